From an optimization exercise on the open Yosys and OpenROAD flow, aimed at a short achievable clock period and few clock cycles; shortcuts taken in it are not production practice.
Only simulation tests tie the RTL to the original design; equivalence was not proved.
Runs are listed by start time; runs that overlapped did not see each other's results, and the first one shown may already differ from the original design.
The series may have gaps, and a smaller design here may also do less where the tests do not look.
No activity file was given, so power comes from the tool's default toggle rates.

===== design/flow/run.sh =====
#!/bin/bash
# synth_recipe.tcl (not shown) runs the flow's synth.tcl, then flattens the netlist and writes it again
# the make line also repeats each setting of config.mk as NAME=value (left out here)
make -C /OpenROAD-flow-scripts/flow DESIGN_CONFIG=/design/flow/config.mk WORK_HOME=/design/flow/orfs CLKGATE_MAP_FILE= SYNTH_SCRIPT=/design/flow/synth_recipe.tcl finish

===== design/flow/design.v =====
module ptd (
    input  wire        clk,
    input  wire        rst,           
    input  wire [7:0]  reg_addr,      
    input  wire        reg_we,
    input  wire [31:0] reg_wdata,
    output reg  [31:0] reg_rdata,
    input  wire [31:0] rom_size,
    input  wire [31:0] pix_size,
    input  wire [31:0] pkd_size,
    output reg         rom_req,
    output reg  [31:0] rom_addr,
    input  wire        rom_ack,
    input  wire [7:0]  rom_rdata,
    output reg         pix_req,
    output reg         pix_we,
    output reg  [31:0] pix_addr,
    output reg  [7:0]  pix_wdata,
    input  wire        pix_ack,
    input  wire [7:0]  pix_rdata,
    output reg         pkd_req,
    output reg  [31:0] pkd_addr,
    output reg  [7:0]  pkd_wdata,
    input  wire        pkd_ack,
    output wire        busy
);
    localparam [3:0] F_ADDRRANGE  = 4'd1,
                     F_ILLEGAL    = 4'd2,
                     F_ROMBOUNDS  = 4'd3,
                     F_GEOMETRY   = 4'd4,
                     F_PIXBOUNDS  = 4'd5,
                     F_PKDBOUNDS  = 4'd6,
                     F_PIXELRANGE = 4'd7,
                     F_IDUNDER    = 4'd8;
    localparam [7:0] OP_XLATE = 8'd1, OP_DTILE = 8'd2, OP_PACK = 8'd3,
                     OP_COMPOSE = 8'd4, OP_ASSEMBLE = 8'd5;
    localparam [3:0] S_IDLE    = 4'd0,
                     S_DECODE  = 4'd1,
                     S_CHK1    = 4'd2,
                     S_CHK2    = 4'd3,
                     S_PKCHK   = 4'd4,
                     S_FETCH   = 4'd5,
                     S_WRITE   = 4'd6,
                     S_NEXTT   = 4'd7,
                     S_AMAP    = 4'd8,
                     S_AB16    = 4'd9,
                     S_AB4     = 4'd10,
                     S_ATID    = 4'd11,
                     S_PREAD   = 4'd12,
                     S_PWRITE  = 4'd13;
    reg [31:0] r_cmd;
    reg        st_busy, st_done, st_fault;
    reg [3:0]  r_err;
    reg [31:0] r_errinfo;
    reg [23:0] r_xlin;
    reg [21:0] r_xlout;
    reg [31:0] r_src, r_grid, r_vbase, r_vpitch, r_vdim, r_pkbase;
    reg [31:0] r_pklen;
    reg [31:0] r_mapbase, r_b16base, r_b4base, r_tsbase;
    reg [7:0]  r_tbias;
    assign busy = st_busy;
    wire [15:0] gw = r_grid[15:0];
    wire [15:0] gh = r_grid[31:16];
    wire [15:0] vw = r_vdim[15:0];
    wire [15:0] vh = r_vdim[31:16];
    wire [31:0] pitch = r_vpitch;
    reg [3:0]  state;
    reg [7:0]  op;
    reg [49:0] view_end;         
    reg [7:0]  tlat [0:15];      
    reg [3:0]  fidx;             
    reg [32:0] fptr;             
    reg [31:0] line_ptr;         
    reg [2:0]  tx_px, ty_px;     
    reg [15:0] cx, cy;
    reg [31:0] row_base;         
    reg [31:0] cell_org;         
    reg [31:0] map_idx;          
    reg [1:0]  kq, mq;           
    reg [7:0]  id16, id4, tid;
    reg [15:0] py, px;
    reg [1:0]  ps;
    reg [7:0]  pbyte;
    reg [31:0] pk_ptr;
    wire [16:0] vw_p3   = {1'b0, vw} + 17'd3;
    wire [14:0] rb      = vw_p3[16:2];                   
    wire [29:0] pk_len  = vh * rb;                       
    reg [20:0] need_w, need_h;
    always @* begin
        case (op)
            OP_DTILE:    begin need_w = 21'd8;             need_h = 21'd8;             end
            OP_COMPOSE:  begin need_w = {2'b0, gw, 3'b0};  need_h = {2'b0, gh, 3'b0};  end
            OP_ASSEMBLE: begin need_w = {gw, 5'b0};        need_h = {gh, 5'b0};        end
            default:     begin need_w = 21'd0;             need_h = 21'd0;             end
        endcase
    end
    wire [32:0] a_map = {1'b0, r_mapbase} + {1'b0, map_idx};
    wire [32:0] a_b16 = {1'b0, r_b16base} + {23'b0, id16, kq};
    wire [32:0] a_b4  = {1'b0, r_b4base}  + {23'b0, id4, mq};
    wire [7:0]  tid_rel = tid - r_tbias;
    wire [31:0] quad_org = cell_org
                         + (kq[1] ? {pitch[27:0], 4'b0} : 32'd0)
                         + (kq[0] ? 32'd16 : 32'd0)
                         + (mq[1] ? {pitch[28:0], 3'b0} : 32'd0)
                         + (mq[0] ? 32'd8 : 32'd0);
    reg [32:0] rd_off;
    always @* begin
        case (state)
            S_AMAP:  rd_off = a_map;
            S_AB16:  rd_off = a_b16;
            S_AB4:   rd_off = a_b4;
            default: rd_off = fptr;
        endcase
    end
    wire rd_oob = rd_off >= {1'b0, rom_size};
    wire [7:0] b0 = ~tlat[{ty_px, 1'b0}];
    wire [7:0] b1 = ~tlat[{ty_px, 1'b1}];
    wire [1:0] tpix = {b1[3'd7 - tx_px], b0[3'd7 - tx_px]};
    always @* begin
        rom_req   = 1'b0;
        rom_addr  = rd_off[31:0];
        pix_req   = 1'b0;
        pix_we    = 1'b0;
        pix_addr  = line_ptr + {29'b0, tx_px};
        pix_wdata = {6'b0, tpix};
        pkd_req   = 1'b0;
        pkd_addr  = pk_ptr;
        pkd_wdata = pbyte;
        case (state)
            S_FETCH, S_AMAP, S_AB16, S_AB4: rom_req = !rd_oob;
            S_WRITE: begin
                pix_req = 1'b1;
                pix_we  = 1'b1;
            end
            S_PREAD: begin
                pix_req  = (px < vw);
                pix_addr = line_ptr + {16'b0, px};
            end
            S_PWRITE: pkd_req = 1'b1;
            default: ;
        endcase
    end
    always @* begin
        case (reg_addr[7:2])
            6'h00: reg_rdata = 32'h50544401;
            6'h01: reg_rdata = 32'd0;
            6'h02: reg_rdata = r_cmd;
            6'h03: reg_rdata = {29'd0, st_fault, st_done, st_busy};
            6'h04: reg_rdata = {28'd0, r_err};
            6'h05: reg_rdata = r_errinfo;
            6'h06: reg_rdata = {8'd0, r_xlin};
            6'h07: reg_rdata = {10'd0, r_xlout};
            6'h08: reg_rdata = r_src;
            6'h09: reg_rdata = r_grid;
            6'h0A: reg_rdata = r_vbase;
            6'h0B: reg_rdata = r_vpitch;
            6'h0C: reg_rdata = r_vdim;
            6'h0D: reg_rdata = r_pkbase;
            6'h0E: reg_rdata = r_pklen;
            6'h0F: reg_rdata = r_mapbase;
            6'h10: reg_rdata = r_b16base;
            6'h11: reg_rdata = r_b4base;
            6'h12: reg_rdata = r_tsbase;
            6'h13: reg_rdata = {24'd0, r_tbias};
            default: reg_rdata = 32'd0;
        endcase
        if (reg_addr[1:0] != 2'b00) reg_rdata = 32'd0;
    end
    wire host_wr = reg_we && !st_busy && (reg_addr[1:0] == 2'b00);
    wire srst    = host_wr && (reg_addr[7:2] == 6'h01) && reg_wdata[0];
    wire cmd_wr  = host_wr && (reg_addr[7:2] == 6'h02) && !st_fault;
    task automatic raise(input [3:0] code, input [31:0] info);
        begin
            r_err     <= code;
            r_errinfo <= info;
            st_busy   <= 1'b0;
            st_done   <= 1'b0;
            st_fault  <= 1'b1;
            state     <= S_IDLE;
        end
    endtask
    task automatic finish_ok;
        begin
            st_busy <= 1'b0;
            st_done <= 1'b1;
            state   <= S_IDLE;
        end
    endtask
    always @(posedge clk) begin
        if (rst || srst) begin
            r_cmd     <= 32'd0;
            st_busy   <= 1'b0;
            st_done   <= 1'b0;
            st_fault  <= 1'b0;
            r_err     <= 4'd0;
            r_errinfo <= 32'd0;
            r_xlin    <= 24'd0;
            r_xlout   <= 22'd0;
            r_src     <= 32'd0;
            r_grid    <= 32'd0;
            r_vbase   <= 32'd0;
            r_vpitch  <= 32'd0;
            r_vdim    <= 32'd0;
            r_pkbase  <= 32'd0;
            r_pklen   <= 32'd0;
            r_mapbase <= 32'd0;
            r_b16base <= 32'd0;
            r_b4base  <= 32'd0;
            r_tsbase  <= 32'd0;
            r_tbias   <= 8'd0;
            state     <= S_IDLE;
        end else begin
            if (host_wr) begin
                case (reg_addr[7:2])
                    6'h06: r_xlin    <= reg_wdata[23:0];
                    6'h08: r_src     <= reg_wdata;
                    6'h09: r_grid    <= reg_wdata;
                    6'h0A: r_vbase   <= reg_wdata;
                    6'h0B: r_vpitch  <= reg_wdata;
                    6'h0C: r_vdim    <= reg_wdata;
                    6'h0D: r_pkbase  <= reg_wdata;
                    6'h0F: r_mapbase <= reg_wdata;
                    6'h10: r_b16base <= reg_wdata;
                    6'h11: r_b4base  <= reg_wdata;
                    6'h12: r_tsbase  <= reg_wdata;
                    6'h13: r_tbias   <= reg_wdata[7:0];
                    default: ;
                endcase
            end
            case (state)
                S_IDLE: begin
                    if (cmd_wr) begin
                        r_cmd    <= reg_wdata;
                        st_busy  <= 1'b1;
                        st_done  <= 1'b0;
                        st_fault <= 1'b0;
                        op       <= reg_wdata[7:0];
                        state    <= S_DECODE;
                    end
                end
                S_DECODE: begin
                    if (r_cmd[31:8] != 24'd0 || op == 8'd0 || op > OP_ASSEMBLE) begin
                        raise(F_ILLEGAL, r_cmd);
                    end else if (op == OP_XLATE) begin
                        if (r_xlin[15]) begin
                            raise(F_ADDRRANGE, {8'd0, r_xlin});
                        end else begin
                            if (r_xlin[14])
                                r_xlout <= {r_xlin[23:16], r_xlin[13:0]};
                            else
                                r_xlout <= {8'd0, r_xlin[13:0]};
                            finish_ok;
                        end
                    end else begin
                        state <= S_CHK1;
                    end
                end
                S_CHK1: begin
                    if (pitch < {16'd0, vw}) begin
                        raise(F_GEOMETRY, r_vdim);
                    end else if (need_w > {5'd0, vw} || need_h > {5'd0, vh}) begin
                        raise(F_GEOMETRY, r_vdim);
                    end else begin
                        view_end <= {18'd0, r_vbase}
                                  + ({34'd0, vh - 16'd1} * {18'd0, pitch})
                                  + {34'd0, vw};
                        state <= S_CHK2;
                    end
                end
                S_CHK2: begin
                    if (vw != 16'd0 && vh != 16'd0 && view_end > {18'd0, pix_size}) begin
                        raise(F_PIXBOUNDS, r_vbase);
                    end else begin
                        cx       <= 16'd0;
                        cy       <= 16'd0;
                        row_base <= r_vbase;
                        cell_org <= r_vbase;
                        line_ptr <= r_vbase;
                        map_idx  <= 32'd0;
                        fptr     <= {1'b0, r_src};
                        fidx     <= 4'd0;
                        kq       <= 2'd0;
                        mq       <= 2'd0;
                        py       <= 16'd0;
                        px       <= 16'd0;
                        ps       <= 2'd0;
                        pbyte    <= 8'd0;
                        pk_ptr   <= r_pkbase;
                        case (op)
                            OP_PACK:     state <= S_PKCHK;
                            OP_DTILE:    state <= S_FETCH;
                            OP_COMPOSE:  if (gw == 16'd0 || gh == 16'd0) finish_ok;
                                         else state <= S_FETCH;
                            default:     if (gw == 16'd0 || gh == 16'd0) finish_ok;
                                         else state <= S_AMAP;
                        endcase
                    end
                end
                S_PKCHK: begin
                    if (pk_len != 30'd0 &&
                        ({1'b0, r_pkbase} + {3'b0, pk_len}) > {1'b0, pkd_size}) begin
                        raise(F_PKDBOUNDS, r_pkbase);
                    end else if (pk_len == 30'd0) begin
                        r_pklen <= 32'd0;
                        finish_ok;
                    end else begin
                        state <= S_PREAD;
                    end
                end
                S_FETCH: begin
                    if (rd_oob) begin
                        raise(F_ROMBOUNDS, fptr[31:0]);
                    end else if (rom_ack) begin
                        tlat[fidx] <= rom_rdata;
                        fptr       <= fptr + 33'd1;
                        fidx       <= fidx + 4'd1;
                        if (fidx == 4'd15) begin
                            tx_px <= 3'd0;
                            ty_px <= 3'd0;
                            state <= S_WRITE;
                        end
                    end
                end
                S_WRITE: begin
                    if (pix_ack) begin
                        tx_px <= tx_px + 3'd1;
                        if (tx_px == 3'd7) begin
                            line_ptr <= line_ptr + pitch;
                            ty_px    <= ty_px + 3'd1;
                            if (ty_px == 3'd7)
                                state <= S_NEXTT;
                        end
                    end
                end
                S_NEXTT: begin
                    if (op == OP_ASSEMBLE) begin
                        mq <= mq + 2'd1;
                        if (mq != 2'd3) begin
                            state <= S_AB4;
                        end else begin
                            kq <= kq + 2'd1;
                            if (kq != 2'd3) begin
                                state <= S_AB16;
                            end else begin
                                map_idx <= map_idx + 32'd1;
                                if (cx == gw - 16'd1) begin
                                    cx       <= 16'd0;
                                    cy       <= cy + 16'd1;
                                    row_base <= row_base + {pitch[26:0], 5'b0};
                                    cell_org <= row_base + {pitch[26:0], 5'b0};
                                    if (cy == gh - 16'd1) finish_ok;
                                    else state <= S_AMAP;
                                end else begin
                                    cx       <= cx + 16'd1;
                                    cell_org <= cell_org + 32'd32;
                                    state    <= S_AMAP;
                                end
                            end
                        end
                    end else begin
                        fidx <= 4'd0;
                        if (op == OP_DTILE) begin
                            finish_ok;
                        end else if (cx == gw - 16'd1) begin
                            cx       <= 16'd0;
                            cy       <= cy + 16'd1;
                            row_base <= row_base + {pitch[28:0], 3'b0};
                            line_ptr <= row_base + {pitch[28:0], 3'b0};
                            cell_org <= row_base + {pitch[28:0], 3'b0};
                            if (cy == gh - 16'd1) finish_ok;
                            else state <= S_FETCH;
                        end else begin
                            cx       <= cx + 16'd1;
                            line_ptr <= cell_org + 32'd8;
                            cell_org <= cell_org + 32'd8;
                            state    <= S_FETCH;
                        end
                    end
                end
                S_AMAP: begin
                    if (rd_oob) begin
                        raise(F_ROMBOUNDS, a_map[31:0]);
                    end else if (rom_ack) begin
                        id16  <= rom_rdata;
                        kq    <= 2'd0;
                        state <= S_AB16;
                    end
                end
                S_AB16: begin
                    if (rd_oob) begin
                        raise(F_ROMBOUNDS, a_b16[31:0]);
                    end else if (rom_ack) begin
                        id4   <= rom_rdata;
                        mq    <= 2'd0;
                        state <= S_AB4;
                    end
                end
                S_AB4: begin
                    if (rd_oob) begin
                        raise(F_ROMBOUNDS, a_b4[31:0]);
                    end else if (rom_ack) begin
                        tid   <= rom_rdata;
                        state <= S_ATID;
                    end
                end
                S_ATID: begin
                    if (tid < r_tbias) begin
                        raise(F_IDUNDER, {24'd0, tid});
                    end else begin
                        fptr     <= {1'b0, r_tsbase} + {21'd0, tid_rel, 4'b0};
                        fidx     <= 4'd0;
                        line_ptr <= quad_org;
                        state    <= S_FETCH;
                    end
                end
                S_PREAD: begin
                    if (px >= vw) begin
                        state <= S_PWRITE;
                    end else if (pix_ack) begin
                        if (pix_rdata[7:2] != 6'd0) begin
                            raise(F_PIXELRANGE, {py, px});
                        end else begin
                            case (ps)
                                2'd0: pbyte[7:6] <= pix_rdata[1:0];
                                2'd1: pbyte[5:4] <= pix_rdata[1:0];
                                2'd2: pbyte[3:2] <= pix_rdata[1:0];
                                default: pbyte[1:0] <= pix_rdata[1:0];
                            endcase
                            px <= px + 16'd1;
                            ps <= ps + 2'd1;
                            if (ps == 2'd3)
                                state <= S_PWRITE;
                        end
                    end
                end
                S_PWRITE: begin
                    if (pkd_ack) begin
                        pk_ptr <= pk_ptr + 32'd1;
                        pbyte  <= 8'd0;
                        ps     <= 2'd0;
                        if (px >= vw) begin
                            px       <= 16'd0;
                            py       <= py + 16'd1;
                            line_ptr <= line_ptr + pitch;
                            if (py == vh - 16'd1) begin
                                r_pklen <= {2'b0, pk_len};
                                finish_ok;
                            end else begin
                                state <= S_PREAD;
                            end
                        end else begin
                            state <= S_PREAD;
                        end
                    end
                end
                default: state <= S_IDLE;
            endcase
        end
    end
endmodule

===== design/flow/config.mk =====
export PLATFORM = sky130hd
export DESIGN_NAME = ptd
export DESIGN_NICKNAME = ptd
export VERILOG_FILES = /design/flow/design.v
export SDC_FILE = /design/flow/constraint.sdc
export NUM_CORES = 4
export LEC_CHECK = 0
export CAP_MARGIN = 20
export CORE_MARGIN = 2
export CORE_UTILIZATION = 40
export SLEW_MARGIN = 20

===== design/flow/constraint.sdc =====
create_clock -name core_clock -period 12.0 [get_ports {clk}]
set_input_delay 2.4000 -clock core_clock [delete_from_list [all_inputs] [get_ports {clk}]]
set_output_delay 2.4000 -clock core_clock [all_outputs]
set_load 0.01 [all_outputs]

==> impl_metrics.yaml, run 1 <==
clock_tree:
  clock_latency_ps: 830
  cts_made_buffers: 117
  cts_buffer_depth: 3
  cts.sinks: 973
  htreeDepth: 3
  cts_tree: "built"
  root_buffer: "clkbuf_16"
  holdBufCountCts: 0
  clk_pin_slew_worst_paths_ps: 60
synth:
  yosysUniqueCellTypes: 93
  ys_async_sr_fraction: 0
  synth_top_area_share: 0.162
  yosys_warnings: 1
  synth_common_cells: "nand2_1 (1777), inv_1 (892), a21oi_1 (814), fa_1 (686), nor2_1 (674)"
  synth_area_leaders: "edfxtp_1 (16%), fa_1 (15%), dfxtp_1 (11%), ha_1 (9.3%), nand2_1 (7.3%)"
  seq_area_frac_synth: 0.269
  synth-seq-cells: 973
  synthCells: 10500
  post-synth-top-area-cell: "edfxtp_1"
  synthesis.area_sq_um: 90800
  synth.most_common_cell: "nand2_1"
  synth_ff_type: "edfxtp_1"
  synth_edf_count: 491
  synth_area_per_cell_sq_um: 8.63
sta:
  timing.fmax_ghz: 0.0867
  final-setup-viol-count: 0
  finalMaxSlewViolations: 0
  skew_ps: 56.9
  hold_viol: 0
  worst_pin_slew_ps: 1340
  rsz0062_at_grt: "no"
  min_period_ps: 11530
  fin_crit_sh: 0.961
  tns_ps: 0
  maxSlewHeadroom: 0.106
  worst_slack_ps: 471
setup_path:
  cpMostUsedCell: "a211oi_1"
  crit_buf_inv: 3
  crit_slowest_cell: "a211oi_1"
  critPathMaxFanout: 5
  crit_path_end_kind: "output port"
  cp-startpoint: "map_idx[0]"
  crit_path_start_kind: "flip-flop"
  r2r-start: "r_vdim[0]"
  worstPathArrival_ps: 9130
  reg2reg_slack_ps: 550
  max_stage_delay_ps: 710
  ff2ff_path_depth: 44
  critical_path.top_delay_family: "compound AO/OA/AOI/OAI gates"
  required_ps: 9600
  reg2reg_to: "r_errinfo[4]"
  worstPathCellList: "ha_1, fa_1, a211oi_1, o211ai_1, a21oi_1, buf_4, a2111oi_0, buf_4, nor4b_1, o31ai_1, mux2i_1, a211oi_1, nand2_1, ha_1, a211oi_1, o21ai_0, a2111oi_0, a41oi_1, o21bai_1, a32o_1, nor3_1, and3_1, clkdlybuf4s50_1"
  worstSetupPathType: "flip-flop to output port"
global_route:
  grt_pass1_wl_um: 589000
  grt_max_degree: 198
  grt_pass1_vias: 81900
  grt_usage: 0.351
  grt_overflow: 0
  antenna_found_initial: 41
die:
  dieWidth_um: 480
  num_io_pins: 307
  initial_core_util: 0.403
  core_sq_um: 225000
  die_area_sq_um: 231000
  rows: 174
  die_y_um: 480
place:
  hpwl_um: 317000
  place_congestion: 1.05
  place_inst: 13600
  place_area_sq_um: 98300
  port_buffers: 300
  post-place-ws_ps: 158
power:
  vdd_ir_drop_max_mv: 0.150
  power_density_nw_per_um2: 92.1
  total_power_mw: 9.43
  power_leakage_nw: 40.8
layout:
  instances_no_fill: 13800
  final_cell_area_sq_um: 102000
  nFillCells: 21900
  regArea_sq_um: 24400
  area_growth_pct: 12.8
  nets: 12200
  drive_gt1_frac: 0.0682
  multi_input_area_sq_um: 61300
drt:
  vias_per_cell: 6.16
  ant_nets: 0
  wl_per_cell_um: 30.1
  drt_iter0_markers: 11100
  num_vias: 85100
  drc_errors: 0
  wl_um: 415000
  first_pass_iters: 7
min_path:
  hp-start: "r_xlout[17]"
  hold_path_class: "flip-flop to flip-flop"
  whs_path_depth: 2
  whs_endpoint: "r_xlout[17]"
run:
  drv_cap: 0
outcome:
  status: "timing/DRC/antenna clean"
-- worst max path at each step --
stage | endpoint | slack [ps] | cells past startpoint
floorplan | r_errinfo[16] | 610 | 43
global placement | r_err[3] | 140 | 40
detailed placement | r_err[3] | 160 | 41
CTS | r_err[3] | 160 | 40
global route | r_errinfo[9] | 40 | 44
finish | rom_req | 470 | 23
-- cell usage in the layout, fill, tap and decap left out, types with 340 or more instances in the layout --
| master | Yosys | final |
|---|---|---|
| a21oi_1 | 814 | 811 |
| buf_4 | 8 | 340 |
| dfxtp_1 | 482 | 479 |
| edfxtp_1 | 491 | 491 |
| fa_1 | 686 | 686 |
| ha_1 | 672 | 672 |
| inv_1 | 892 | 891 |
| nand2_1 | 1777 | 1773 |
| nor2_1 | 674 | 652 |
| o21ai_0 | 345 | 345 |
| xnor2_1 | 373 | 357 |
-- stage by stage --
step / utilization / hold slack [ps]
final: 0.455 / 452
after floorplan: - / 428
after global placement: 0.436 / 437
after CTS: 0.454 / 450
after global routing: 0.455 / 468
after detailed placement: 0.436 / 443
-- layer usage --
metal / up-vias / track usage / share of wire
li1: 36600 / - / -
met3: 1231 / 0.0894 / 0.11
met1: 41900 / 0.454 / 0.39
met2: 5261 / 0.514 / 0.42
met4: 40 / 0.237 / 0.080
met5: - / 0 / 0.00062
-- what timing repair did --
action	CTS	global route
setup buffers	0	0
resized for setup	0	16
setup endpoints to repair	0	41
-- state kept, by name (all words and copies together) (netlist names), 32 cells and up, named ones only --
| name | count |
|---|---|
| tlat | 128 |
| view_end | 50 |
| fptr | 33 |
| cell_org | 32 |
| line_ptr | 32 |
| map_idx | 32 |
| pk_ptr | 32 |
| r_b16base | 32 |
| r_b4base | 32 |
| r_cmd | 32 |
| r_errinfo | 32 |
| r_grid | 32 |
| r_mapbase | 32 |
| r_pkbase | 32 |
| r_src | 32 |
| r_tsbase | 32 |
| r_vbase | 32 |
| r_vdim | 32 |
| r_vpitch | 32 |
| row_base | 32 |
-- worst min-delay path: stages, from the launching register on --
cell and delay [ps]:
dfxtp_1 310, nand2_1 50, a21oi_1 50
-- report_power, final --
part	total (mW)	switching [mW]	internal [mW]
clock	3.82	1.67	2.16
sequential	3.70	0.103	3.60
combinational	1.91	1.31	0.606
total	9.43	3.08	6.36
-- cell families (layout without fill, tap and decap cells) --
family / Yosys count / after routing / synth area share
buffers and inverters: 1502 / 1768 / 0.0627
flip-flops: 973 / 973 / 0.269
adder cells (fa/ha/maj): 1358 / 1358 / 0.244
multiplexers: 139 / 139 / 0.0221
AND/OR/NAND/NOR: 3713 / 3713 / 0.186
XOR/XNOR: 598 / 598 / 0.0577
AO/OA/AOI/OAI: 2239 / 2239 / 0.159
other: 1 / 25 / 0.0000413
-- final cells by class --
| class | instances | area share |
|---|---|---|
| inverters | 903 | 0.0331 |
| diodes | 19 | 0.000464 |
| clock inverters | 54 | 0.00640 |
| repair buffers | 643 | 0.0546 |
| well taps | 2992 | 0.0365 |
| multi-input cells | 8053 | 0.598 |
| flip-flops and latches | 973 | 0.238 |
| clock buffers | 168 | 0.0329 |
Testbench counts, summed over its fixed seeds: cycles 120,312.
==> run 2, diff against run 1 <==
==> design/flow/design.v (replaced) <==
module ptd (
    input  wire        clk,
    input  wire        rst,           
    input  wire [7:0]  reg_addr,      
    input  wire        reg_we,
    input  wire [31:0] reg_wdata,
    output reg  [31:0] reg_rdata,
    input  wire [31:0] rom_size,
    input  wire [31:0] pix_size,
    input  wire [31:0] pkd_size,
    output reg         rom_req,
    output reg  [31:0] rom_addr,
    input  wire        rom_ack,
    input  wire [7:0]  rom_rdata,
    output reg         pix_req,
    output reg         pix_we,
    output reg  [31:0] pix_addr,
    output reg  [7:0]  pix_wdata,
    input  wire        pix_ack,
    input  wire [7:0]  pix_rdata,
    output reg         pkd_req,
    output reg  [31:0] pkd_addr,
    output reg  [7:0]  pkd_wdata,
    input  wire        pkd_ack,
    output wire        busy
);
    localparam [3:0] F_ADDRRANGE  = 4'd1,
                     F_ILLEGAL    = 4'd2,
                     F_ROMBOUNDS  = 4'd3,
                     F_GEOMETRY   = 4'd4,
                     F_PIXBOUNDS  = 4'd5,
                     F_PKDBOUNDS  = 4'd6,
                     F_PIXELRANGE = 4'd7,
                     F_IDUNDER    = 4'd8;
    localparam [2:0] OP_DTILE = 3'd2, OP_PACK = 3'd3,
                     OP_COMPOSE = 3'd4, OP_ASSEMBLE = 3'd5;
    localparam [1:0] M_IDLE = 2'd0, M_WAIT = 2'd1, M_RUN = 2'd2, M_PACK = 2'd3;
    localparam [3:0] FS_IDLE  = 4'd0,
                     FS_RECA  = 4'd1,
                     FS_RECC  = 4'd2,
                     FS_RECR  = 4'd3,
                     FS_MAPA  = 4'd4,
                     FS_MAPC  = 4'd5,
                     FS_MAPR  = 4'd6,
                     FS_B16A  = 4'd7,
                     FS_B16C  = 4'd8,
                     FS_B16R  = 4'd9,
                     FS_B4A   = 4'd10,
                     FS_B4C   = 4'd11,
                     FS_B4R   = 4'd12,
                     FS_TID   = 4'd13,
                     FS_STOP  = 4'd14;
    reg [31:0] r_cmd;
    reg        st_busy, st_done, st_fault;
    reg [3:0]  r_err;
    reg [31:0] r_errinfo;
    reg [23:0] r_xlin;
    reg [21:0] r_xlout;
    reg [31:0] r_src, r_grid, r_vbase, r_vpitch, r_vdim, r_pkbase;
    reg [31:0] r_pklen;
    reg [31:0] r_mapbase, r_b16base, r_b4base, r_tsbase;
    reg [7:0]  r_tbias;
    assign busy = st_busy;
    wire [15:0] gw = r_grid[15:0];
    wire [15:0] gh = r_grid[31:16];
    wire [15:0] vw = r_vdim[15:0];
    wire [15:0] vh = r_vdim[31:16];
    wire [31:0] pitch = r_vpitch;
    wire [31:0] p8  = {pitch[28:0], 3'b0};
    wire [31:0] p16 = {pitch[27:0], 4'b0};
    wire [31:0] p32 = {pitch[26:0], 5'b0};
    wire [15:0] gw_m1 = gw - 16'd1;
    wire [15:0] gh_m1 = gh - 16'd1;
    always @* begin
        case (reg_addr[7:2])
            6'h00: reg_rdata = 32'h50544401;
            6'h02: reg_rdata = r_cmd;
            6'h03: reg_rdata = {29'd0, st_fault, st_done, st_busy};
            6'h04: reg_rdata = {28'd0, r_err};
            6'h05: reg_rdata = r_errinfo;
            6'h06: reg_rdata = {8'd0, r_xlin};
            6'h07: reg_rdata = {10'd0, r_xlout};
            6'h08: reg_rdata = r_src;
            6'h09: reg_rdata = r_grid;
            6'h0A: reg_rdata = r_vbase;
            6'h0B: reg_rdata = r_vpitch;
            6'h0C: reg_rdata = r_vdim;
            6'h0D: reg_rdata = r_pkbase;
            6'h0E: reg_rdata = r_pklen;
            6'h0F: reg_rdata = r_mapbase;
            6'h10: reg_rdata = r_b16base;
            6'h11: reg_rdata = r_b4base;
            6'h12: reg_rdata = r_tsbase;
            6'h13: reg_rdata = {24'd0, r_tbias};
            default: reg_rdata = 32'd0;
        endcase
        if (reg_addr[1:0] != 2'b00) reg_rdata = 32'd0;
    end
    wire [5:0] wa      = reg_addr[7:2];
    wire host_wr = reg_we && !st_busy && (reg_addr[1:0] == 2'b00);
    wire srst    = host_wr && (wa == 6'h01) && reg_wdata[0];
    wire cmd_wr  = host_wr && (wa == 6'h02) && !st_fault;
    wire [7:0] wop = reg_wdata[7:0];
    wire w_illegal = (reg_wdata[31:8] != 24'd0) || (wop == 8'd0) || (wop > 8'd5);
    wire m_start = cmd_wr && !w_illegal && (wop != 8'd1);
    reg [2:0] settle;
    wire settled = settle[2];
    reg        s1_pitch_bad, s1_bad_dt, s1_bad_co, s1_bad_as, s1_grid_zero, s1_nz;
    reg [35:0] s1_pp0, s1_pp1, s1_pp2, s1_pp3;      
    reg [32:0] s1_x;                                
    reg [32:0] s1_rhs;                              
    reg [14:0] s1_rb;                               
    reg [18:0] s2_kp0, s2_kp1, s2_kp2, s2_kp3;      
    reg [32:0] s1_room;                             
    reg [31:0] s1_p8m8, s1_p16p16;
    reg [39:0] s2_sa, s2_sb;
    reg [48:0] s3_lhs;                              
    reg [30:0] s3_pklen;                            
    reg        s4_pix_bad, s4_pk_bad, s4_pk_zero;
    wire [14:0] rbc = vw[15:2] + {14'd0, |vw[1:0]};
    always @(posedge clk) begin
        s1_pitch_bad <= pitch < {16'd0, vw};
        s1_bad_dt    <= (vw < 16'd8) || (vh < 16'd8);
        s1_bad_co    <= ({gw, 3'b0} > {3'b0, vw}) || ({gh, 3'b0} > {3'b0, vh});
        s1_bad_as    <= ({gw, 5'b0} > {5'b0, vw}) || ({gh, 5'b0} > {5'b0, vh});
        s1_grid_zero <= (gw == 16'd0) || (gh == 16'd0);
        s1_nz        <= (vw != 16'd0) && (vh != 16'd0);
        s1_pp0       <= vh[3:0]   * pitch;
        s1_pp1       <= vh[7:4]   * pitch;
        s1_pp2       <= vh[11:8]  * pitch;
        s1_pp3       <= vh[15:12] * pitch;
        s1_x         <= {1'b0, r_vbase} + {17'd0, vw};
        s1_rhs       <= {1'b0, pix_size} + {1'b0, pitch};
        s1_rb        <= rbc;
        s1_room      <= {1'b0, pkd_size} - {1'b0, r_pkbase};
        s1_p8m8      <= p8 - 32'd8;
        s1_p16p16    <= p16 + 32'd16;
        s2_sa        <= {4'd0, s1_pp0} + {s1_pp1, 4'd0};
        s2_sb        <= {4'd0, s1_pp2} + {s1_pp3, 4'd0};
        s2_kp0       <= vh[3:0]   * s1_rb;
        s2_kp1       <= vh[7:4]   * s1_rb;
        s2_kp2       <= vh[11:8]  * s1_rb;
        s2_kp3       <= vh[15:12] * s1_rb;
        s3_lhs       <= {16'd0, s1_x} + {9'd0, s2_sa} + {1'b0, s2_sb, 8'd0};
        s3_pklen     <= {12'd0, s2_kp0} + {8'd0, s2_kp1, 4'd0}
                      + {4'd0, s2_kp2, 8'd0} + {s2_kp3, 12'd0};
        s4_pix_bad   <= s1_nz && (s3_lhs > {16'd0, s1_rhs});
        s4_pk_bad    <= (s3_pklen != 31'd0) &&
                        (s1_room[32] || ({2'b0, s3_pklen} > s1_room));
        s4_pk_zero   <= (s3_pklen == 31'd0);
    end
    always @(posedge clk) begin
        if (rst || srst || (host_wr && wa != 6'h02))
            settle <= 3'd0;
        else if (!settled)
            settle <= settle + 3'd1;
    end
    reg [1:0]  mstate;
    reg [2:0]  op;
    reg [3:0]  fstate;
    reg [32:0] fF;               
    reg [33:0] fEnd;             
    reg [32:0] ftaddr;           
    reg [3:0]  fb;               
    reg [7:0]  f_even;           
    reg [15:0] fcx, fcy;
    reg [1:0]  fkq, fmq;
    reg [31:0] fmap_idx;
    reg [7:0]  fid16, fid4, ftid;
    reg        fdone, pf;
    reg [3:0]  pf_code;
    reg [31:0] pf_info;
    reg [15:0] fifo [0:15];
    reg [3:0]  fwp, frp;
    reg [4:0]  fcnt;             
    reg [4:0]  space;            
    reg [7:0]  rb_hi, rb_lo;
    reg [2:0]  rb_cnt;
    reg [2:0]  wrow;
    reg [31:0] nl;               
    reg [31:0] cur_org;          
    reg [31:0] cell_org;         
    reg [31:0] crow_base;        
    reg [31:0] nxt_org;          
    reg [15:0] wcx;
    reg [1:0]  wkq, wmq;
    reg [15:0] q_x, q_y, q_xrem, q_yrem;
    reg [31:0] q_line;
    reg        rd_done;
    reg        pr_valid, pr_last;
    reg [7:0]  pr_data;
    reg [15:0] pr_x, pr_y;
    reg        pk_stop;
    reg [31:0] pk_finfo;
    reg [7:0]  acc;
    reg [7:0]  pq [0:3];
    reg [1:0]  pq_wp, pq_rp;
    reg [2:0]  pq_cnt;
    reg [31:0] pk_ptr;
    wire geo_bad = s1_pitch_bad
                 || (op == OP_DTILE    && s1_bad_dt)
                 || (op == OP_COMPOSE  && s1_bad_co)
                 || (op == OP_ASSEMBLE && s1_bad_as);
    wire pkb_bad = (op == OP_PACK) && s4_pk_bad;
    wire ok_empty = (op == OP_PACK) ? s4_pk_zero
                                    : ((op != OP_DTILE) && s1_grid_zero);
    wire wait_end = settled && (geo_bad || s4_pix_bad || pkb_bad || ok_empty);
    wire go_run   = (mstate == M_WAIT) && settled && !wait_end && (op != OP_PACK);
    wire go_pack  = (mstate == M_WAIT) && settled && !wait_end && (op == OP_PACK);
    wire w_adv  = !pix_req || pix_ack;
    wire w_rb   = (rb_cnt != 3'd0);
    wire w_pop  = (mstate == M_RUN) && w_adv && !w_rb && (fcnt != 5'd0);
    wire w_idle = w_adv && !w_rb && (fcnt == 5'd0);
    wire run_fault = pf && w_idle;
    wire run_done  = fdone && w_idle;
    wire pq_drain  = (pq_cnt == 3'd0) || (pq_cnt == 3'd1 && pkd_ack);
    wire pk_fault_now = pk_stop && pq_drain;
    wire pk_done_now  = !pk_stop && rd_done && !pr_valid && pq_drain;
    wire m_end = ((mstate == M_WAIT) && wait_end)
              || ((mstate == M_RUN)  && (run_fault || run_done))
              || ((mstate == M_PACK) && (pk_fault_now || pk_done_now));
    task automatic raise(input [3:0] code, input [31:0] info);
        begin
            r_err     <= code;
            r_errinfo <= info;
            st_busy   <= 1'b0;
            st_done   <= 1'b0;
            st_fault  <= 1'b1;
            mstate    <= M_IDLE;
        end
    endtask
    task automatic finish_ok;
        begin
            st_busy <= 1'b0;
            st_done <= 1'b1;
            mstate  <= M_IDLE;
        end
    endtask
    always @(posedge clk) begin
        if (rst || srst) begin
            r_cmd     <= 32'd0;
            st_busy   <= 1'b0;
            st_done   <= 1'b0;
            st_fault  <= 1'b0;
            r_err     <= 4'd0;
            r_errinfo <= 32'd0;
            r_xlin    <= 24'd0;
            r_xlout   <= 22'd0;
            r_src     <= 32'd0;
            r_grid    <= 32'd0;
            r_vbase   <= 32'd0;
            r_vpitch  <= 32'd0;
            r_vdim    <= 32'd0;
            r_pkbase  <= 32'd0;
            r_pklen   <= 32'd0;
            r_mapbase <= 32'd0;
            r_b16base <= 32'd0;
            r_b4base  <= 32'd0;
            r_tsbase  <= 32'd0;
            r_tbias   <= 8'd0;
            mstate    <= M_IDLE;
            op        <= 3'd0;
        end else begin
            if (host_wr) begin
                case (wa)
                    6'h06: r_xlin    <= reg_wdata[23:0];
                    6'h08: r_src     <= reg_wdata;
                    6'h09: r_grid    <= reg_wdata;
                    6'h0A: r_vbase   <= reg_wdata;
                    6'h0B: r_vpitch  <= reg_wdata;
                    6'h0C: r_vdim    <= reg_wdata;
                    6'h0D: r_pkbase  <= reg_wdata;
                    6'h0F: r_mapbase <= reg_wdata;
                    6'h10: r_b16base <= reg_wdata;
                    6'h11: r_b4base  <= reg_wdata;
                    6'h12: r_tsbase  <= reg_wdata;
                    6'h13: r_tbias   <= reg_wdata[7:0];
                    default: ;
                endcase
            end
            case (mstate)
                M_IDLE: begin
                    if (cmd_wr) begin
                        r_cmd    <= reg_wdata;
                        st_done  <= 1'b0;
                        st_fault <= 1'b0;
                        if (w_illegal) begin
                            raise(F_ILLEGAL, reg_wdata);
                        end else if (wop == 8'd1) begin
                            if (r_xlin[15]) begin
                                raise(F_ADDRRANGE, {8'd0, r_xlin});
                            end else begin
                                if (r_xlin[14])
                                    r_xlout <= {r_xlin[23:16], r_xlin[13:0]};
                                else
                                    r_xlout <= {8'd0, r_xlin[13:0]};
                                finish_ok;
                            end
                        end else begin
                            st_busy <= 1'b1;
                            op      <= wop[2:0];
                            mstate  <= M_WAIT;
                        end
                    end
                end
                M_WAIT: begin
                    if (settled) begin
                        if (geo_bad)
                            raise(F_GEOMETRY, r_vdim);
                        else if (s4_pix_bad)
                            raise(F_PIXBOUNDS, r_vbase);
                        else if (pkb_bad)
                            raise(F_PKDBOUNDS, r_pkbase);
                        else if (ok_empty) begin
                            if (op == OP_PACK) r_pklen <= 32'd0;
                            finish_ok;
                        end else
                            mstate <= (op == OP_PACK) ? M_PACK : M_RUN;
                    end
                end
                M_RUN: begin
                    if (run_fault)
                        raise(pf_code, pf_info);
                    else if (run_done)
                        finish_ok;
                end
                default: begin  
                    if (pk_fault_now)
                        raise(F_PIXELRANGE, pk_finfo);
                    else if (pk_done_now) begin
                        r_pklen <= {1'b0, s3_pklen};
                        finish_ok;
                    end
                end
            endcase
        end
    end
    wire f_last_cx = (fcx == gw_m1);
    wire f_last_cy = (fcy == gh_m1);
    wire f_rec_oob = fEnd > {2'b0, rom_size};
    wire f_take    = (fstate == FS_RECC) && !f_rec_oob && (space >= 5'd8);
    wire f_push    = (fstate == FS_RECR) && rom_ack && fb[0];
    wire t_oob     = ftaddr >= {1'b0, rom_size};
    always @(posedge clk) begin
        if (rst || srst || m_end) begin
            fstate  <= FS_IDLE;
            rom_req <= 1'b0;
        end else if (mstate == M_IDLE) begin
            fF       <= {1'b0, r_src};
            fcx      <= 16'd0;
            fcy      <= 16'd0;
            fkq      <= 2'd0;
            fmq      <= 2'd0;
            fmap_idx <= 32'd0;
            fdone    <= 1'b0;
            pf       <= 1'b0;
            rom_req  <= 1'b0;
            if (m_start)
                fstate <= (wop[2:0] == OP_ASSEMBLE) ? FS_MAPA :
                          (wop[2:0] == OP_PACK)     ? FS_IDLE : FS_RECA;
        end else begin
            case (fstate)
                FS_RECA: begin
                    fEnd   <= {1'b0, fF} + 34'd16;
                    fstate <= FS_RECC;
                end
                FS_RECC: begin
                    if (f_rec_oob) begin
                        pf      <= 1'b1;
                        pf_code <= F_ROMBOUNDS;
                        pf_info <= (fF >= {1'b0, rom_size}) ? fF[31:0] : rom_size;
                        fstate  <= FS_STOP;
                    end else if (space >= 5'd8) begin
                        rom_req  <= 1'b1;
                        rom_addr <= fF[31:0];
                        fb       <= 4'd0;
                        fstate   <= FS_RECR;
                    end
                end
                FS_RECR: begin
                    if (rom_ack) begin
                        if (!fb[0]) f_even <= rom_rdata;
                        fb       <= fb + 4'd1;
                        rom_addr <= rom_addr + 32'd1;
                        if (fb == 4'd15) begin
                            rom_req <= 1'b0;
                            if (op == OP_DTILE) begin
                                fdone  <= 1'b1;
                                fstate <= FS_STOP;
                            end else if (op == OP_COMPOSE) begin
                                fF <= fF + 33'd16;
                                if (f_last_cx) begin
                                    fcx <= 16'd0;
                                    fcy <= fcy + 16'd1;
                                    if (f_last_cy) begin
                                        fdone  <= 1'b1;
                                        fstate <= FS_STOP;
                                    end else
                                        fstate <= FS_RECA;
                                end else begin
                                    fcx    <= fcx + 16'd1;
                                    fstate <= FS_RECA;
                                end
                            end else begin
                                fmq <= fmq + 2'd1;
                                if (fmq != 2'd3)
                                    fstate <= FS_B4A;
                                else begin
                                    fkq <= fkq + 2'd1;
                                    if (fkq != 2'd3)
                                        fstate <= FS_B16A;
                                    else begin
                                        fmap_idx <= fmap_idx + 32'd1;
                                        if (f_last_cx) begin
                                            fcx <= 16'd0;
                                            fcy <= fcy + 16'd1;
                                            if (f_last_cy) begin
                                                fdone  <= 1'b1;
                                                fstate <= FS_STOP;
                                            end else
                                                fstate <= FS_MAPA;
                                        end else begin
                                            fcx    <= fcx + 16'd1;
                                            fstate <= FS_MAPA;
                                        end
                                    end
                                end
                            end
                        end
                    end
                end
                FS_MAPA: begin
                    ftaddr <= {1'b0, r_mapbase} + {1'b0, fmap_idx};
                    fstate <= FS_MAPC;
                end
                FS_B16A: begin
                    ftaddr <= {1'b0, r_b16base} + {23'd0, fid16, fkq};
                    fstate <= FS_B16C;
                end
                FS_B4A: begin
                    ftaddr <= {1'b0, r_b4base} + {23'd0, fid4, fmq};
                    fstate <= FS_B4C;
                end
                FS_MAPC, FS_B16C, FS_B4C: begin
                    if (t_oob) begin
                        pf      <= 1'b1;
                        pf_code <= F_ROMBOUNDS;
                        pf_info <= ftaddr[31:0];
                        fstate  <= FS_STOP;
                    end else begin
                        rom_req  <= 1'b1;
                        rom_addr <= ftaddr[31:0];
                        fstate   <= fstate + 4'd1;
                    end
                end
                FS_MAPR: begin
                    if (rom_ack) begin
                        fid16   <= rom_rdata;
                        rom_req <= 1'b0;
                        fstate  <= FS_B16A;
                    end
                end
                FS_B16R: begin
                    if (rom_ack) begin
                        fid4    <= rom_rdata;
                        rom_req <= 1'b0;
                        fstate  <= FS_B4A;
                    end
                end
                FS_B4R: begin
                    if (rom_ack) begin
                        ftid    <= rom_rdata;
                        rom_req <= 1'b0;
                        fstate  <= FS_TID;
                    end
                end
                FS_TID: begin
                    if (ftid < r_tbias) begin
                        pf      <= 1'b1;
                        pf_code <= F_IDUNDER;
                        pf_info <= {24'd0, ftid};
                        fstate  <= FS_STOP;
                    end else begin
                        fF     <= {1'b0, r_tsbase} + {21'd0, ftid - r_tbias, 4'd0};
                        fstate <= FS_RECA;
                    end
                end
                default: ;
            endcase
        end
    end
    always @(posedge clk) begin
        if (f_push)
            fifo[fwp] <= {~rom_rdata, ~f_even};
        if (mstate == M_IDLE) begin
            fwp   <= 4'd0;
            frp   <= 4'd0;
            fcnt  <= 5'd0;
            space <= 5'd16;
        end else begin
            if (f_push) fwp <= fwp + 4'd1;
            if (w_pop)  frp <= frp + 4'd1;
            fcnt  <= fcnt + {4'd0, f_push} - {4'd0, w_pop};
            space <= space - (f_take ? 5'd8 : 5'd0) + {4'd0, w_pop};
        end
    end
    wire [15:0] w_row     = fifo[frp];
    wire [31:0] w_base    = (wrow == 3'd0) ? cur_org : nl;
    wire        w_last_cx = (wcx == gw_m1);
    always @(posedge clk) begin
        if (op == OP_COMPOSE) begin
            nxt_org <= w_last_cx ? (crow_base + p8) : (cur_org + 32'd8);
        end else begin
            if (wmq != 2'd3)
                nxt_org <= cur_org + ((wmq == 2'd1) ? s1_p8m8 : 32'd8);
            else if (wkq != 2'd3)
                nxt_org <= cell_org + ((wkq == 2'd0) ? 32'd16 :
                                       (wkq == 2'd1) ? p16 : s1_p16p16);
            else
                nxt_org <= w_last_cx ? (crow_base + p32) : (cell_org + 32'd32);
        end
    end
    wire pq_push = pr_valid && !pk_stop && (pr_data[7:2] == 6'd0)
                 && (pr_x[1:0] == 2'd3 || pr_last);
    wire can_issue = !pk_stop && ({1'b0, pq_cnt} + {3'd0, pq_push} <= 4'd2);
    wire [7:0] pk_byte = acc | ({6'd0, pr_data[1:0]} << {~pr_x[1:0], 1'b0});
    always @(posedge clk) begin
        if (rst || srst || m_end) begin
            pix_req  <= 1'b0;
            pix_we   <= 1'b0;
            pr_valid <= 1'b0;
        end else if (mstate == M_IDLE) begin
            pix_req   <= 1'b0;
            pix_we    <= 1'b0;
            rb_cnt    <= 3'd0;
            wrow      <= 3'd0;
            cur_org   <= r_vbase;
            cell_org  <= r_vbase;
            crow_base <= r_vbase;
            wcx       <= 16'd0;
            wkq       <= 2'd0;
            wmq       <= 2'd0;
        end else if (go_pack) begin
            pix_req  <= 1'b1;
            pix_we   <= 1'b0;
            pix_addr <= r_vbase;
            q_line   <= r_vbase;
            q_x      <= 16'd0;
            q_y      <= 16'd0;
            q_xrem   <= vw - 16'd1;
            q_yrem   <= vh - 16'd1;
            rd_done  <= 1'b0;
            pr_valid <= 1'b0;
            pk_stop  <= 1'b0;
            acc      <= 8'd0;
        end else if (mstate == M_RUN) begin
            if (w_adv) begin
                if (w_rb) begin
                    pix_req   <= 1'b1;
                    pix_we    <= 1'b1;
                    pix_wdata <= {6'd0, rb_hi[7], rb_lo[7]};
                    rb_hi     <= {rb_hi[6:0], 1'b0};
                    rb_lo     <= {rb_lo[6:0], 1'b0};
                    rb_cnt    <= rb_cnt - 3'd1;
                    pix_addr  <= pix_addr + 32'd1;
                end else if (fcnt != 5'd0) begin
                    pix_req   <= 1'b1;
                    pix_we    <= 1'b1;
                    pix_wdata <= {6'd0, w_row[15], w_row[7]};
                    rb_hi     <= {w_row[14:8], 1'b0};
                    rb_lo     <= {w_row[6:0], 1'b0};
                    rb_cnt    <= 3'd7;
                    pix_addr  <= w_base;
                    nl        <= w_base + pitch;
                    wrow      <= wrow + 3'd1;
                    if (wrow == 3'd7) begin
                        cur_org <= nxt_org;
                        if (op == OP_COMPOSE) begin
                            if (w_last_cx) begin
                                wcx       <= 16'd0;
                                crow_base <= nxt_org;
                            end else
                                wcx <= wcx + 16'd1;
                        end else begin
                            wmq <= wmq + 2'd1;
                            if (wmq == 2'd3) begin
                                wkq <= wkq + 2'd1;
                                if (wkq == 2'd3) begin
                                    cell_org <= nxt_org;
                                    if (w_last_cx) begin
                                        wcx       <= 16'd0;
                                        crow_base <= nxt_org;
                                    end else
                                        wcx <= wcx + 16'd1;
                                end
                            end
                        end
                    end
                end else begin
                    pix_req <= 1'b0;
                    pix_we  <= 1'b0;
                end
            end
        end else if (mstate == M_PACK) begin
            pr_valid <= pix_req && pix_ack;
            if (pix_req && pix_ack) begin
                pr_data <= pix_rdata;
                pr_x    <= q_x;
                pr_y    <= q_y;
                pr_last <= (q_xrem == 16'd0);
                if (q_xrem == 16'd0 && q_yrem == 16'd0) begin
                    rd_done <= 1'b1;
                    pix_req <= 1'b0;
                end else begin
                    if (q_xrem != 16'd0) begin
                        pix_addr <= pix_addr + 32'd1;
                        q_x      <= q_x + 16'd1;
                        q_xrem   <= q_xrem - 16'd1;
                    end else begin
                        pix_addr <= q_line + pitch;
                        q_line   <= q_line + pitch;
                        q_x      <= 16'd0;
                        q_xrem   <= vw - 16'd1;
                        q_y      <= q_y + 16'd1;
                        q_yrem   <= q_yrem - 16'd1;
                    end
                    pix_req <= can_issue;
                end
            end else if (!pix_req && !rd_done && can_issue) begin
                pix_req <= 1'b1;
            end
            if (pr_valid && !pk_stop) begin
                if (pr_data[7:2] != 6'd0) begin
                    pk_stop  <= 1'b1;
                    pk_finfo <= {pr_y, pr_x};
                    pix_req  <= 1'b0;
                end else if (pq_push)
                    acc <= 8'd0;
                else
                    acc <= pk_byte;
            end
        end
    end
    wire pq_pop = (pq_cnt != 3'd0) && pkd_ack;
    always @* begin
        pkd_req   = (pq_cnt != 3'd0);
        pkd_addr  = pk_ptr;
        pkd_wdata = pq[pq_rp];
    end
    always @(posedge clk) begin
        if (pq_push)
            pq[pq_wp] <= pk_byte;
        if (rst || srst) begin
            pq_cnt <= 3'd0;
        end else if (go_pack) begin
            pq_cnt <= 3'd0;
            pq_wp  <= 2'd0;
            pq_rp  <= 2'd0;
            pk_ptr <= r_pkbase;
        end else begin
            if (pq_push) pq_wp <= pq_wp + 2'd1;
            if (pq_pop) begin
                pq_rp  <= pq_rp + 2'd1;
                pk_ptr <= pk_ptr + 32'd1;
            end
            pq_cnt <= pq_cnt + {2'd0, pq_push} - {2'd0, pq_pop};
        end
    end
endmodule
--- a/design/flow/config.mk
+++ b/design/flow/config.mk
@@ -10,2 +10,3 @@
 export CORE_UTILIZATION = 40
+export SETUP_SLACK_MARGIN = 5
 export SLEW_MARGIN = 20
==> run 2 against run 1 <==
Net effect:
- the layout now fails its checks (antenna rules)
- setup slack better by 4500 ps
- combinational power is 85% higher
- final cell count is 43% higher
- clock skew is 95 ps higher
- power is 110% higher
- clock-buffer cell count is 152 higher
- synthesized area is 50% higher
==> impl_metrics.yaml, run 2 <==
setup_path:
  r2r-start: "r_vdim[29]"
  worstPathArrival_ps: 4620
  crit_path_start_kind: "input port"
  reg2reg_slack_ps: 5840
  ff2ff_path_depth: 16
  crit_path_end_kind: "output port"
  reg2reg_to: "s1_pp3[35]"
  required_ps: 9600
  critPathMaxFanout: 17
  worstSetupPathType: "input port to output port"
synth:
  seq_area_frac_synth: 0.378
  synthCells: 14800
  post-synth-top-area-cell: "edfxtp_1"
  synth_area_per_cell_sq_um: 9.22
  ys_async_sr_fraction: 0
  synth_ff_type: "dfxtp_1"
  synth_area_leaders: "edfxtp_1 (22%), dfxtp_1 (16%), ha_1 (9.4%), nand2_1 (6.1%), fa_1 (6.0%)"
  synthAdderAreaFrac: 0.155
  synth-xor-area-share: 0.0675
  synth-seq-cells: 2087
  synth.most_common_cell: "nand2_1"
  synth_comb_area_leader: "simple AND/OR/NAND/NOR gates"
  synthSimpleGateAreaFrac: 0.169
  yosysUniqueCellTypes: 97
  synth_compound_area_frac: 0.158
  synthMuxAreaShare: 0.0284
  synthesis.area_sq_um: 136000
  synth_top_area_share: 0.215
  synth_edf_count: 977
  synth_common_cells: "nand2_1 (2202), a21oi_1 (1129), dfxtp_1 (1110), ha_1 (1030), edfxtp_1 (977)"
  yosys_warnings: 1
sta:
  min_period_ps: 7020
  fin_crit_sh: 0.585
  rsz0062_at_grt: "yes"
  tns_ps: 0
  final-setup-viol-count: 0
  skew_ps: 152
  worst_pin_slew_ps: 1310
  hold_viol: 0
  timing.fmax_ghz: 0.142
  maxSlewHeadroom: 0.124
  finalMaxSlewViolations: 0
power:
  total_power_mw: 19.8
  vdd_ir_drop_max_mv: 0.158
  power_leakage_nw: 63.5
  power_density_nw_per_um2: 127
clock_tree:
  htreeDepth: 4
  cts_made_buffers: 238
  clock_latency_ps: 1030
  cts.sinks: 2087
  cts_buffer_depth: 4
  root_buffer: "clkbuf_16"
  cts_tree: "built"
  clk_pin_slew_worst_paths_ps: 60
layout:
  top_register: "fifo"
  reg_top3: "fifo x256, s3_lhs x49"
  area_growth_pct: 13.7
  drive_gt1_frac: 0.0824
  nets: 16600
  layout_commonest_cell: "nand2_1"
  utilization: 0.457
  final_cell_area_sq_um: 155000
  layout_common_cells: "nand2_1 (2198), a21oi_1 (1125), dfxtp_1 (1057)"
  largest_register_ffs: 256
global_route:
  antenna_found_initial: 72
  grt_max_degree: 205
  grt_pass1_wl_um: 801000
  grt_overflow: 0
  grt_usage: 0.320
  grt_pass1_vias: 108000
min_path:
  whs_endpoint: "s2_sa[2]"
  whs_path_depth: 0
  hold_path_class: "flip-flop to flip-flop"
  hp-start: "s1_pp0[2]"
place:
  port_buffers: 300
  place_congestion: 1.06
  place_area_sq_um: 145000
  hpwl_um: 426000
die:
  die_area_sq_um: 346000
  dieWidth_um: 588
  die_y_um: 588
  initial_core_util: 0.402
  rows: 214
  num_io_pins: 307
  core_sq_um: 340000
drt:
  ant_nets: 1
  vias_per_cell: 5.99
  drc_errors: 0
  num_vias: 118000
  first_pass_iters: 10
  wl_um: 573000
  wl_per_cell_um: 29.0
  drt_iter0_markers: 15400
outcome:
  check.faults: "antenna rules"
  status: "failed layout checks"
run:
  drv_cap: 0
==> run 2: changes by cell type after synthesis, sizes merged, moves of 156 or more <==
| cell | before | now |
|---|---|---|
| nor2 | 674 | 920 |
| xor2 | 225 | 381 |
| nand2 | 1777 | 2202 |
| a21oi | 815 | 1129 |
| fa | 686 | 411 |
| xnor2 | 373 | 665 |
| dfxtp | 482 | 1110 |
| o21ai | 347 | 572 |
| ha | 672 | 1030 |
| edfxtp | 491 | 977 |
==> run 2: timing repair <==
item / CTS / global route
setup endpoints to repair: 32 / 24
hold buffers: 0 / 0
cloned: 10 / 1
pin swaps: 57 / 15
setup buffers: 49 / 3
resized for setup: 319 / 12
==> run 2: worst max-delay path: stages <==
cell	delay, ps
clkdlybuf4s15_2	280
nor2_4	200
nand2_1	220
nor2_4	220
buf_12	240
a22o_1	180
a221oi_1	50
and3_1	300
a31oi_4	250
clkdlybuf4s15_2	270
==> run 2: cells by family (layout without fill, tap and decap cells) <==
family          Yosys count  count (layout)
xor+xnor               1048            1048
other cells               1              63
simple gates           5002            5002
buf+inv                1590            1959
flops                  2087            2087
compound gates         3353            3353
fa+ha+maj              1441            1441
mux                     268             268
==> run 2: per-layer routing <==
layer | global-route usage | vias up | routed length [um]
met3 | 0.0997 | 1144 | 69600
met4 | 0.146 | 30 | 29900
li1 | - | 52800 | -
met1 | 0.440 | 58100 | 240000
met2 | 0.456 | 6199 | 233000
met5 | 0 | - | 345
==> run 2: where the power goes <==
part / internal [mW] / total [mW] / leakage (nW) / switching [mW]
clock: 4.47 / 7.75 / 4.00 / 3.28
combinational: 1.27 / 3.54 / 41.4 / 2.27
sequential: 7.99 / 8.47 / 18.1 / 0.480
==> run 2: how the worst max path moves through the flow <==
stage	from	to	slack, ps	depth (start not counted)
4_1_cts	reg_addr[4]	reg_rdata[11]	5010	11
3_3_place_gp	reg_addr[5]	reg_rdata[22]	3020	9
3_5_place_dp	reg_addr[4]	reg_rdata[19]	3040	8
2_1_floorplan	reg_addr[1]	q_line[0]	5160	11
5_1_grt	reg_addr[5]	reg_rdata[23]	4970	11
6_report	reg_addr[7]	reg_rdata[5]	4980	10
==> run 2: stage by stage <==
step	hold slack, ps	worst slack (ps)	std cells
after floorplan	310	5160	14800
after global placement	311	3020	19200
after detailed placement	312	3040	19200
after CTS	248	5010	19700
after global routing	263	4970	19700
final	239	4980	19800
==> run 2: area by class of cell <==
class	count	area, sq um
fillers	32700	184000
clock buffers	320	6630
multi-input cells	11100	80000
flip-flops and latches	2087	51600
diodes	57	143
repair buffers	681	6280
clock inverters	127	1560
well taps	4536	5680
inverters	831	3120
Testbench counts for the RTL of run 2, summed over its fixed seeds: cycles 94,968.
==> run 3, diff against run 2 <==
--- a/design/flow/design.v
+++ b/design/flow/design.v
@@ -344,6 +344,3 @@
     always @(posedge clk) begin
-        if (rst || srst || m_end) begin
-            fstate  <= FS_IDLE;
-            rom_req <= 1'b0;
-        end else if (mstate == M_IDLE) begin
+        if (mstate == M_IDLE) begin
             fF       <= {1'b0, r_src};
@@ -357,5 +354,5 @@
             rom_req  <= 1'b0;
-            if (m_start)
-                fstate <= (wop[2:0] == OP_ASSEMBLE) ? FS_MAPA :
-                          (wop[2:0] == OP_PACK)     ? FS_IDLE : FS_RECA;
+            fstate   <= !m_start ? FS_IDLE :
+                        (wop[2:0] == OP_ASSEMBLE) ? FS_MAPA :
+                        (wop[2:0] == OP_PACK)     ? FS_IDLE : FS_RECA;
         end else begin
@@ -490,2 +487,6 @@
         end
+        if (rst) begin
+            fstate  <= FS_IDLE;
+            rom_req <= 1'b0;
+        end
     end
@@ -527,9 +528,6 @@
     always @(posedge clk) begin
-        if (rst || srst || m_end) begin
-            pix_req  <= 1'b0;
-            pix_we   <= 1'b0;
-            pr_valid <= 1'b0;
-        end else if (mstate == M_IDLE) begin
+        if (mstate == M_IDLE) begin
             pix_req   <= 1'b0;
             pix_we    <= 1'b0;
+            pr_valid  <= 1'b0;
             rb_cnt    <= 3'd0;
@@ -642,2 +640,7 @@
         end
+        if (rst) begin
+            pix_req  <= 1'b0;
+            pix_we   <= 1'b0;
+            pr_valid <= 1'b0;
+        end
     end
@@ -652,5 +655,3 @@
             pq[pq_wp] <= pk_byte;
-        if (rst || srst) begin
-            pq_cnt <= 3'd0;
-        end else if (go_pack) begin
+        if (go_pack) begin
             pq_cnt <= 3'd0;
@@ -667,2 +668,4 @@
         end
+        if (rst)
+            pq_cnt <= 3'd0;
     end
==> run 3 against run 2 <==
Net effect:
- now clean on timing, DRC and antenna
- sequential share of layout area shrank 0.30 points
- global-route usage is 0.75 points higher
- first-iteration DRC count decreased by 7.3%
- hold slack improved by 84 ps
- power shrank 2.9%
- fmax shrank 1.0%
- critical path type unchanged
- critical endpoint is now reg_rdata[7]
==> impl_metrics.yaml, run 3 <==
layout:
  drive_gt1_frac: 0.0870
  layout_commonest_cell: "nand2_1"
  layout_common_cells: "nand2_1 (2160), dfxtp_1 (1160), a21oi_1 (1156)"
  top_register: "fifo"
  area_growth_pct: 13.9
  final_cell_area_sq_um: 153000
  nets: 16400
  instances_no_fill: 19600
  reg_top3: "fifo x256, s3_lhs x49"
  largest_register_ffs: 256
  nFillCells: 32300
drt:
  wl_um: 574000
  vias_per_cell: 5.92
  wl_per_cell_um: 29.3
  drc_errors: 0
  first_pass_iters: 10
  drt_iter0_markers: 14300
  ant_nets: 0
  num_vias: 116000
clock_tree:
  cts_made_buffers: 237
  htreeDepth: 4
  root_buffer: "clkbuf_16"
  cts.sinks: 2087
  cts_tree: "built"
  cts_buffer_depth: 4
  holdBufCountCts: 0
  clock_latency_ps: 990
  clk_pin_slew_worst_paths_ps: 70
sta:
  hold_viol: 0
  final-setup-viol-count: 0
  tns_ps: 0
  timing.hold.ws_ps: 323
  skew_ps: 92.8
  worst_slack_ps: 4900
  min_period_ps: 7100
  maxSlewHeadroom: 0.110
  fin_crit_sh: 0.591
  rsz0062_at_grt: "yes"
  worst_pin_slew_ps: 1320
  finalMaxSlewViolations: 0
  timing.fmax_ghz: 0.141
synth:
  synthCells: 14600
  synth-seq-cells: 2087
  synth_area_leaders: "edfxtp_1 (20%), dfxtp_1 (18%), ha_1 (9.6%), fa_1 (6.1%), nand2_1 (6.0%)"
  synth_common_cells: "nand2_1 (2167), dfxtp_1 (1211), a21oi_1 (1172), ha_1 (1030), nor2_1 (906)"
  synth_ff_type: "dfxtp_1"
  synth.most_common_cell: "nand2_1"
  synth_edf_count: 876
  synth_area_per_cell_sq_um: 9.21
  yosysUniqueCellTypes: 103
  ys_async_sr_fraction: 0
  seq_area_frac_synth: 0.375
  synthesis.area_sq_um: 135000
  synth_top_area_share: 0.195
  yosys_warnings: 1
  post-synth-top-area-cell: "edfxtp_1"
power:
  power_leakage_nw: 63.8
  switching_share: 0.306
  power.internal_mw: 13.3
  power.switching_mw: 5.87
  combinationalPowerShare: 0.167
  vdd_ir_drop_max_mv: 0.152
  power_density_nw_per_um2: 125
  seq_power_share: 0.434
  clockPowerShare: 0.399
place:
  post-place-ws_ps: 2760
  place_congestion: 1.08
  place_inst: 19000
  port_buffers: 300
  hpwl_um: 424000
  place_area_sq_um: 143000
global_route:
  grt_usage: 0.327
  antenna_found_initial: 109
  grt_pass1_vias: 107000
  grt_max_degree: 182
  grt_pass1_wl_um: 802000
  grt_overflow: 0
die:
  num_io_pins: 307
  core_sq_um: 336000
  die_y_um: 584
  die_area_sq_um: 342000
  dieWidth_um: 584
  initial_core_util: 0.401
  rows: 213
setup_path:
  crit_slowest_cell: "a21oi_2"
  worstPathArrival_ps: 4700
  worstSetupPathType: "input port to output port"
  crit_path_start_kind: "input port"
  required_ps: 9600
  max_stage_delay_ps: 410
  crit_path_end_kind: "output port"
  worstPathCellList: "buf_12, nor2_4, nand2_4, or2_4, nor2_4, buf_12, bufbuf_16, nand2_1, o21ai_2, a221oi_2, a21oi_2, buf_2"
  critPathMaxFanout: 15
outcome:
  status: "timing/DRC/antenna clean"
min_path:
  hold_path_class: "flip-flop to flip-flop"
run:
  drv_cap: 0
## run 3: cell type report
class / count / area, sq um / share of cell area
Antenna cell: 44 / 110 / 0.000718
Clock buffer: 303 / 6580 / 0.0429
Clock inverter: 143 / 1530 / 0.00997
Inverter: 866 / 3250 / 0.0212
Multi-Input combinational cell: 11000 / 79200 / 0.516
Sequential cell: 2087 / 50600 / 0.330
Tap cell: 4515 / 5650 / 0.0368
Timing Repair Buffer: 688 / 6480 / 0.0423
## run 3: layer usage
metal | GRT usage | routed length [um] | vias to the layer above | part of all wire
met1 | 0.434 | 232000 | 56900 | 0.40
met5 | 0 | 406 | - | 0.00071
li1 | - | - | 52100 | -
met4 | 0.194 | 40500 | 62 | 0.071
met2 | 0.481 | 240000 | 5707 | 0.42
met3 | 0.0813 | 60900 | 1335 | 0.11
## run 3: path summary, 6_finish.rpt
kind / startpoint / end / slack (ps) / cells past startpoint
setup reg to reg: r_vdim[29] / s1_pp3[35] / 6030 / 18
setup / recovery: reg_addr[6] / reg_rdata[7] / 4900 / 12
hold / removal: s2_kp0[0] / s3_pklen[0] / 320 / 0
hold reg to reg: s2_kp0[0] / s3_pklen[0] / 320 / 0
## run 3: worst max-delay path, delay by kind of cell
family / cells / cell delay [ps]
AOI/OAI and AO/OA: 3 / 610
buffers and inverters: 4 / 790
and+or+nand+nor: 5 / 880
## run 3: power by group through the flow
stage	Sequential, mW	Combinational, mW	Clock (mW)
final	8.33	3.20	7.66
after global routing	8.34	3.41	8.00
after CTS	8.32	3.11	7.74
after detailed placement	8.47	3.06	0
after global placement	8.47	3.04	0
after floorplan	8.24	1.96	0
## run 3: cell families after synthesis
family	after synthesis	share of synthesized area
mux	285	0.0311
compound gates	3379	0.160
xor+xnor	1037	0.0682
fa+ha+maj	1441	0.157
flops	2087	0.375
other cells	1	0.0000278
buf+inv	1606	0.0456
simple gates	4797	0.163
## run 3: metrics by stage
| step | power, mW | util |
|---|---|---|
| after floorplan | 10.2 | - |
| after global placement | 11.5 | 0.426 |
| after detailed placement | 11.5 | 0.426 |
| after CTS | 19.2 | 0.455 |
| after global routing | 19.8 | 0.456 |
| final | 19.2 | 0.456 |
## run 3: what timing repair did
action,CTS,global route
setup buffers,75,11
gates resized for setup,234,22
cloned,12,2
endpoints found under the setup margin,32,18
pin swaps,56,22
Testbench counts for the RTL of run 3, summed over its fixed seeds: cycles 94,968.
==> run 4, diff against run 3 <==
--- a/design/flow/design.v
+++ b/design/flow/design.v
@@ -105,4 +105,4 @@
     wire m_start = cmd_wr && !w_illegal && (wop != 8'd1);
-    reg [2:0] settle;
-    wire settled = settle[2];
+    reg [1:0] settle;
+    wire settled = (settle == 2'd3);
     reg        s1_pitch_bad, s1_bad_dt, s1_bad_co, s1_bad_as, s1_grid_zero, s1_nz;
@@ -118,3 +118,2 @@
     reg [30:0] s3_pklen;                            
-    reg        s4_pix_bad, s4_pk_bad, s4_pk_zero;
     wire [14:0] rbc = vw[15:2] + {14'd0, |vw[1:0]};
@@ -146,6 +145,2 @@
                       + {4'd0, s2_kp2, 8'd0} + {s2_kp3, 12'd0};
-        s4_pix_bad   <= s1_nz && (s3_lhs > {16'd0, s1_rhs});
-        s4_pk_bad    <= (s3_pklen != 31'd0) &&
-                        (s1_room[32] || ({2'b0, s3_pklen} > s1_room));
-        s4_pk_zero   <= (s3_pklen == 31'd0);
     end
@@ -153,5 +148,5 @@
         if (rst || srst || (host_wr && wa != 6'h02))
-            settle <= 3'd0;
+            settle <= 2'd0;
         else if (!settled)
-            settle <= settle + 3'd1;
+            settle <= settle + 2'd1;
     end
@@ -203,2 +198,5 @@
                  || (op == OP_ASSEMBLE && s1_bad_as);
+    wire s4_pix_bad = s1_nz && (s3_lhs > {16'd0, s1_rhs});
+    wire s4_pk_zero = (s3_pklen == 31'd0);
+    wire s4_pk_bad  = !s4_pk_zero && (s1_room[32] || ({2'b0, s3_pklen} > s1_room));
     wire pkb_bad = (op == OP_PACK) && s4_pk_bad;
@@ -211,3 +209,4 @@
     wire w_rb   = (rb_cnt != 3'd0);
-    wire w_pop  = (mstate == M_RUN) && w_adv && !w_rb && (fcnt != 5'd0);
+    wire w_run  = (mstate == M_RUN) || go_run;
+    wire w_pop  = w_run && w_adv && !w_rb && (fcnt != 5'd0);
     wire w_idle = w_adv && !w_rb && (fcnt == 5'd0);
@@ -343,2 +342,15 @@
     wire t_oob     = ftaddr >= {1'b0, rom_size};
+    reg [33:0] i_end;
+    reg        i_ok;
+    reg [1:0]  src_age;
+    always @(posedge clk) begin
+        i_end <= {2'b0, r_src} + 34'd16;
+        i_ok  <= (i_end <= {2'b0, rom_size});
+        if (rst || srst || (host_wr && wa == 6'h08))
+            src_age <= 2'd0;
+        else if (src_age != 2'd2)
+            src_age <= src_age + 2'd1;
+    end
+    wire f_fast = m_start && (wop[2:0] == OP_DTILE || wop[2:0] == OP_COMPOSE)
+                && (src_age == 2'd2) && i_ok;
     always @(posedge clk) begin
@@ -353,4 +365,7 @@
             pf       <= 1'b0;
-            rom_req  <= 1'b0;
+            rom_addr <= r_src;
+            fb       <= 4'd0;
+            rom_req  <= f_fast;
             fstate   <= !m_start ? FS_IDLE :
+                        f_fast ? FS_RECR :
                         (wop[2:0] == OP_ASSEMBLE) ? FS_MAPA :
@@ -499,3 +514,3 @@
             fcnt  <= 5'd0;
-            space <= 5'd16;
+            space <= f_fast ? 5'd8 : 5'd16;
         end else begin
@@ -553,3 +568,3 @@
             acc      <= 8'd0;
-        end else if (mstate == M_RUN) begin
+        end else if (w_run) begin
             if (w_adv) begin
==> design/flow/flow/run.sh (new file) <==
#!/bin/bash
set -euo pipefail
bash standard.sh SETUP_SLACK_MARGIN=6 finish > standard_flow.log 2>&1
==> design/flow/standard.sh (new file) <==
#!/bin/bash
# synth_recipe.tcl (not shown) runs the flow's synth.tcl, then flattens the netlist and writes it again
# the make line also repeats each setting of config.mk as NAME=value (left out here)
make -C /OpenROAD-flow-scripts/flow DESIGN_CONFIG=/design/flow/config.mk WORK_HOME=/design/flow/orfs CLKGATE_MAP_FILE= SYNTH_SCRIPT=/design/flow/synth_recipe.tcl "${@:-finish}"
--- a/design/flow/config.mk
+++ b/design/flow/config.mk
@@ -10,3 +10,2 @@
 export CORE_UTILIZATION = 40
-export SETUP_SLACK_MARGIN = 5
 export SLEW_MARGIN = 20
removed: design/flow/run.sh
==> run 4 against run 3 <==
Net effect:
- synthesized area grew 0.67%
- clock skew increased by 51 ps
- cell area up 1.6%
- via count increased by 0.34%
- hold slack improved by 3.6 ps
- clock-buffer cell count up 23
- utilization grew 0.61 points
- sequential power down 5.0%
- synthesized cell count is 0.89% higher
==> impl_metrics.yaml, run 4 <==
drt:
  drt_iter0_markers: 13600
  wl_um: 554000
  first_pass_iters: 9
  drc_errors: 0
  num_vias: 117000
  ant_nets: 0
  wl_per_cell_um: 28.0
  vias_per_cell: 5.88
power:
  power_density_nw_per_um2: 110
  total_power_mw: 17.2
  power_leakage_nw: 64.8
  vdd_ir_drop_max_mv: 0.143
die:
  initial_core_util: 0.402
  die_area_sq_um: 344000
  rows: 213
  die_y_um: 586
  num_io_pins: 307
  core_sq_um: 337000
  dieWidth_um: 586
global_route:
  top_usage_layer: "met2"
  grt_usage: 0.314
  grt.met1_usage: 0.418
  grt_pass1_wl_um: 780000
  met3_usage: 0.0699
  grt_max_degree: 93
  antenna_found_initial: 85
  grt_overflow: 0
  met2_usage: 0.465
  grt_pass1_vias: 109000
layout:
  instances_no_fill: 19800
  layout_commonest_cell: "nand2_1"
  nets: 16700
  area_growth_pct: 15.0
  reg_top3: "fifo x256, s3_lhs x49"
  nFillCells: 32100
  top_register: "fifo"
  utilization: 0.463
  final_cell_area_sq_um: 156000
  layout_common_cells: "nand2_1 (2176), a21oi_1 (1212), dfxtp_1 (1197)"
  largest_register_ffs: 256
  drive_gt1_frac: 0.0924
sta:
  skew_ps: 144
  rsz0062_at_grt: "yes"
  timing.fmax_ghz: 0.144
  final-setup-viol-count: 0
  min_period_ps: 6930
  hold_viol: 0
  tns_ps: 0
  worst_pin_slew_ps: 1390
  finalMaxSlewViolations: 0
  maxSlewHeadroom: 0.0690
  worst_slack_ps: 5070
  fin_crit_sh: 0.577
  timing.hold.ws_ps: 327
synth:
  synth_top_area_share: 0.193
  synth-seq-cells: 2119
  seq_area_frac_synth: 0.377
  synth_ff_type: "dfxtp_1"
  synth_area_per_cell_sq_um: 9.19
  yosysUniqueCellTypes: 99
  synthesis.area_sq_um: 136000
  ys_async_sr_fraction: 0
  synth.most_common_cell: "nand2_1"
  post-synth-top-area-cell: "edfxtp_1"
  synth_edf_count: 872
  yosys_warnings: 1
  synth_common_cells: "nand2_1 (2191), dfxtp_1 (1247), a21oi_1 (1232), ha_1 (1065), nor2_1 (1020)"
  synthCells: 14800
  synth_area_leaders: "edfxtp_1 (19%), dfxtp_1 (18%), ha_1 (9.8%), fa_1 (6.1%), nand2_1 (6.1%)"
setup_path:
  ff2ff_path_depth: 18
  required_ps: 9600
  worstPathCellList: "buf_16, buf_16, nor2_2, buf_6, and2_4, a21oi_1, nand4_1, nor3_2, a31oi_4, buf_6"
  reg2reg_slack_ps: 6190
  crit_path_start_kind: "input port"
  crit_path_end_kind: "output port"
  reg2reg_to: "s1_pp0[35]"
  worstPathArrival_ps: 4530
  worstSetupPathType: "input port to output port"
  r2r-start: "r_vdim[19]"
  crit_slowest_cell: "nand4_1"
  crit_buf_inv: 4
  max_stage_delay_ps: 390
  critPathMaxFanout: 11
  critical_path.top_delay_family: "simple AND/OR/NAND/NOR gates"
clock_tree:
  cts.sinks: 2119
  cts_made_buffers: 240
  htreeDepth: 4
  cts_tree: "built"
  holdBufCountCts: 0
  root_buffer: "clkbuf_16"
  clock_latency_ps: 1040
  clk_pin_slew_worst_paths_ps: 60
  cts_buffer_depth: 4
run:
  drv_cap: 0
place:
  port_buffers: 300
  post-place-ws_ps: 2940
  hpwl_um: 415000
  place_congestion: 1.04
  place_inst: 19200
  place_area_sq_um: 145000
min_path:
  hp-start: "s1_pp0[1]"
  whs_endpoint: "s2_sa[1]"
  hold_path_class: "flip-flop to flip-flop"
  whs_path_depth: 0
outcome:
  status: "timing/DRC/antenna clean"
-- run 4: final cells by class --
class | count | area (sq um) | share of cell area
inverters | 817 | 3070 | 0.0197
clock buffers | 326 | 6870 | 0.0440
repair buffers | 765 | 7380 | 0.0473
multi-input cells | 11100 | 80200 | 0.514
clock inverters | 127 | 1440 | 0.00920
flip-flops and latches | 2119 | 51200 | 0.328
diodes | 44 | 110 | 0.000706
well taps | 4515 | 5650 | 0.0362
-- run 4: cells by family after synthesis --
logic type,count (synthesis),share of synthesized area
buf+inv,1548,0.0432
mux,329,0.0338
other cells,1,0.0000276
fa+ha+maj,1476,0.159
flops,2119,0.377
xor+xnor,1077,0.0695
simple gates,4975,0.167
compound gates,3238,0.150
-- run 4: how the worst max path moves through the flow --
stage / cells past startpoint / endpoint / start / slack (ps)
final: 10 / reg_rdata[10] / reg_addr[3] / 5070
after floorplan: 9 / reg_rdata[1] / reg_addr[6] / 5790
after detailed placement: 10 / reg_rdata[20] / reg_addr[7] / 2940
after global placement: 9 / reg_rdata[18] / reg_addr[7] / 2940
after global routing: 12 / reg_rdata[14] / reg_addr[6] / 5190
after CTS: 11 / reg_rdata[8] / reg_addr[7] / 5130
-- run 4: where the power goes --
| part | internal (mW) | switching, mW |
|---|---|---|
| Combinational | 0.578 | 0.832 |
| Clock | 4.53 | 3.31 |
| Sequential | 7.69 | 0.225 |
-- run 4: timing repair --
| action | 4_1_cts | 5_1_grt |
|---|---|---|
| setup endpoints to repair | 98 | 160 |
| resized for setup | 319 | 142 |
| cloned | 13 | 4 |
| pin swaps | 74 | 79 |
| setup buffers | 103 | 36 |
-- run 4: layer usage --
| metal | share of wire | vias to the layer above |
|---|---|---|
| met3 | 0.10 | 1425 |
| met2 | 0.42 | 5746 |
| met4 | 0.074 | 30 |
| li1 | - | 52400 |
| met1 | 0.41 | 56900 |
| met5 | 0.00035 | - |
Testbench counts for the RTL of run 4, summed over its fixed seeds: cycles 94,864.
==> run 5, diff against run 4 <==
--- a/design/flow/design.v
+++ b/design/flow/design.v
@@ -157,3 +157,2 @@
     reg [33:0] fEnd;             
-    reg [32:0] ftaddr;           
     reg [3:0]  fb;               
@@ -341,3 +340,8 @@
     wire f_push    = (fstate == FS_RECR) && rom_ack && fb[0];
-    wire t_oob     = ftaddr >= {1'b0, rom_size};
+    wire [31:0] t_base = (fstate == FS_MAPA) ? r_mapbase :
+                         (fstate == FS_B16A) ? r_b16base : r_b4base;
+    wire [31:0] t_off  = (fstate == FS_MAPA) ? fmap_idx :
+                         (fstate == FS_B16A) ? {22'd0, fid16, fkq} : {22'd0, fid4, fmq};
+    wire [32:0] t_sum  = {1'b0, t_base} + {1'b0, t_off};
+    wire t_oob     = t_sum >= {1'b0, rom_size};
     reg [33:0] i_end;
@@ -443,15 +447,3 @@
                 end
-                FS_MAPA: begin
-                    ftaddr <= {1'b0, r_mapbase} + {1'b0, fmap_idx};
-                    fstate <= FS_MAPC;
-                end
-                FS_B16A: begin
-                    ftaddr <= {1'b0, r_b16base} + {23'd0, fid16, fkq};
-                    fstate <= FS_B16C;
-                end
-                FS_B4A: begin
-                    ftaddr <= {1'b0, r_b4base} + {23'd0, fid4, fmq};
-                    fstate <= FS_B4C;
-                end
-                FS_MAPC, FS_B16C, FS_B4C: begin
+                FS_MAPA, FS_B16A, FS_B4A: begin
                     if (t_oob) begin
@@ -459,3 +451,3 @@
                         pf_code <= F_ROMBOUNDS;
-                        pf_info <= ftaddr[31:0];
+                        pf_info <= t_sum[31:0];
                         fstate  <= FS_STOP;
@@ -463,4 +455,4 @@
                         rom_req  <= 1'b1;
-                        rom_addr <= ftaddr[31:0];
-                        fstate   <= fstate + 4'd1;
+                        rom_addr <= t_sum[31:0];
+                        fstate   <= fstate + 4'd2;
                     end
@@ -496,3 +488,4 @@
                         fF     <= {1'b0, r_tsbase} + {21'd0, ftid - r_tbias, 4'd0};
-                        fstate <= FS_RECA;
+                        fEnd   <= {2'b0, r_tsbase} + {21'd0, {1'b0, ftid - r_tbias} + 9'd1, 4'd0};
+                        fstate <= FS_RECC;
                     end
==> design/flow/flow/run.sh (replaced) <==
#!/bin/bash
set -euo pipefail
bash standard.sh SETUP_SLACK_MARGIN=6 MAX_REPAIR_ANTENNAS_ITER_DRT=20 finish > standard_flow.log 2>&1
==> run 5 against run 4 <==
Net effect:
- still clean on timing, DRC and antenna
- synthesized area down 0.27%
- fmax down 0.26%
- power up 14%
- critical path depth up 3
- utilization about the same
- clock skew up 4.4 ps
- die area down 0.27%
- first-iteration DRC count down 3.4%
- routed wire length up 1.6%
- combinational power up 150%
- via count down 0.51%
- largest cell class unchanged
==> impl_metrics.yaml, run 5 <==
die:
  rows: 213
  num_io_pins: 307
  die_y_um: 586
  dieWidth_um: 586
  initial_core_util: 0.402
  core_sq_um: 337000
  die_area_sq_um: 343000
setup_path:
  crit_slowest_cell: "a221oi_4"
  crit_path_start_kind: "input port"
  crit_path_end_kind: "output port"
  required_ps: 9600
  cpMostUsedCell: "buf_4"
  reg2reg_slack_ps: 6020
  worstPathCellList: "buf_6, buf_12, nand3b_1, buf_4, clkbuf_16, buf_4, nor2_4, buf_4, a222oi_1, nand2_1, a221oi_4, a21oi_2, buf_2"
  worstSetupPathType: "input port to output port"
  r2r-start: "fstate[0]"
  worstPathArrival_ps: 4550
  critical_path.top_delay_family: "buffers and inverters"
  crit_buf_inv: 7
  max_stage_delay_ps: 350
  critPathMaxFanout: 4
  reg2reg_to: "pf"
  ff2ff_path_depth: 27
layout:
  drive_gt1_frac: 0.0972
  layout_common_cells: "nand2_1 (2179), dfxtp_1 (1193), a21oi_1 (1163)"
  reg_top3: "fifo x256, s3_lhs x49"
  instances_no_fill: 19700
  layout_commonest_cell: "nand2_1"
  area_growth_pct: 15.1
  largest_register_ffs: 256
  top_register: "fifo"
  nets: 16600
synth:
  ys_async_sr_fraction: 0
  synth_top_area_share: 0.186
  synth.most_common_cell: "nand2_1"
  synth_area_per_cell_sq_um: 9.21
  synthesis.area_sq_um: 135000
  synthCells: 14700
  yosysUniqueCellTypes: 103
  synth_area_leaders: "edfxtp_1 (19%), dfxtp_1 (18%), ha_1 (9.7%), nand2_1 (6.1%), fa_1 (6.1%)"
  synth-seq-cells: 2086
  seq_area_frac_synth: 0.371
  synth_common_cells: "nand2_1 (2188), dfxtp_1 (1247), a21oi_1 (1188), ha_1 (1054), nor2_1 (893)"
  synth_ff_type: "dfxtp_1"
  yosys_warnings: 1
  post-synth-top-area-cell: "edfxtp_1"
  synth_edf_count: 839
global_route:
  grt_usage: 0.318
  grt_overflow: 0
  antenna_found_initial: 51
  grt_max_degree: 193
  grt_pass1_vias: 108000
  grt_pass1_wl_um: 789000
place:
  post-place-ws_ps: 2730
  port_buffers: 300
  place_congestion: 1.04
  place_inst: 19000
  hpwl_um: 410000
drt:
  routed.top_layer: "met5"
  wl_met2_um: 232000
  vias_per_cell: 5.88
  drt_iter0_markers: 13100
  wl_um: 563000
  wl_met1_um: 235000
  num_vias: 116000
  wl_met3_um: 55100
  first_pass_iters: 7
  wl_per_cell_um: 28.6
  ant_nets: 0
  drc_errors: 0
sta:
  worst_pin_slew_ps: 1170
  tns_ps: 0
  rsz0062_at_grt: "yes"
  timing.hold.ws_ps: 317
  worst_slack_ps: 5050
  finalMaxSlewViolations: 0
  fin_crit_sh: 0.579
  skew_ps: 148
  maxSlewHeadroom: 0.217
  final-setup-viol-count: 0
  timing.fmax_ghz: 0.144
  min_period_ps: 6950
  hold_viol: 0
power:
  power_density_nw_per_um2: 125
  vdd_ir_drop_max_mv: 0.183
  power_leakage_nw: 65.8
clock_tree:
  cts_tree: "built"
  cts.sinks: 2086
  root_buffer: "clkbuf_16"
  htreeDepth: 4
  clk_pin_slew_worst_paths_ps: 60
  clock_latency_ps: 1070
  cts_buffer_depth: 4
  cts_made_buffers: 236
min_path:
  whs_endpoint: "s2_sa[3]"
  hp-start: "s1_pp0[3]"
  whs_path_depth: 0
  hold_path_class: "flip-flop to flip-flop"
outcome:
  status: "timing/DRC/antenna clean"
run:
  drv_cap: 0
run 5: cell count changes in the layout (fill, tap and decap cells not counted), moves of 30 or more:
| cell | before | now |
|---|---|---|
| nor3b_1 | 45 | 10 |
| edfxtp_1 | 872 | 839 |
| mux2i_1 | 160 | 219 |
| a21oi_1 | 1212 | 1163 |
| and2_1 | 284 | 314 |
| and3_1 | 176 | 140 |
| a22oi_1 | 117 | 68 |
| nor2b_1 | 105 | 158 |
| o21ai_0 | 553 | 514 |
| nor3_1 | 219 | 173 |
| nor2_1 | 990 | 867 |
run 5: power breakdown:
group / total (mW) / internal, mW / switching (mW)
clock: 7.61 / 4.36 / 3.26
combinational: 3.51 / 1.27 / 2.24
sequential: 8.42 / 7.94 / 0.486
run 5: final cells by class:
type / instances / area, sq um
Antenna cell: 23 / 57.6
Clock buffer: 336 / 6790
Clock inverter: 108 / 1190
Fill cell: 32100 / 181000
Inverter: 831 / 3130
Multi-Input combinational cell: 11000 / 80800
Sequential cell: 2086 / 50200
Tap cell: 4515 / 5650
Timing Repair Buffer: 794 / 7870
run 5: worst register-to-register path, delay by kind of cell (launching register included):
family                   cells  cell delay (ps)
buffers and inverters        4              750
AND/OR/NAND/NOR              4              590
flip-flops                   1              350
adder cells (fa/ha/maj)      2              580
AO/OA/AOI/OAI               16             3570
XOR/XNOR                     1              110
run 5: cells by family (layout without fill, tap and decap cells):
group / Yosys count / after routing / share of synthesized area
and+or+nand+nor: 4875 / 4880 / 0.166
AOI/OAI and AO/OA: 3173 / 3176 / 0.148
DFF: 2086 / 2086 / 0.371
xor gates and xnor gates: 1089 / 1089 / 0.0724
other: 1 / 29 / 0.0000277
muxes: 401 / 401 / 0.0395
adders and majority gates: 1464 / 1464 / 0.158
buffers and inverters: 1591 / 2069 / 0.0449
run 5: routing by layer:
layer	up-vias	GRT usage
met5	-	0
met2	5738	0.465
met3	1287	0.0652
li1	52100	-
met1	56700	0.431
met4	28	0.194
run 5: how the worst max path moves through the flow:
stage	from	endpoint	slack (ps)	cells past startpoint
after floorplan	reg_addr[4]	reg_rdata[10]	5680	9
after global placement	reg_addr[6]	reg_rdata[2]	2690	9
after detailed placement	reg_addr[6]	reg_rdata[2]	2730	9
after CTS	reg_addr[7]	reg_rdata[10]	5060	14
after global routing	reg_addr[7]	reg_rdata[23]	5030	14
final	reg_addr[7]	reg_rdata[17]	5050	13
run 5: repair_timing:
action	in CTS	in global routing
setup endpoints to repair	263	201
pin swaps	102	86
hold buffers	0	0
setup buffers	144	29
resized for setup	363	134
gates cloned	20	10
run 5: stage by stage:
stage | util | total power, mW | area, sq um
6_report | 0.463 | 19.5 | 156000
5_1_grt | 0.463 | 20.1 | 156000
4_1_cts | 0.460 | 19.5 | 155000
3_5_place_dp | 0.428 | 11.8 | 144000
3_3_place_gp | 0.428 | 11.8 | 144000
2_1_floorplan | - | 10.4 | 136000
Testbench counts for the RTL of run 5, summed over its fixed seeds: cycles 94,832.
==> run 6, diff against run 5 <==
--- a/design/flow/config.mk
+++ b/design/flow/config.mk
@@ -9,3 +9,3 @@
 export CORE_MARGIN = 2
-export CORE_UTILIZATION = 40
+export CORE_UTILIZATION = 55
 export SLEW_MARGIN = 20
==> run 6 against run 5 <==
Net effect:
- utilization rose by 17 points
- power increased by 0.48%
- critical path type unchanged
- still clean
- fmax rose by 1.2%
- synthesized area did not move
- via count increased by 5.2%
- critical endpoint unchanged
- clock power is 3.2% lower
==> impl_metrics.yaml, run 6 <==
outcome:
  status: "timing/DRC/antenna clean"
layout:
  reg_top3: "fifo x256, s3_lhs x49"
  largest_register_ffs: 256
  drive_gt1_frac: 0.105
  layout_commonest_cell: "nand2_1"
  top_register: "fifo"
  regArea_sq_um: 50200
  nets: 16700
  nFillCells: 19600
  multi_input_area_sq_um: 81100
  layout_common_cells: "nand2_1 (2177), dfxtp_1 (1199), a21oi_1 (1153)"
  area_growth_pct: 14.8
die:
  die_y_um: 500
  num_io_pins: 307
  rows: 182
  die_area_sq_um: 250000
  dieWidth_um: 500
  core_sq_um: 245000
  initial_core_util: 0.552
sta:
  rsz0062_at_grt: "yes"
  worst_pin_slew_ps: 1220
  fin_crit_sh: 0.572
  final-setup-viol-count: 0
  min_period_ps: 6870
  hold_viol: 0
  maxSlewHeadroom: 0.185
  finalMaxSlewViolations: 0
  tns_ps: 0
  skew_ps: 95.5
  timing.fmax_ghz: 0.146
setup_path:
  crit_path_end_kind: "output port"
  cpMostUsedCell: "buf_8"
  ff2ff_path_depth: 29
  worstPathCellList: "buf_8, nor2_4, nand3b_1, buf_12, nor3_4, buf_8, a222oi_1, nand2_1, a221oi_4, a21oi_2, buf_2"
  crit_path_start_kind: "input port"
  crit_slowest_cell: "a222oi_1"
  worstSetupPathType: "input port to output port"
  cp-startpoint: "reg_addr[5]"
  critPathMaxFanout: 20
  worstPathArrival_ps: 4470
  r2r-start: "fstate[3]"
  max_stage_delay_ps: 580
  crit_path_end: "reg_rdata[17]"
  reg2reg_to: "pf_info[21]"
  required_ps: 9600
  reg2reg_slack_ps: 5700
min_path:
  hp-start: "s2_kp0[1]"
  hold_path_class: "flip-flop to flip-flop"
synth:
  synth_common_cells: "nand2_1 (2188), dfxtp_1 (1247), a21oi_1 (1188), ha_1 (1054), nor2_1 (893)"
  seq_area_frac_synth: 0.371
  yosys_warnings: 1
  synthesis.area_sq_um: 135000
  synth_top_area_share: 0.186
  synth-seq-cells: 2086
  synthCells: 14700
  yosysUniqueCellTypes: 103
  synth_ff_type: "dfxtp_1"
  synth_area_per_cell_sq_um: 9.21
  ys_async_sr_fraction: 0
  synth.most_common_cell: "nand2_1"
  post-synth-top-area-cell: "edfxtp_1"
  synth_area_leaders: "edfxtp_1 (19%), dfxtp_1 (18%), ha_1 (9.7%), nand2_1 (6.1%), fa_1 (6.1%)"
  synth_edf_count: 839
clock_tree:
  cts.sinks: 2086
  htreeDepth: 4
  clock_latency_ps: 980
  clk_pin_slew_worst_paths_ps: 60
  root_buffer: "clkbuf_16"
  cts_tree: "built"
  cts_buffer_depth: 3
  holdBufCountCts: 0
  cts_made_buffers: 224
global_route:
  grt_pass1_wl_um: 831000
  grt_max_degree: 186
  grt_usage: 0.460
  grt_pass1_vias: 118000
  antenna_found_initial: 80
  grt_overflow: 0
power:
  total_power_mw: 19.6
  vdd_ir_drop_max_mv: 0.246
  power_leakage_nw: 66.1
  power_density_nw_per_um2: 126
run:
  drv_cap: 0
drt:
  vias_per_cell: 6.58
  drc_errors: 0
  wl_per_cell_um: 31.9
  ant_nets: 0
  wl_um: 590000
  drt_iter0_markers: 15900
  first_pass_iters: 13
  num_vias: 122000
place:
  hpwl_um: 428000
  port_buffers: 300
  place_congestion: 1.08
-- run 6: cell types whose count changed in the layout (fill, tap and decap cells not counted), sizes merged, moves of 6 or more --
cell           before  now
clkbuf            344  312
clkinv             69   75
buf               537  615
diode              23   55
clkdlybuf4s50     240  259
clkinvlp            9   19
-- run 6: how the worst min path moves through the flow --
| stage | slack, ps | endpoint | depth (start not counted) |
|---|---|---|---|
| 6_report | 300 | s3_pklen[1] | 0 |
| 5_1_grt | 310 | s3_pklen[1] | 0 |
| 4_1_cts | 310 | s3_pklen[1] | 0 |
| 3_5_place_dp | 310 | s2_sb[2] | 0 |
| 3_3_place_gp | 310 | s2_sa[1] | 0 |
| 2_1_floorplan | 310 | s2_sa[0] | 0 |
-- run 6: timing repair --
item                                    in CTS  in global routing
setup buffers                              188                 65
endpoints found under the setup margin     485                258
gates resized for setup                    456                134
gates cloned                                31                  5
endpoints found under the hold margin        0                  0
pin swaps                                  122                101
-- run 6: metal layers --
layer | track usage | part of all wire | vias to the layer above
met5 | 0 | 0.00083 | -
met4 | 0.341 | 0.088 | 54
met3 | 0.134 | 0.12 | 2069
met2 | 0.682 | 0.42 | 7969
met1 | 0.567 | 0.37 | 59600
li1 | - | - | 52300
-- run 6: metrics by stage --
stage          cell area (sq um)  instances  utilization  worst slack [ps]  hold WS, ps
6_report                  155000      18500        0.633              5130          300
5_1_grt                   155000      18500        0.633              5190          311
4_1_cts                   154000      18400        0.627              5240          306
3_5_place_dp              143000      17800        0.581              3400          313
3_3_place_gp              142000      17700        0.581              3370          310
2_1_floorplan             136000      14700            -              5680          310
-- run 6: report_power, final --
group | internal [mW] | total (mW) | switching [mW]
clock network | 4.10 | 7.37 | 3.27
logic | 1.33 | 3.85 | 2.52
registers | 7.94 | 8.42 | 0.482
total | 13.4 | 19.6 | 6.27
-- run 6: cell families (layout without fill, tap and decap cells) --
family | count (synthesis) | in the layout | share of synthesized area
and+or+nand+nor | 4875 | 4884 | 0.166
AOI/OAI and AO/OA | 3173 | 3176 | 0.148
DFF | 2086 | 2086 | 0.371
buffers and inverters | 1591 | 2141 | 0.0449
adders and majority gates | 1464 | 1464 | 0.158
xor gates and xnor gates | 1089 | 1089 | 0.0724
muxes | 401 | 401 | 0.0395
other | 1 | 61 | 0.0000277
-- run 6: area by class of cell --
| class | instances | share of cell area |
|---|---|---|
| antenna | 55 | 0.000886 |
| timing repair buffer | 884 | 0.0567 |
| inverter | 831 | 0.0201 |
| tap | 3220 | 0.0259 |
| multi-input combinational | 11000 | 0.522 |
| sequential | 2086 | 0.324 |
| clock buffer | 309 | 0.0414 |
| clock inverter | 117 | 0.00916 |
-- run 6: worst max-delay path, delay by kind of cell --
kind	cells	cell delay, ps
AO/OA/AOI/OAI	3	1010
buffers and inverters	4	600
AND/OR/NAND/NOR	4	410
==> run 7, diff against run 6 <==
--- a/design/flow/config.mk
+++ b/design/flow/config.mk
@@ -9,3 +9,3 @@
 export CORE_MARGIN = 2
-export CORE_UTILIZATION = 55
+export CORE_UTILIZATION = 50
 export SLEW_MARGIN = 20
==> run 7 against run 6 <==
Net effect:
- still clean
- setup slack better by 48 ps
- routed wire length up 0.45%
- synthesized area unchanged
- critical endpoint is now reg_rdata[7]
- via count down 2.0%
- highest routed layer unchanged
==> impl_metrics.yaml, run 7 <==
drt:
  first_pass_iters: 9
  ant_nets: 0
  drt_iter0_markers: 14700
  drc_errors: 0
  wl_um: 593000
  wl_met2_um: 245000
  vias_per_cell: 6.34
  wl_met1_um: 231000
  wl_met3_um: 65300
  routed.top_layer: "met5"
  num_vias: 120000
  wl_per_cell_um: 31.4
synth:
  synth_area_leaders: "edfxtp_1 (19%), dfxtp_1 (18%), ha_1 (9.7%), nand2_1 (6.1%), fa_1 (6.1%)"
  synthesis.area_sq_um: 135000
  synth.most_common_cell: "nand2_1"
  synthCells: 14700
  seq_area_frac_synth: 0.371
  synth_area_per_cell_sq_um: 9.21
  synth_common_cells: "nand2_1 (2188), dfxtp_1 (1247), a21oi_1 (1188), ha_1 (1054), nor2_1 (893)"
  yosysUniqueCellTypes: 103
  ys_async_sr_fraction: 0
  synth_edf_count: 839
  yosys_warnings: 1
  synth_top_area_share: 0.186
  synth-seq-cells: 2086
  post-synth-top-area-cell: "edfxtp_1"
  synth_ff_type: "dfxtp_1"
global_route:
  grt_usage: 0.418
  antenna_found_initial: 76
  grt_pass1_wl_um: 825000
  grt_overflow: 0
  grt_max_degree: 209
  grt_pass1_vias: 114000
clock_tree:
  root_buffer: "clkbuf_16"
  cts_made_buffers: 234
  cts.sinks: 2086
  holdBufCountCts: 0
  cts_buffer_depth: 4
  cts_tree: "built"
  clk_pin_slew_worst_paths_ps: 60
  clock_latency_ps: 1010
  htreeDepth: 4
power:
  vdd_ir_drop_max_mv: 0.184
  power_density_nw_per_um2: 127
  total_power_mw: 19.8
  power_leakage_nw: 66.4
setup_path:
  crit_path_start_kind: "input port"
  crit_slowest_cell: "a221oi_4"
  crit_path_end_kind: "output port"
  worstSetupPathType: "input port to output port"
  critical_path.top_delay_family: "buffers and inverters"
  critPathMaxFanout: 6
  crit_buf_inv: 7
  max_stage_delay_ps: 350
  worstPathCellList: "buf_16, buf_16, buf_12, nor3_4, buf_4, buf_6, buf_16, a222oi_1, nand2_1, a221oi_4, a31oi_4, buf_6"
  worstPathArrival_ps: 4420
  required_ps: 9600
  cpMostUsedCell: "buf_16"
sta:
  hold_viol: 0
  worst_pin_slew_ps: 1380
  rsz0062_at_grt: "yes"
  finalMaxSlewViolations: 0
  fin_crit_sh: 0.568
  min_period_ps: 6820
  final-setup-viol-count: 0
  maxSlewHeadroom: 0.0794
  skew_ps: 115
  tns_ps: 0
  timing.fmax_ghz: 0.147
die:
  dieWidth_um: 524
  initial_core_util: 0.504
  die_area_sq_um: 275000
  num_io_pins: 307
  rows: 190
  core_sq_um: 269000
  die_y_um: 524
layout:
  reg_top3: "fifo x256, s3_lhs x49"
  area_growth_pct: 15.3
  largest_register_ffs: 256
  instances_no_fill: 18800
  layout_commonest_cell: "nand2_1"
  nets: 16700
  drive_gt1_frac: 0.104
  layout_common_cells: "nand2_1 (2173), dfxtp_1 (1196), a21oi_1 (1153)"
  top_register: "fifo"
min_path:
  hold_path_class: "flip-flop to flip-flop"
place:
  port_buffers: 300
  hpwl_um: 433000
  place_inst: 18100
  place_congestion: 1.06
outcome:
  status: "timing/DRC/antenna clean"
run:
  drv_cap: 0
## run 7: area by class of cell
cell class	count	area, sq um
multi-input cells	11000	81000
well taps	3552	4440
repair buffers	889	9010
clock buffers	323	6710
fillers	23200	113000
clock inverters	114	1320
flip-flops and latches	2086	50200
inverters	831	3130
diodes	36	90.1
## run 7: cells by family (layout without fill, tap and decap cells)
| kind of cell | after synthesis | count (layout) | share of synthesized area |
|---|---|---|---|
| compound gates | 3173 | 3177 | 0.148 |
| xor+xnor | 1089 | 1089 | 0.0724 |
| fa+ha+maj | 1464 | 1464 | 0.158 |
| buf+inv | 1591 | 2157 | 0.0449 |
| flops | 2086 | 2086 | 0.371 |
| mux | 401 | 401 | 0.0395 |
| other cells | 1 | 42 | 0.0000277 |
| simple gates | 4875 | 4881 | 0.166 |
## run 7: routing by layer
metal / GRT usage / up-vias
li1: - / 52300
met1: 0.540 / 58700
met2: 0.612 / 6845
met3: 0.108 / 1603
met4: 0.290 / 50
met5: 0 / -
## run 7: path summary, 6_finish.rpt
kind,startpoint,endpoint,slack [ps],depth (start not counted)
setup / recovery,reg_addr[2],reg_rdata[7],5180,12
hold / removal,s1_pp2[3],s2_sb[3],320,0
setup reg to reg,fstate[1],pf,6090,29
hold reg to reg,s1_pp2[3],s2_sb[3],320,0
## run 7: repair_timing
action | CTS | global route
endpoints found under the setup margin | 546 | 240
pin swaps | 115 | 115
resized for setup | 447 | 130
setup buffers | 194 | 56
gates cloned | 28 | 11
## run 7: stage by stage
step                      utilization  worst slack [ps]  hold slack [ps]  instance area (sq um)
after floorplan                     -              5680              310                 136000
after global placement          0.532              3280              311                 143000
after detailed placement        0.532              3240              312                 143000
after CTS                       0.576              5270              325                 155000
after global routing            0.580              5190              333                 156000
final                           0.581              5180              325                 156000
## run 7: power breakdown
group	internal, mW	leakage (nW)	switching (mW)
combinational	1.31	44.3	2.48
clock	4.39	3.93	3.22
sequential	7.94	18.1	0.426
total	13.6	66.4	6.13

what the ideal ports hide:
Ports are ideal in the flow. The routed layouts listed here were re-timed in OpenROAD.
Step 1, drivers: a clkbuf_16 drives clk and a buf_2 each remaining input, both assumed.
Step 2, shift: input delay + t, output delay - t, t = (earliest + latest rising clock arrival at the registers) / 2. This alone moves slack from input paths to output paths.
a / b / c = ideal ports / drivers / drivers and shift; a / b = the first two.
| run | shift t [ns] | slack for setup (ns) | hold WS [ns] | worst setup path after step 2 | worst slew at a driven data input, ns |
|---|---|---|---|---|---|
| run 1 | 0.901 | 0.471 / 0.376 / 0.545 | 0.452 / 0.452 / 0.452 | register to register | 0.21 |
| run 2 | 1.050 | 4.977 / 4.951 / 4.378 | 0.239 / 0.239 / 0.239 | input to register | 0.13 |
| run 3 | 1.044 | 4.904 / 4.619 / 4.619 | 0.323 / 0.323 / 0.323 | input to output | 0.36 |
| run 4 | 1.083 | 5.071 / 4.788 / 4.788 | 0.327 / 0.327 / 0.327 | input to output | 0.31 |
| run 5 | 1.091 | 5.053 / 4.813 / 4.813 | 0.317 / 0.317 / 0.317 | input to output | 0.35 |
| run 6 | 1.038 | 5.133 / 5.046 / 5.046 | 0.300 / 0.300 / 0.300 | input to output | 0.24 |
| run 7 | 1.067 | 5.181 / 4.962 / 4.962 | 0.325 / 0.325 / 0.325 | input to output | 0.23 |
For run 2, which loses most, drivers alone change the setup slack by -0.026 ns; drivers and shift together by -0.599 ns.
